This design comes from an exercise in tuning for small area on the open sky130 flow, not from production work. Only simulation tests tie the RTL to the original design; equivalence was not proved. Order is by start time. A run may have started before the one above it ended, and the first run may already hold edits. Not every run is shown, and edits may drop behaviour that the tests do not exercise. Power figures rest on the tool's default switching activity, not on a simulated workload.

## config.mk

```make
export PLATFORM = sky130hd
export DESIGN_NAME = shtrih_link
export DESIGN_NICKNAME = shtrih_link
export VERILOG_FILES = /design/flow/design.v
export SDC_FILE = /design/flow/constraint.sdc
export NUM_CORES = 4
export LEC_CHECK = 0
export CAP_MARGIN = 20
export CORE_MARGIN = 2
export CORE_UTILIZATION = 40
export SLEW_MARGIN = 20
```

## constraint.sdc

```tcl
create_clock -name core_clock -period 10.0 [get_ports {clk}]
set_input_delay 2.0000 -clock core_clock [delete_from_list [all_inputs] [get_ports {clk}]]
set_output_delay 2.0000 -clock core_clock [all_outputs]
set_load 0.01 [all_outputs]
```

## run.sh

```bash
#!/bin/bash
# synth_recipe.tcl (not shown) runs the flow's synth.tcl, then flattens the netlist and writes it again
# the make line also repeats each setting of config.mk as NAME=value (left out here)
make -C /OpenROAD-flow-scripts/flow DESIGN_CONFIG=/design/flow/config.mk WORK_HOME=/design/flow/orfs CLKGATE_MAP_FILE= SYNTH_SCRIPT=/design/flow/synth_recipe.tcl finish
```

## design.v

```verilog
module shtrih_link (
    input             clk,
    input             rst,         
    input             bus_req,
    input             bus_we,
    input             bus_byte,    
    input      [9:0]  bus_addr,
    input      [31:0] bus_wdata,
    output reg [31:0] bus_rdata,
    output reg        bus_fault,
    output            irq,
    input             tick,
    output reg        link_open,
    output reg [31:0] line_baud,
    output reg [1:0]  line_parity,
    output reg        line_stop,
    input             line_fail,
    output            tx_valid,
    output reg [7:0]  tx_data,
    input             tx_ready,
    input             rx_valid,
    input      [7:0]  rx_data
);
    localparam [7:0] STX = 8'h02, ENQ = 8'h05, ACK = 8'h06, NAK = 8'h15;
    localparam [2:0] R_NONE = 3'd0, R_OK = 3'd1, R_CONFIG = 3'd2, R_BADREQ = 3'd3,
                     R_TRANSPORT = 3'd4, R_CONNECTION = 3'd5, R_EXHAUSTED = 3'd6,
                     R_MALFORMED = 3'd7;
    localparam [1:0] LS_DISC = 2'd0, LS_HS = 2'd1, LS_READY = 2'd2;
    localparam [1:0] C_CONNECT = 2'd1, C_SEND = 2'd2, C_DISCONNECT = 2'd3;
    localparam [5:0]
        S_IDLE     = 6'o00,
        S_START    = 6'o01,
        S_OPEN     = 6'o02,
        S_CA_LOW   = 6'o03,
        S_CA_FLUSH = 6'o04,
        S_RF_NAK   = 6'o05,
        S_RF_ACK   = 6'o06,
        S_RF_STX   = 6'o07,
        S_RF_OTH   = 6'o10,
        S_ACCEPT   = 6'o11,
        S_HS_ENQ   = 6'o20,
        S_CA_ENQ   = 6'o21,
        S_CA_BENQ  = 6'o22,
        S_RA_ENQ   = 6'o23,
        S_FB_ACK   = 6'o24,
        S_FB_NAK   = 6'o25,
        S_TX_STX   = 6'o30,
        S_TX_LEN   = 6'o31,
        S_TX_OP1   = 6'o32,
        S_TX_OP2   = 6'o33,
        S_TX_PAR   = 6'o34,
        S_TX_LRC   = 6'o35,
        S_HS_RD    = 6'o40,
        S_CA_RD1   = 6'o41,
        S_CA_RD2   = 6'o42,
        S_CA_BRD   = 6'o43,
        S_RA_RD    = 6'o44,
        S_RF_RD    = 6'o45,
        S_FB_LEN   = 6'o46,
        S_FB_LRC   = 6'o47,
        S_FB_P0    = 6'o50,
        S_FB_P1    = 6'o51,
        S_FB_PE    = 6'o52,
        S_FB_PD    = 6'o53,
        S_RF_WAIT  = 6'o60,
        S_FB_W1    = 6'o61,
        S_FB_W2    = 6'o62,
        S_FB_W3    = 6'o63;
    reg [5:0]  state;
    reg [1:0]  cmd;                
    reg        busy, done;
    reg [2:0]  result;
    reg        deverr, opmismatch, rx_overrun, reject;
    reg        irq_en;
    reg [1:0]  link_state;
    reg [31:0] cfg_baud;
    reg [2:0]  cfg_line;
    reg [15:0] cfg_timeout;
    reg [7:0]  cfg_attempts;
    reg [15:0] tx_opcode;
    reg [7:0]  tx_len;
    reg        rx_opc_hi;          
    reg [7:0]  rx_opc_lo;
    reg [7:0]  rx_errcode;
    reg [7:0]  rx_len;
    reg        acc_pend;           
    reg [7:0]  tx_param [0:63];
    reg [7:0]  rx_dat   [0:63];
    reg [7:0]  sa;                 
    reg [7:0]  att;                
    reg        pass2;
    reg        in_clear;
    reg        tx_intr;
    reg [15:0] tcnt;               
    reg [7:0]  tmul;               
    reg [7:0]  idx;                
    reg [7:0]  lrc;                
    reg [7:0]  rem;                
    reg        mal;                
    reg        p_hi;
    reg [7:0]  p_lo, p_err;
    reg [7:0]  fifo [0:31];
    reg [5:0]  f_rd, f_wr;
    reg        q_byte;
    reg [9:0]  q_addr;
    reg [11:0] status_q;           
    wire in_txp_rng = (bus_addr[9:8] == 2'b01);
    wire in_rxd_rng = (bus_addr[9:8] == 2'b10);
    wire bus_ok     = bus_byte ? (in_txp_rng | in_rxd_rng) : (bus_addr[1:0] == 2'b00);
    wire wr         = bus_req & bus_we & bus_ok;
    wire rd         = bus_req & ~bus_we & bus_ok;
    wire wr_lo      = wr & ~bus_byte & (bus_addr[9:8] == 2'b00);
    wire wr_cmd     = wr_lo & (bus_addr[7:2] == 6'h00);
    wire wr_irqctl  = wr_lo & (bus_addr[7:2] == 6'h02);
    wire wr_rwreg   = wr_lo & (bus_addr[7:5] == 3'b000) & (bus_addr[4:2] >= 3'd4) |
                      wr_lo & (bus_addr[7:2] == 6'h08) | wr_lo & (bus_addr[7:2] == 6'h09);
    wire wr_txp     = wr & in_txp_rng & (bus_addr[7:6] == 2'b00);
    wire [7:0] cmd_code = bus_wdata[7:0];
    wire cfg_ok = (cfg_baud != 32'd0) && (cfg_line[1:0] != 2'd3) &&
                  (cfg_timeout != 16'd0) && (cfg_attempts != 8'd0);
    wire opc_adm = ((tx_opcode[15:8] == 8'h00) && (tx_opcode[7:0] != 8'h00) &&
                    (tx_opcode[7:0] != 8'hFF)) ||
                   ((tx_opcode[15:8] == 8'hFF) && (tx_opcode[7:0] != 8'h00));
    wire req_ok = (tx_len <= 8'd64) && opc_adm;
    wire [15:0] t_low = (cfg_timeout[15:1] == 15'd0) ? 16'd1 : {1'b0, cfg_timeout[15:1]};
    wire sa_more  = (sa < cfg_attempts);
    wire att_more = (att < cfg_attempts);
    wire       f_empty = (f_rd == f_wr);
    wire       f_full  = (f_rd[4:0] == f_wr[4:0]) & (f_rd[5] != f_wr[5]);
    wire [7:0] f_head  = fifo[f_rd[4:0]];
    wire st_send = (state[5:4] == 2'b01);
    wire st_read = (state[5:4] == 2'b10);
    wire st_wait = (state[5:4] == 2'b11);
    wire tx_w = tx_opcode[15];     
    always @(*) begin
        case (state)
            S_FB_ACK: tx_data = ACK;
            S_FB_NAK: tx_data = NAK;
            S_TX_STX: tx_data = STX;
            S_TX_LEN: tx_data = tx_intr ? 8'd1 : (tx_len + (tx_w ? 8'd2 : 8'd1));
            S_TX_OP1: tx_data = tx_intr ? 8'h03 : (tx_w ? tx_opcode[15:8] : tx_opcode[7:0]);
            S_TX_OP2: tx_data = tx_opcode[7:0];
            S_TX_PAR: tx_data = tx_param[idx[5:0]];
            S_TX_LRC: tx_data = lrc;
            default:  tx_data = ENQ;
        endcase
    end
    assign tx_valid = st_send;
    wire send_done = st_send & tx_ready;
    wire link_down = (st_send | st_read) & line_fail;
    wire rd_ok     = st_read & ~line_fail;
    wire rd_byte   = rd_ok & ~f_empty;
    wire        backoff   = (state == S_CA_BRD);
    wire [15:0] tunit     = backoff ? t_low : cfg_timeout;
    wire [15:0] tcnt_inc  = tcnt + 16'd1;
    wire [7:0]  tmul_inc  = tmul + 8'd1;
    wire        unit_done = tick & (tcnt_inc == tunit);
    wire        last_unit = backoff ? (tmul_inc == att) : (st_wait ? tmul[0] : 1'b1);
    wire        tmo_hit   = unit_done & last_unit;
    wire        rd_tmo    = rd_ok & f_empty & tmo_hit;
    wire        wait_done = st_wait & tmo_hit;
    wire        tm_clr    = ~(st_read | st_wait) | (st_read & (line_fail | ~f_empty)) | tmo_hit;
    function [5:0] rf_state(input [7:0] b);
        begin
            if (b == NAK)      rf_state = S_RF_NAK;
            else if (b == ACK) rf_state = S_RF_ACK;
            else if (b == STX) rf_state = S_RF_STX;
            else               rf_state = S_RF_OTH;
        end
    endfunction
    wire [15:0] p_eopc = {{8{p_hi}}, p_lo};
    reg f_flush;
    task complete(input [2:0] code);
        begin
            result <= code;
            busy   <= 1'b0;
            done   <= 1'b1;
            state  <= S_IDLE;
        end
    endtask
    task hs_ok;
        begin
            link_state <= LS_READY;
            if (cmd == C_CONNECT) begin
                complete(R_OK);
            end else begin
                tx_intr <= 1'b0;
                state <= S_TX_STX;
            end
        end
    endtask
    task hs_fail;
        begin
            link_open  <= 1'b0;
            f_flush     = 1'b1;
            link_state <= LS_DISC;
            complete(R_CONNECTION);
        end
    endtask
    task start_hs;
        begin
            link_state <= LS_HS;
            att <= 8'd1;
            state <= S_HS_ENQ;
        end
    endtask
    task hs_retry;
        begin
            if (att_more) begin
                att <= att + 8'd1;
                state <= S_HS_ENQ;
            end else begin
                hs_fail;
            end
        end
    endtask
    task round_end(input nak_seen);
        begin
            if (in_clear) begin
                state <= S_CA_ENQ;
            end else if (nak_seen) begin
                if (sa_more) begin
                    sa <= sa + 8'd1;
                    tx_intr <= 1'b0;
                    state <= S_TX_STX;
                end else begin
                    link_state <= LS_DISC;
                    complete(R_EXHAUSTED);
                end
            end else if (att_more) begin
                state <= S_RA_ENQ;
            end else if (sa_more) begin
                sa <= sa + 8'd1;
                start_hs;
            end else begin
                link_state <= LS_DISC;
                complete(R_EXHAUSTED);
            end
        end
    endtask
    task pay_next(input [5:0] nxt);
        begin
            lrc <= lrc ^ f_head;
            rem <= rem - 8'd1;
            state <= (rem == 8'd1) ? S_FB_W3 : nxt;
        end
    endtask
    always @(posedge clk) begin
        f_flush = 1'b0;
        bus_fault <= bus_req & ~bus_ok;
        q_byte   <= bus_byte & ~rst;
        q_addr   <= rst ? 10'h00C : bus_addr;
        status_q <= {reject, rx_overrun, opmismatch, deverr, result,
                     done, busy, link_open, link_state};
        if (tm_clr) begin
            tcnt <= 16'd0;
            tmul <= 8'd0;
        end else if (unit_done) begin
            tcnt <= 16'd0;
            tmul <= tmul_inc;
        end else if (tick) begin
            tcnt <= tcnt_inc;
        end
        if (rst) begin
            state <= S_IDLE;
            cmd <= 2'd0;
            busy <= 1'b0; done <= 1'b0; result <= R_NONE;
            deverr <= 1'b0; opmismatch <= 1'b0; rx_overrun <= 1'b0; reject <= 1'b0;
            irq_en <= 1'b0; link_state <= LS_DISC; link_open <= 1'b0;
            cfg_baud <= 32'd0; cfg_line <= 3'd0; cfg_timeout <= 16'd0; cfg_attempts <= 8'd0;
            tx_opcode <= 16'd0; tx_len <= 8'd0;
            rx_opc_hi <= 1'b0; rx_opc_lo <= 8'd0; rx_errcode <= 8'd0; rx_len <= 8'd0;
            acc_pend <= 1'b0;
            line_baud <= 32'd0; line_parity <= 2'd0; line_stop <= 1'b0;
            f_rd <= 6'd0; f_wr <= 6'd0;
        end else begin
            acc_pend <= 1'b0;
            if (acc_pend) begin
                rx_opc_hi  <= p_hi;
                rx_opc_lo  <= p_lo;
                rx_errcode <= p_err;
                rx_len     <= idx;
            end
            if (wr_irqctl) begin
                irq_en <= bus_wdata[0];
                if (bus_wdata[1]) done <= 1'b0;
                if (bus_wdata[2]) begin
                    rx_overrun <= 1'b0;
                    reject <= 1'b0;
                end
            end
            if (busy) begin
                if ((wr_cmd && cmd_code != 8'd0) || wr_rwreg || wr_txp)
                    reject <= 1'b1;
            end else begin
                if (wr_rwreg) begin
                    case (bus_addr[4:2])
                        3'd4: cfg_baud     <= bus_wdata;
                        3'd5: cfg_line     <= bus_wdata[2:0];
                        3'd6: cfg_timeout  <= bus_wdata[15:0];
                        3'd7: cfg_attempts <= bus_wdata[7:0];
                        3'd0: tx_opcode    <= bus_wdata[15:0];
                        default: tx_len    <= bus_wdata[7:0];
                    endcase
                end
                if (wr_cmd && cmd_code != 8'd0) begin
                    if (cmd_code[7:2] != 6'd0) begin
                        reject <= 1'b1;
                    end else begin
                        cmd        <= cmd_code[1:0];
                        busy       <= 1'b1;
                        done       <= 1'b0;
                        result     <= R_NONE;
                        deverr     <= 1'b0;
                        opmismatch <= 1'b0;
                        state      <= S_START;
                    end
                end
            end
            if (link_down) begin
                link_open  <= 1'b0;
                f_flush     = 1'b1;
                link_state <= LS_DISC;
                complete(R_TRANSPORT);
            end else begin
                case (state)
                    S_START: begin
                        if (cmd == C_DISCONNECT) begin
                            link_open  <= 1'b0;
                            f_flush     = 1'b1;
                            link_state <= LS_DISC;
                            complete(R_OK);
                        end else if (!cfg_ok) begin
                            complete(R_CONFIG);
                        end else if (cmd == C_SEND && !req_ok) begin
                            complete(R_BADREQ);
                        end else begin
                            sa <= 8'd1;
                            in_clear <= 1'b0;
                            if (cmd == C_SEND && link_state == LS_READY) begin
                                tx_intr <= 1'b0;
                                state <= S_TX_STX;
                            end else if (!link_open) begin
                                state <= S_OPEN;
                            end else begin
                                start_hs;
                            end
                        end
                    end
                    S_OPEN: begin
                        if (line_fail) begin
                            link_state <= LS_DISC;
                            complete(R_TRANSPORT);
                        end else begin
                            link_open   <= 1'b1;
                            f_flush      = 1'b1;
                            line_baud   <= cfg_baud;
                            line_parity <= cfg_line[1:0];
                            line_stop   <= cfg_line[2];
                            start_hs;
                        end
                    end
                    S_HS_ENQ: if (send_done) state <= S_HS_RD;
                    S_HS_RD: begin
                        if (rd_byte) begin
                            if (f_head == NAK) begin
                                hs_ok;
                            end else if (f_head == ACK) begin
                                in_clear <= 1'b1;
                                pass2 <= 1'b0;
                                state <= S_CA_RD1;
                            end else begin
                                hs_retry;
                            end
                        end else if (rd_tmo) begin
                            hs_retry;
                        end
                    end
                    S_CA_RD1: begin
                        if (rd_byte) begin
                            if (f_head == NAK) begin
                                in_clear <= 1'b0;
                                hs_ok;
                            end else begin
                                state <= rf_state(f_head);
                            end
                        end else if (rd_tmo) begin
                            state <= S_RF_OTH;
                        end
                    end
                    S_CA_ENQ: if (send_done) state <= S_CA_RD2;
                    S_CA_RD2: begin
                        if (rd_byte && f_head == NAK) begin
                            in_clear <= 1'b0;
                            hs_ok;
                        end else if (rd_byte || rd_tmo) begin
                            if (!pass2) begin
                                pass2 <= 1'b1;
                                state <= rd_byte ? rf_state(f_head) : S_RF_OTH;
                            end else begin
                                state <= S_CA_LOW;
                            end
                        end
                    end
                    S_CA_LOW: begin
                        tx_intr <= 1'b1;
                        state <= S_TX_STX;
                    end
                    S_CA_FLUSH: begin
                        f_flush = 1'b1;
                        att <= 8'd1;
                        state <= S_CA_BENQ;
                    end
                    S_CA_BENQ: if (send_done) state <= S_CA_BRD;
                    S_CA_BRD: begin
                        if (rd_byte && f_head == NAK) begin
                            in_clear <= 1'b0;
                            hs_ok;
                        end else if (rd_byte || rd_tmo) begin
                            if (att_more) begin
                                att <= att + 8'd1;
                                state <= S_CA_BENQ;
                            end else begin
                                in_clear <= 1'b0;
                                hs_fail;
                            end
                        end
                    end
                    S_TX_STX: begin
                        idx <= 8'd0;
                        if (send_done) state <= S_TX_LEN;
                    end
                    S_TX_LEN: begin
                        if (send_done) begin
                            lrc <= tx_data;
                            state <= S_TX_OP1;
                        end
                    end
                    S_TX_OP1: begin
                        if (send_done) begin
                            lrc <= lrc ^ tx_data;
                            if (!tx_intr && tx_w)
                                state <= S_TX_OP2;
                            else if (!tx_intr && tx_len != 8'd0)
                                state <= S_TX_PAR;
                            else
                                state <= S_TX_LRC;
                        end
                    end
                    S_TX_OP2: begin
                        if (send_done) begin
                            lrc <= lrc ^ tx_data;
                            state <= (tx_len != 8'd0) ? S_TX_PAR : S_TX_LRC;
                        end
                    end
                    S_TX_PAR: begin
                        if (send_done) begin
                            lrc <= lrc ^ tx_data;
                            idx <= idx + 8'd1;
                            if (idx + 8'd1 == tx_len)
                                state <= S_TX_LRC;
                        end
                    end
                    S_TX_LRC: begin
                        if (send_done) begin
                            if (tx_intr) begin
                                state <= S_CA_FLUSH;
                            end else begin
                                att <= 8'd1;
                                state <= S_RA_RD;
                            end
                        end
                    end
                    S_RA_RD: begin
                        if (rd_byte)
                            state <= rf_state(f_head);
                        else if (rd_tmo)
                            state <= S_RF_OTH;
                    end
                    S_RA_ENQ: begin
                        if (send_done) begin
                            att <= att + 8'd1;
                            state <= S_RA_RD;
                        end
                    end
                    S_RF_NAK: round_end(1'b1);
                    S_RF_OTH: round_end(1'b0);
                    S_RF_ACK: state <= S_RF_WAIT;
                    S_RF_STX: state <= S_FB_W1;
                    S_RF_WAIT: if (wait_done) state <= S_RF_RD;
                    S_RF_RD: begin
                        if (rd_byte) begin
                            if (f_head == STX)
                                state <= S_FB_W1;
                            else
                                round_end(1'b0);
                        end else if (rd_tmo) begin
                            round_end(1'b0);
                        end
                    end
                    S_FB_W1: begin
                        idx <= 8'd0;
                        mal <= 1'b1;
                        if (wait_done) state <= S_FB_LEN;
                    end
                    S_FB_LEN: begin
                        if (rd_byte) begin
                            rem <= f_head;
                            lrc <= f_head;
                            state <= S_FB_W2;
                        end else if (rd_tmo) begin
                            round_end(1'b0);
                        end
                    end
                    S_FB_W2: if (wait_done) state <= (rem == 8'd0) ? S_FB_W3 : S_FB_P0;
                    S_FB_P0: begin
                        if (rd_byte) begin
                            p_hi <= 1'b0;
                            p_lo <= f_head;
                            pay_next((f_head == 8'hFF) ? S_FB_P1 : S_FB_PE);
                        end else if (rd_tmo) begin
                            round_end(1'b0);
                        end
                    end
                    S_FB_P1: begin
                        if (rd_byte) begin
                            p_hi <= 1'b1;
                            p_lo <= f_head;
                            pay_next(S_FB_PE);
                        end else if (rd_tmo) begin
                            round_end(1'b0);
                        end
                    end
                    S_FB_PE: begin
                        if (rd_byte) begin
                            p_err <= f_head;
                            mal <= 1'b0;
                            pay_next(S_FB_PD);
                        end else if (rd_tmo) begin
                            round_end(1'b0);
                        end
                    end
                    S_FB_PD: begin
                        if (rd_byte) begin
                            if (idx[7:6] == 2'b00)
                                rx_dat[idx[5:0]] <= f_head;
                            idx <= idx + 8'd1;
                            pay_next(S_FB_PD);
                        end else if (rd_tmo) begin
                            round_end(1'b0);
                        end
                    end
                    S_FB_W3: if (wait_done) state <= S_FB_LRC;
                    S_FB_LRC: begin
                        if (rd_byte) begin
                            state <= (f_head == lrc) ? S_FB_ACK : S_FB_NAK;
                        end else if (rd_tmo) begin
                            round_end(1'b0);
                        end
                    end
                    S_FB_ACK: begin
                        if (send_done)
                            state <= in_clear ? S_CA_ENQ : S_ACCEPT;
                    end
                    S_FB_NAK: if (send_done) round_end(1'b0);
                    S_ACCEPT: begin
                        if (mal) begin
                            complete(R_MALFORMED);
                        end else begin
                            acc_pend   <= 1'b1;
                            deverr     <= (p_err != 8'd0);
                            opmismatch <= (p_eopc != tx_opcode);
                            complete(R_OK);
                        end
                    end
                    default: ;
                endcase
            end
            if (f_flush) begin
                f_rd <= 6'd0; f_wr <= 6'd0;
            end else begin
                if (rx_valid && link_open && !f_full) begin
                    fifo[f_wr[4:0]] <= rx_data;
                    f_wr <= f_wr + 6'd1;
                end
                if (rd_byte)
                    f_rd <= f_rd + 6'd1;
            end
            if (rx_valid && link_open && f_full && !f_flush)
                rx_overrun <= 1'b1;
        end
        if (!rst && !busy && wr_txp) begin
            if (bus_byte) begin
                tx_param[bus_addr[5:0]] <= bus_wdata[7:0];
            end else begin
                tx_param[{bus_addr[5:2], 2'd0}] <= bus_wdata[7:0];
                tx_param[{bus_addr[5:2], 2'd1}] <= bus_wdata[15:8];
                tx_param[{bus_addr[5:2], 2'd2}] <= bus_wdata[23:16];
                tx_param[{bus_addr[5:2], 2'd3}] <= bus_wdata[31:24];
            end
        end
    end
    assign irq = done & irq_en;
    wire [5:0] qw = q_addr[5:2];
    wire [31:0] txp_word = {tx_param[{q_addr[5:2], 2'd3}], tx_param[{q_addr[5:2], 2'd2}],
                            tx_param[{q_addr[5:2], 2'd1}], tx_param[{q_addr[5:2], 2'd0}]};
    wire [31:0] rxd_word = {rx_dat[{q_addr[5:2], 2'd3}], rx_dat[{q_addr[5:2], 2'd2}],
                            rx_dat[{q_addr[5:2], 2'd1}], rx_dat[{q_addr[5:2], 2'd0}]};
    wire [31:0] buf_word = q_addr[9] ? rxd_word : ((q_addr[7:6] == 2'b00) ? txp_word : 32'd0);
    reg [31:0] reg_word;
    always @(*) begin
        case (q_addr[7:2])
            6'h00: reg_word = {30'd0, cmd};
            6'h01: reg_word = {14'd0, status_q[11:10], 2'b00, status_q[9:8], 1'b0,
                               status_q[7:5], 3'b000, status_q[4:0]};
            6'h02: reg_word = {31'd0, irq_en};
            6'h04: reg_word = cfg_baud;
            6'h05: reg_word = {29'd0, cfg_line};
            6'h06: reg_word = {16'd0, cfg_timeout};
            6'h07: reg_word = {24'd0, cfg_attempts};
            6'h08: reg_word = {16'd0, tx_opcode};
            6'h09: reg_word = {24'd0, tx_len};
            6'h0C: reg_word = {16'd0, {8{rx_opc_hi}}, rx_opc_lo};
            6'h0D: reg_word = {24'd0, rx_errcode};
            6'h0E: reg_word = {24'd0, rx_len};
            6'h0F: reg_word = {24'd0, rx_errcode};
            default: reg_word = 32'd0;
        endcase
    end
    reg [7:0] buf_byte;
    always @(*) begin
        case (q_addr[1:0])
            2'd0: buf_byte = buf_word[7:0];
            2'd1: buf_byte = buf_word[15:8];
            2'd2: buf_byte = buf_word[23:16];
            default: buf_byte = buf_word[31:24];
        endcase
    end
    always @(*) begin
        if (q_byte)
            bus_rdata = {24'd0, buf_byte};
        else if (q_addr[9:8] == 2'b00)
            bus_rdata = reg_word;
        else if (q_addr[9:8] == 2'b11)
            bus_rdata = 32'd0;
        else
            bus_rdata = buf_word;
    end
endmodule
```

==> metrics list, run 1 <==
* Run status: complete, no violations
* Areal power density over the cells: 177 nW/um^2
* Number of hold buffers added after cts: 0
- Total grt overflow: 0
* Top post-synthesis cells by area: sky130_fd_sc_hd__edfxtp_1 (54%), sky130_fd_sc_hd__mux4_2 (17%), sky130_fd_sc_hd__nand2_1 (6.5%), sky130_fd_sc_hd__dfxtp_1 (6.3%), sky130_fd_sc_hd__nor2_1 (2.1%)
- 138 I/O pins were placed.
- The die is 437 um wide.
* Worst hold path type: flip-flop to flip-flop
- The number of nets handed over by synthesis was 5,735.
- Cell Chain, Critical Path: buf_4 -> mux4_2 -> mux4_2 -> mux2i_1 -> nor2_1 -> a21oi_1 -> o21ai_0 -> clkdlybuf4s50_1
- Counting flops with a built-in enable in the synthesized netlist gives 1,341.
- Detailed placement ended at an HPWL of 184 mm.
- The cell area that synthesis handed to floorplanning was 75,100 um^2.
- Part of the cycle the worst path needs: 75.5%
- Overall Global Routing Usage: 27.6%
- Top cell type by total area after synthesis: sky130_fd_sc_hd__edfxtp_1
* Lkg Pwr: 27.6 nW
- CTS placed an instance of sky130_fd_sc_hd__clkbuf_16 at the clock tree root.
* Mean area per synthesized cell: 13.3 um^2
- Signed area change from the synthesized netlist to the final layout: 13.3%
- After synthesis, flip-flops and latches occupy 59.9% of the total area.
* Ratio of cells with drive above 1 in the final layout: 18.7%
- Number of global-route vias before repair: 49,445
* Worst-path maximum fanout: 32
- After synthesis, the netlist uses 89 different library cells.
- Die Y: 437 um
* Longest individual stage delay on the worst path: 0.81 ns
- CTS tree: built
* Insertion delay of the later-clocked pin in the worst-skew pair: 0.85 ns
- Delay-heaviest family, CP: multiplexers
- For this block, the initial DRC count from the detailed router was 8,158.
- Slowest CP cell: sky130_fd_sc_hd__dfxtp_4
- By instance count, the leading cell after synthesis is sky130_fd_sc_hd__edfxtp_1.
* Antenna violations before repair: 28
- Input and output buffers added on the ports amount to 137.
* Total of cells resized after clock tree synthesis: 0
* Minimum period implied by the final worst setup slack: 7.55 ns
- Die outline area: 191,000 um^2
- RSZ-0062 raised after global routing: false
- Instance count on the critical path: 8
- Fill count: 16,379
- On the final layout, the worst clock skew is 0.0678 ns.
- Once the floorplan was initialized, standard cells occupied 40.1% of the core.
- Number of iterations in the first detailed-routing pass: 7
- Required time of the critical path: 8.00 ns
* Peak ir drop on the vdd network: 131 uV
- In this run the remaining antenna-violating nets after routing total 0.
- After detailed routing, the number of vias per cell comes to 6.24.
- The core region is 187,000 um^2.
- Summed over all layers, the routed wires come to 268 mm.
* Prevailing post-synth register cell: sky130_fd_sc_hd__edfxtp_1
- The first global-routing pass estimated 378 mm of wire.
- Headroom to the max-slew limit came out at 17.4%.
- The most numerous cell type found on the critical path is sky130_fd_sc_hd__mux4_2.
* CTS Buf Count: 169
* Worst R2R Path Depth: 13
- CTS built an H-tree with a depth of 4.
- Clock transition at path regs: 0.06 ns
- Dividing the detail-routed wire length by the instance count gives 32.0 um.
* Pwr Total: 15.0 mW
- Buffers and inverters on the worst path: 2
- Buffers inserted during post-CTS setup optimization: 0
- Remaining design rule violation count: 0
- Routed via count: 52,233
- For this run, the number of Yosys warnings is 1.
* Maximum number of pins on one net before global-route repair: 159
- Number of max-cap violations: 0
- The critical path in this run is classified as flip-flop to primary output.
- Number of endpoints with negative hold slack in the final report: 0
- Number of cells traversed by the worst hold path: 0
- The tree built by TritonCTS fans out to 1,577 sinks.
* Async set or reset register ratio after synthesis: 0%
* Final setup violating endpoints: 0
* Max Clk Rate: 132 MHz
- Routability-driven placement finished with a final weighted congestion of 1.02.
* Number of synthesized register bits: 1,577
* Number of cell rows: 159
* Critical path capture point type: primary output
- After the last flow step, the layout net total stands at 5,798.
* Transition time at the pin with the least slew margin: 1.23 ns
* Fin. max-slew vios: 0
- Synthesis handed over a netlist of 5,641 instances.
* Setup_tns: 0 ns
- For the worst setup path, the data arrival time is 5.55 ns.
- Counting along the longest clock path gives a buffer depth of 3.
* Startpoint type of the worst setup path: flip-flop
* Most frequent cells after synthesis: sky130_fd_sc_hd__edfxtp_1 (1,341), sky130_fd_sc_hd__nand2_1 (1,307), sky130_fd_sc_hd__mux4_2 (565), sky130_fd_sc_hd__nor2_1 (419), sky130_fd_sc_hd__clkbuf_1 (316)
* Fraction of synthesized cell area taken by the top area cell type: 53.6%
metrics by stage:
stage	area [um^2]	cells	worst slack [ns]	util [%]	hold WS [ns]
3_3_place_gp	79300	8023	1.98	42.4	0.340
5_1_grt	85100	8354	2.44	45.5	0.355
3_5_place_dp	79400	8028	2.91	42.4	0.355
2_1_floorplan	75100	5641	4.55	-	0.331
6_report	85100	8364	2.45	45.5	0.363
4_1_cts	85000	8343	2.50	45.4	0.342
worst paths after layout:
kind | start | to | slack, ns
max | flip-flop | tx_data[4] | 2.45
min | deverr | status_q[8] | 0.36
max reg2reg | flip-flop | fifo[2][2] | 3.12
min reg2reg | deverr | status_q[8] | 0.36
state kept, by name, summed over array words and instances, names as in the netlist, 8 cells and up, named ones only:
| signal | cells |
|---|---|
| status_q | 12 |
| tx_len | 8 |
| rx_len | 8 |
| tmul | 8 |
| cfg_attempts | 8 |
| sa | 8 |
| p_err | 8 |
| lrc | 8 |
| rem | 8 |
| idx | 8 |
| tx_opcode | 16 |
| rx_opc_lo | 8 |
| p_lo | 8 |
| tcnt | 16 |
| cfg_baud | 32 |
| rx_dat | 512 |
| q_addr | 10 |
| rx_errcode | 8 |
| cfg_timeout | 16 |
| att | 8 |
| fifo | 256 |
| line_baud | 32 |
| tx_param | 512 |
final cells by class:
type,instances,area [um^2],area share (%)
tap,2495,3120,3.67
clock buffer,211,4500,5.28
inverter,52,198,0.232
timing repair buffer,304,2580,3.03
antenna,21,52.6,0.0617
clock inverter,104,1150,1.35
sequential,1577,45000,52.9
multi-input combinational,3600,28500,33.5
layer usage:
layer	wire (um)	share of wire [%]	global-route usage [%]	vias up
li1	-	-	-	21540
met1	99500	37	36.3	26379
met2	119000	45	41.3	3583
met3	28700	11	6.12	715
met4	20200	7.5	18.0	16
met5	105	0.039	0	-
cell families (layout without fill, tap and decap cells):
family / Yosys count / after routing / share of synthesized area (%)
muxes: 661 / 661 / 18.2
buffers and inverters: 464 / 671 / 2.36
xor gates and xnor gates: 128 / 128 / 1.51
and+or+nand+nor: 2110 / 2110 / 11.8
other: 0 / 21 / 0
DFF: 1577 / 1577 / 59.9
adders and majority gates: 35 / 35 / 0.593
AOI/OAI and AO/OA: 666 / 666 / 5.63
power by group:
part	switching [mW]	internal, mW	total (mW)
combinational	0.957	0.471	1.43
clock	2.77	3.62	6.39
sequential	0.0709	7.14	7.21
total	3.80	11.2	15.0
cell usage in the layout, fill, tap and decap left out, drive strengths merged, types with 55 or more instances in the layout:
cell type | netlist | final
clkinv | 4 | 74
edfxtp | 1341 | 1341
clkdlybuf4s50 | 0 | 120
xnor2 | 68 | 68
nand3 | 95 | 95
nor3 | 55 | 55
o21ai | 129 | 129
mux4 | 565 | 565
buf | 96 | 184
nand2 | 1307 | 1307
nor2 | 422 | 422
dfxtp | 236 | 236
xor2 | 59 | 59
mux2i | 80 | 80
a21oi | 233 | 233
clkbuf | 316 | 211
==> run 2: changes to the inputs <==
--- a/design.v
+++ b/design.v
@@ -86,4 +86,4 @@
     reg        acc_pend;           
-    reg [7:0]  tx_param [0:63];
-    reg [7:0]  rx_dat   [0:63];
+    reg [511:0] tx_param;          
+    reg [511:0] rx_dat;
     reg [7:0]  sa;                 
@@ -94,3 +94,3 @@
     reg [15:0] tcnt;               
-    reg [7:0]  tmul;               
+    reg        half;               
     reg [7:0]  idx;                
@@ -100,8 +100,11 @@
     reg        p_hi;
-    reg [7:0]  p_lo, p_err;
-    reg [7:0]  fifo [0:31];
-    reg [5:0]  f_rd, f_wr;
+    reg [255:0] fifo;              
+    reg [5:0]  f_cnt;
     reg        q_byte;
     reg [9:0]  q_addr;
-    reg [11:0] status_q;           
+    reg [15:0] q_word;             
+    reg [15:0] t_word;             
+    wire [7:0] p_lo  = t_word[7:0];
+    wire [7:0] p_err = t_word[15:8];
+    reg [8:0]  status_q;           
     wire in_txp_rng = (bus_addr[9:8] == 2'b01);
@@ -127,5 +130,6 @@
     wire att_more = (att < cfg_attempts);
-    wire       f_empty = (f_rd == f_wr);
-    wire       f_full  = (f_rd[4:0] == f_wr[4:0]) & (f_rd[5] != f_wr[5]);
-    wire [7:0] f_head  = fifo[f_rd[4:0]];
+    wire       f_empty = (f_cnt == 6'd0);
+    wire       f_full  = f_cnt[5];
+    wire [4:0] f_hd    = f_cnt[4:0] - 5'd1;
+    wire [7:0] f_head  = fifo[{f_hd, 3'd0} +: 8];
     wire st_send = (state[5:4] == 2'b01);
@@ -134,2 +138,4 @@
     wire tx_w = tx_opcode[15];     
+    wire [31:0] t_wsel = word_sel(tx_param, t_word);
+    wire [7:0]  t_byte = t_wsel[{idx[1:0], 3'd0} +: 8];
     always @(*) begin
@@ -142,3 +148,3 @@
             S_TX_OP2: tx_data = tx_opcode[7:0];
-            S_TX_PAR: tx_data = tx_param[idx[5:0]];
+            S_TX_PAR: tx_data = t_byte;
             S_TX_LRC: tx_data = lrc;
@@ -152,2 +158,3 @@
     wire rd_byte   = rd_ok & ~f_empty;
+    wire fif_push  = rx_valid & link_open & ~f_full;
     wire        backoff   = (state == S_CA_BRD);
@@ -155,5 +162,5 @@
     wire [15:0] tcnt_inc  = tcnt + 16'd1;
-    wire [7:0]  tmul_inc  = tmul + 8'd1;
+    wire [7:0]  idx_inc   = idx + 8'd1;
     wire        unit_done = tick & (tcnt_inc == tunit);
-    wire        last_unit = backoff ? (tmul_inc == att) : (st_wait ? tmul[0] : 1'b1);
+    wire        last_unit = backoff ? (idx_inc == att) : (st_wait ? half : 1'b1);
     wire        tmo_hit   = unit_done & last_unit;
@@ -170,3 +177,2 @@
     endfunction
-    wire [15:0] p_eopc = {{8{p_hi}}, p_lo};
     reg f_flush;
@@ -251,11 +257,11 @@
         q_byte   <= bus_byte & ~rst;
-        q_addr   <= rst ? 10'h00C : bus_addr;
-        status_q <= {reject, rx_overrun, opmismatch, deverr, result,
-                     done, busy, link_open, link_state};
+        q_addr   <= rst ? 10'h300 : bus_addr;
+        q_word   <= 16'd1 << bus_addr[5:2];
+        status_q <= {rx_overrun, result, done, busy, link_open, link_state};
         if (tm_clr) begin
             tcnt <= 16'd0;
-            tmul <= 8'd0;
+            half <= 1'b0;
         end else if (unit_done) begin
             tcnt <= 16'd0;
-            tmul <= tmul_inc;
+            half <= 1'b1;
         end else if (tick) begin
@@ -269,4 +275,2 @@
             irq_en <= 1'b0; link_state <= LS_DISC; link_open <= 1'b0;
-            cfg_baud <= 32'd0; cfg_line <= 3'd0; cfg_timeout <= 16'd0; cfg_attempts <= 8'd0;
-            tx_opcode <= 16'd0; tx_len <= 8'd0;
             rx_opc_hi <= 1'b0; rx_opc_lo <= 8'd0; rx_errcode <= 8'd0; rx_len <= 8'd0;
@@ -274,3 +278,3 @@
             line_baud <= 32'd0; line_parity <= 2'd0; line_stop <= 1'b0;
-            f_rd <= 6'd0; f_wr <= 6'd0;
+            f_cnt <= 6'd0;
         end else begin
@@ -278,2 +282,4 @@
             if (acc_pend) begin
+                deverr     <= (p_err != 8'd0);
+                opmismatch <= (p_hi != tx_opcode[15]) || (p_lo != tx_opcode[7:0]);
                 rx_opc_hi  <= p_hi;
@@ -295,12 +301,2 @@
             end else begin
-                if (wr_rwreg) begin
-                    case (bus_addr[4:2])
-                        3'd4: cfg_baud     <= bus_wdata;
-                        3'd5: cfg_line     <= bus_wdata[2:0];
-                        3'd6: cfg_timeout  <= bus_wdata[15:0];
-                        3'd7: cfg_attempts <= bus_wdata[7:0];
-                        3'd0: tx_opcode    <= bus_wdata[15:0];
-                        default: tx_len    <= bus_wdata[7:0];
-                    endcase
-                end
                 if (wr_cmd && cmd_code != 8'd0) begin
@@ -413,3 +409,6 @@
                     end
-                    S_CA_BENQ: if (send_done) state <= S_CA_BRD;
+                    S_CA_BENQ: begin
+                        idx <= 8'd0;
+                        if (send_done) state <= S_CA_BRD;
+                    end
                     S_CA_BRD: begin
@@ -426,2 +425,4 @@
                             end
+                        end else if (unit_done) begin
+                            idx <= idx_inc;
                         end
@@ -430,2 +431,3 @@
                         idx <= 8'd0;
+                        t_word <= 16'd1;
                         if (send_done) state <= S_TX_LEN;
@@ -458,4 +460,6 @@
                             lrc <= lrc ^ tx_data;
-                            idx <= idx + 8'd1;
-                            if (idx + 8'd1 == tx_len)
+                            idx <= idx_inc;
+                            if (idx[1:0] == 2'd3)
+                                t_word <= {t_word[14:0], 1'b0};
+                            if (idx_inc == tx_len)
                                 state <= S_TX_LRC;
@@ -518,3 +522,3 @@
                             p_hi <= 1'b0;
-                            p_lo <= f_head;
+                            t_word[7:0] <= f_head;
                             pay_next((f_head == 8'hFF) ? S_FB_P1 : S_FB_PE);
@@ -527,3 +531,3 @@
                             p_hi <= 1'b1;
-                            p_lo <= f_head;
+                            t_word[7:0] <= f_head;
                             pay_next(S_FB_PE);
@@ -535,3 +539,3 @@
                         if (rd_byte) begin
-                            p_err <= f_head;
+                            t_word[15:8] <= f_head;
                             mal <= 1'b0;
@@ -544,5 +548,3 @@
                         if (rd_byte) begin
-                            if (idx[7:6] == 2'b00)
-                                rx_dat[idx[5:0]] <= f_head;
-                            idx <= idx + 8'd1;
+                            idx <= idx_inc;
                             pay_next(S_FB_PD);
@@ -570,4 +572,2 @@
                             acc_pend   <= 1'b1;
-                            deverr     <= (p_err != 8'd0);
-                            opmismatch <= (p_eopc != tx_opcode);
                             complete(R_OK);
@@ -579,10 +579,5 @@
             if (f_flush) begin
-                f_rd <= 6'd0; f_wr <= 6'd0;
+                f_cnt <= 6'd0;
             end else begin
-                if (rx_valid && link_open && !f_full) begin
-                    fifo[f_wr[4:0]] <= rx_data;
-                    f_wr <= f_wr + 6'd1;
-                end
-                if (rd_byte)
-                    f_rd <= f_rd + 6'd1;
+                f_cnt <= f_cnt + {5'd0, fif_push} - {5'd0, rd_byte};
             end
@@ -591,40 +586,62 @@
         end
-        if (!rst && !busy && wr_txp) begin
-            if (bus_byte) begin
-                tx_param[bus_addr[5:0]] <= bus_wdata[7:0];
-            end else begin
-                tx_param[{bus_addr[5:2], 2'd0}] <= bus_wdata[7:0];
-                tx_param[{bus_addr[5:2], 2'd1}] <= bus_wdata[15:8];
-                tx_param[{bus_addr[5:2], 2'd2}] <= bus_wdata[23:16];
-                tx_param[{bus_addr[5:2], 2'd3}] <= bus_wdata[31:24];
-            end
-        end
+    end
+    wire txp_we_any = ~rst & ~busy & wr_txp;
+    wire rxd_we_any = (state == S_FB_PD) & rd_byte & (idx[7:6] == 2'b00);
+    genvar gi;
+    generate
+        for (gi = 0; gi < 64; gi = gi + 1) begin : g_txp
+            wire we = txp_we_any & (bus_addr[5:2] == gi / 4) &
+                      (~bus_byte | (bus_addr[1:0] == gi % 4));
+            always @(posedge clk)
+                if (we) tx_param[8*gi +: 8] <= bus_byte ? bus_wdata[7:0] : bus_wdata[8*(gi%4) +: 8];
+        end
+        for (gi = 0; gi < 64; gi = gi + 1) begin : g_rxd
+            wire we = rxd_we_any & (idx[5:0] == gi);
+            always @(posedge clk)
+                if (we) rx_dat[8*gi +: 8] <= f_head;
+        end
+    endgenerate
+    always @(posedge clk)
+        if (fif_push) fifo <= {fifo[247:0], rx_data};
+    wire        cfg_wr = wr_rwreg & ~busy;
+    wire [31:0] wdz    = bus_wdata & {32{~rst}};
+    always @(posedge clk) begin
+        if (rst | cfg_wr & (bus_addr[4:2] == 3'd4)) cfg_baud     <= wdz;
+        if (rst | cfg_wr & (bus_addr[4:2] == 3'd5)) cfg_line     <= wdz[2:0];
+        if (rst | cfg_wr & (bus_addr[4:2] == 3'd6)) cfg_timeout  <= wdz[15:0];
+        if (rst | cfg_wr & (bus_addr[4:2] == 3'd7)) cfg_attempts <= wdz[7:0];
+        if (rst | cfg_wr & (bus_addr[4:2] == 3'd0)) tx_opcode    <= wdz[15:0];
+        if (rst | cfg_wr & (bus_addr[4:2] == 3'd1)) tx_len       <= wdz[7:0];
     end
     assign irq = done & irq_en;
-    wire [5:0] qw = q_addr[5:2];
-    wire [31:0] txp_word = {tx_param[{q_addr[5:2], 2'd3}], tx_param[{q_addr[5:2], 2'd2}],
-                            tx_param[{q_addr[5:2], 2'd1}], tx_param[{q_addr[5:2], 2'd0}]};
-    wire [31:0] rxd_word = {rx_dat[{q_addr[5:2], 2'd3}], rx_dat[{q_addr[5:2], 2'd2}],
-                            rx_dat[{q_addr[5:2], 2'd1}], rx_dat[{q_addr[5:2], 2'd0}]};
+    function [31:0] word_sel(input [511:0] m, input [15:0] oh);
+        integer k;
+        begin
+            word_sel = 32'd0;
+            for (k = 0; k < 16; k = k + 1)
+                word_sel = word_sel | ({32{oh[k]}} & m[32*k +: 32]);
+        end
+    endfunction
+    wire [31:0] txp_word = word_sel(tx_param, q_word);
+    wire [31:0] rxd_word = word_sel(rx_dat, q_word);
     wire [31:0] buf_word = q_addr[9] ? rxd_word : ((q_addr[7:6] == 2'b00) ? txp_word : 32'd0);
-    reg [31:0] reg_word;
-    always @(*) begin
-        case (q_addr[7:2])
-            6'h00: reg_word = {30'd0, cmd};
-            6'h01: reg_word = {14'd0, status_q[11:10], 2'b00, status_q[9:8], 1'b0,
-                               status_q[7:5], 3'b000, status_q[4:0]};
-            6'h02: reg_word = {31'd0, irq_en};
-            6'h04: reg_word = cfg_baud;
-            6'h05: reg_word = {29'd0, cfg_line};
-            6'h06: reg_word = {16'd0, cfg_timeout};
-            6'h07: reg_word = {24'd0, cfg_attempts};
-            6'h08: reg_word = {16'd0, tx_opcode};
-            6'h09: reg_word = {24'd0, tx_len};
-            6'h0C: reg_word = {16'd0, {8{rx_opc_hi}}, rx_opc_lo};
-            6'h0D: reg_word = {24'd0, rx_errcode};
-            6'h0E: reg_word = {24'd0, rx_len};
-            6'h0F: reg_word = {24'd0, rx_errcode};
-            default: reg_word = 32'd0;
-        endcase
-    end
+    wire [511:0] regs = {
+        {24'd0, rx_errcode},                                     
+        {24'd0, rx_len},                                         
+        {24'd0, rx_errcode},                                     
+        {16'd0, {8{rx_opc_hi}}, rx_opc_lo},                      
+        64'd0,                                                   
+        {24'd0, tx_len},                                         
+        {16'd0, tx_opcode},                                      
+        {24'd0, cfg_attempts},                                   
+        {16'd0, cfg_timeout},                                    
+        {29'd0, cfg_line},                                       
+        cfg_baud,                                                
+        32'd0,                                                   
+        {31'd0, irq_en},                                         
+        {14'd0, reject, status_q[8], 2'b00, opmismatch, deverr, 1'b0,
+         status_q[7:5], 3'b000, status_q[4:0]},                  
+        {30'd0, cmd}                                             
+    };
+    wire [31:0] reg_word = (q_addr[7:6] == 2'b00) ? word_sel(regs, q_word) : 32'd0;
     reg [7:0] buf_byte;
==> flow/run.sh (new file) <==
#!/bin/bash
set -o pipefail
cp standard.sh standard_sh_copy.log
export CTS_ARGS="-sink_clustering_enable -repair_clock_nets -dont_use_dummy_load -buf_list sky130_fd_sc_hd__clkbuf_16 -sink_clustering_size 20 -sink_clustering_max_diameter 100"
export BUFFER_PORTS_ARGS="-buffer_cell sky130_fd_sc_hd__buf_1"
bash standard.sh > standard.log 2>&1
==> standard.sh (new file) <==
#!/bin/bash
# synth_recipe.tcl (not shown) runs the flow's synth.tcl, then flattens the netlist and writes it again
# the make line also repeats each setting of config.mk as NAME=value (left out here)
make -C /OpenROAD-flow-scripts/flow DESIGN_CONFIG=/design/flow/config.mk WORK_HOME=/design/flow/orfs CLKGATE_MAP_FILE= SYNTH_SCRIPT=/design/flow/synth_recipe.tcl "${@:-finish}"
--- a/config.mk
+++ b/config.mk
@@ -9,3 +9,4 @@
 export CORE_MARGIN = 2
-export CORE_UTILIZATION = 40
+export CORE_UTILIZATION = 55
+export PLACE_DENSITY = 0.65
 export SLEW_MARGIN = 20
removed: run.sh
==> run 2 against run 1 <==
  * Clock-buffer cell count fell by 121
  * Die area down 34%
  * Largest cell class unchanged
  * Final cell count shrank 19%
  * Largest power group unchanged
  * Wire length shrank 9.7%
  * Highest routed layer unchanged
  * Critical path depth rose by 2
  * Clock power fell by 44%
  * Worst setup slack better by 0.84 ns
  * Register-to-register slack improved by 0.41 ns
  * Global-route usage up 9.6 points
  * Combinational power rose by 76%
  * Worst hold slack better by 0.042 ns
==> metrics list, run 2 <==
* Fill count: 9,745
- The die covers 127,000 um^2.
* Worst-path maximum fanout: 18
* Ratio of cells with drive above 1 in the final layout: 8.69%
* Fin. max-slew vios: 0
* Number of enable flip-flop cells after synthesis: 1,424
- Syn Nets: 5,187
- After clock tree synthesis, the clock-pin slew on the worst setup and hold paths is 0.09 ns.
- Share of synthesized cell area in and, or, nand and nor gates: 8.98%
- The number of global-route vias before repair is 46,361.
- Final setup violating endpoints: 0
- Of all cell types, the one taking the most synthesized area is sky130_fd_sc_hd__edfxtp_1.
- Setup_tns: 0 ns
- The clock passes through at most 3 buffers.
* Fraction of synthesized cell area taken by the top area cell type: 62.8%
- Buffers inserted during clock tree synthesis total 90.
- The kind of cell with the highest combined delay along the critical path is compound AO/OA/AOI/OAI gates.
- In this run, post-CTS repair resized a total of 0 instances.
- Entering global routing, the biggest net connects 130 pins.
- Insertion delay of the later-clocked pin in the worst-skew pair: 0.74 ns
* Input/output buffers: 137
- Across all layers, the routed design uses 49,950 vias.
- Leaving out fill and tap cells, the most frequent cell in the layout is sky130_fd_sc_hd__edfxtp_1.
- After detailed routing, the number of vias per cell comes to 7.39.
* Compound-cell area share of the yosys netlist: 15.8%
- Of the total synthesized cell area, the portion taken by full adders, half adders and majority gates is 0.882%.
- Row generation in the floorplan step produced 129 rows.
- Lkg Pwr: 22.8 nW
- Most repeated cell in the gate-level netlist after synthesis: sky130_fd_sc_hd__edfxtp_1
* Signed area change from the synthesized netlist to the final layout: 7.18%
* Library cell appearing most often on the critical path: sky130_fd_sc_hd__buf_4
- After the first detailed-routing iteration, the DRC count stood at 9,581.
- Share of the yosys chip area belonging to registers: 66.8%
* Slew HR: 17.3%
* Longest individual stage delay on the worst path: 0.97 ns
* Num Clock Sinks: 1,562
- Antenna violations before repair: 12
* Post-route setup slack: 3.29 ns
- Placeable Area: 123,000 um^2
- The clock network burns 25.5% of the power.
* Yosys cell types: 104
* Syn Std Cell Area: 68,100 um^2
- Wire length of the first global-routing pass: 338 mm
- The commonest cells after synthesis are sky130_fd_sc_hd__edfxtp_1 (1,424), sky130_fd_sc_hd__nor2_1 (359), sky130_fd_sc_hd__a22oi_1 (317), sky130_fd_sc_hd__nand2_1 (302), sky130_fd_sc_hd__clkbuf_1 (261).
- Number of placed I/O pins: 138
- Buffers and inverters on the worst path: 3
- Number of endpoints with negative hold slack in the final report: 0
- Remaining design rule violation count: 0
- Critical path capture point type: primary output
- After synthesis, the mean cell area works out to 13.4 um^2.
- After synthesis, the share of flip-flops with an asynchronous set or reset is 0%.
- After synthesis, the largest family of logic cells by area is compound AO/OA/AOI/OAI gates.
* Number of hold buffers added after cts: 0
* Mux cell area share after synthesis: 2.98%
- The floorplan step set the die width to 356 um.
* Minimum period implied by the final worst setup slack: 6.71 ns
* Total grt overflow: 0
- CTS tree: built
- Max Clk Rate: 149 MHz
* Xor-xnor portion of the synthesized cell area: 1.55%
- For this run, the leading register cell type out of synthesis is sky130_fd_sc_hd__edfxtp_1.
* Worst hold path type: flip-flop to flip-flop
- Dividing the detail-routed wire length by the instance count gives 35.7 um.
- The slowest stage of the critical path belongs to the cell sky130_fd_sc_hd__a2111oi_2.
* Count of nets after finishing: 5,226
- The library cells used most frequently in the layout, excluding fill and tap cells, are sky130_fd_sc_hd__edfxtp_1 (1,424), sky130_fd_sc_hd__nor2_1 (342), sky130_fd_sc_hd__a22oi_1 (317), sky130_fd_sc_hd__nand2_1 (302), sky130_fd_sc_hd__a22o_1 (253).
* Post-detail-place hpwl: 155 mm
- Buffers inserted during post-CTS setup optimization: 0
* Number of synthesized register bits: 1,562
- Gate power share: 17.7%
* Post-Route Skew: 0.0965 ns
- Run status: complete, no violations
- STA puts the critical path data arrival time at 4.71 ns.
- Setup repair after global routing left no endpoint under its margin.
* Switching power: 4.11 mW
- Prior to clock tree synthesis, the placed netlist has a worst setup slack of 3.32 ns.
- Startpoint type of the worst setup path: flip-flop
- Peak ir drop on the vdd network: 228 uV
- Number of max-cap violations: 0
- Of the total power, registers draw 56.8%.
- Synthesis handed over a netlist of 5,082 instances.
* Warnings from Yosys: 1
- Transition time at the pin with the least slew margin: 1.24 ns
- CTS H-tree depth: 3
* Routability Congestion: 1.02
- The worst setup path is of the flip-flop to primary output kind.
- The detail route stage leaves a number of antenna-violating nets equal to 0.
- Wires add up to 242 mm.
- STA puts the critical path data required time at 8.00 ns.
* Pint: 10.1 mW
* Cell Chain, Critical Path: buf_4 -> buf_4 -> a22o_1 -> a221oi_1 -> nand3_1 -> a2111oi_2 -> a31oi_1 -> a21oi_1 -> o221ai_1 -> buf_1
* Number of iterations in the first detailed-routing pass: 9
- Once the floorplan was initialized, standard cells occupied 55.2% of the core.
* Top post-synthesis cells by area: sky130_fd_sc_hd__edfxtp_1 (63%), sky130_fd_sc_hd__dfxtp_1 (4.1%), sky130_fd_sc_hd__a22oi_1 (3.5%), sky130_fd_sc_hd__a22o_1 (3.3%), sky130_fd_sc_hd__a221oi_1 (3.2%)
- Die Y: 356 um
- In the finished design, the share of the clock period the worst path needs comes to 67.1%.
- Clk root buf: sky130_fd_sc_hd__clkbuf_16
- Areal power density over the cells: 194 nW/um^2
- Global routing used 37.2% of the available tracks.
* Sw Ratio: 29.0%
==> run 2: cell types whose count changed after synthesis, sizes merged, moves of 83 or more <==
cell and change:
mux4 -553, nand3 +111, a22oi +272, nand2 -1004
a22o +235, a221oi +226, dfxtp -98, edfxtp +83
nand4 +96
==> run 2: power by group through the flow <==
stage / clock network (mW) / registers, mW / logic [mW]
global route: 3.85 / 8.06 / 2.64
CTS: 3.64 / 8.03 / 2.45
detailed placement: 0 / 8.18 / 2.44
floorplan: 0 / 8.09 / 1.45
finish: 3.61 / 8.04 / 2.51
global placement: 0 / 8.18 / 2.40
==> run 2: worst paths after layout <==
kind / start / endpoint / slack, ns / depth (start not counted)
worst max register to register: f_cnt[0] / rx_overrun / 3.53 / 14
worst min-delay path: fifo[151] / fifo[159] / 0.41 / 0
worst max-delay path: t_word[9] / tx_data[6] / 3.29 / 10
worst min register to register: fifo[151] / fifo[159] / 0.41 / 0
==> run 2: metal layers <==
| metal | track usage, % | vias up | wire length [um] |
|---|---|---|---|
| li1 | - | 20273 | - |
| met4 | 17.3 | 20 | 13300 |
| met1 | 52.2 | 24728 | 90900 |
| met5 | 0.0377 | - | 146 |
| met2 | 53.3 | 4105 | 102000 |
| met3 | 11.5 | 824 | 35600 |
==> run 2: metrics by stage <==
stage | hold slack [ns] | std cells | util (%) | power, mW | area, um^2
2_1_floorplan | 0.323 | 5082 | - | 9.54 | 68100
3_3_place_gp | 0.403 | 6662 | 57.3 | 10.6 | 70600
3_5_place_dp | 0.401 | 6665 | 57.3 | 10.6 | 70700
4_1_cts | 0.405 | 6755 | 59.1 | 14.1 | 72900
5_1_grt | 0.415 | 6756 | 59.2 | 14.5 | 73000
6_report | 0.405 | 6763 | 59.2 | 14.2 | 73000
==> run 2: worst reg2reg max path, stage by stage (launching register included) <==
cell and delay (ns):
sky130_fd_sc_hd__dfxtp_2 0.88, sky130_fd_sc_hd__inv_1 0.23, sky130_fd_sc_hd__buf_4 0.31, sky130_fd_sc_hd__ha_1 0.38
sky130_fd_sc_hd__xor2_4 0.81, sky130_fd_sc_hd__nand2_1 0.67, sky130_fd_sc_hd__o22ai_1 0.31, sky130_fd_sc_hd__nor3_1 0.11
sky130_fd_sc_hd__nor4_4 0.77, sky130_fd_sc_hd__and3_1 0.38, sky130_fd_sc_hd__o211ai_1 0.36, sky130_fd_sc_hd__o21bai_1 0.31
sky130_fd_sc_hd__a21oi_2 0.19, sky130_fd_sc_hd__o21ai_1 0.35, sky130_fd_sc_hd__o31ai_1 0.31
==> run 2: final cells by class <==
| cell class | instances | area (um^2) | area share, % |
|---|---|---|---|
| timing repair buffer | 329 | 1970 | 2.70 |
| inverter | 106 | 418 | 0.573 |
| antenna | 7 | 17.5 | 0.0240 |
| sequential | 1562 | 45600 | 62.5 |
| multi-input combinational | 3032 | 20700 | 28.4 |
| tap | 1637 | 2050 | 2.81 |
| clock buffer | 90 | 2250 | 3.09 |
==> run 2: cells by family (layout without fill, tap and decap cells) <==
family	count (synthesis)	in the layout
flops	1562	1562
compound gates	1435	1435
simple gates	1263	1263
buf+inv	488	525
mux	177	177
xor+xnor	110	110
fa+ha+maj	47	47
other cells	0	7
==> run 3: changes to the inputs <==
--- a/design.v
+++ b/design.v
@@ -52,2 +52,6 @@
         S_TX_LRC   = 6'o35,
+        S_TI_STX   = 6'o26,    
+        S_TI_LEN   = 6'o27,
+        S_TI_OP    = 6'o36,
+        S_TI_LRC   = 6'o37,
         S_HS_RD    = 6'o40,
@@ -70,3 +74,3 @@
     reg [1:0]  cmd;                
-    reg        busy, done;
+    reg        done;
     reg [2:0]  result;
@@ -92,3 +96,2 @@
     reg        in_clear;
-    reg        tx_intr;
     reg [15:0] tcnt;               
@@ -137,2 +140,3 @@
     wire st_wait = (state[5:4] == 2'b11);
+    wire busy = (state != S_IDLE);   
     wire tx_w = tx_opcode[15];     
@@ -145,4 +149,8 @@
             S_TX_STX: tx_data = STX;
-            S_TX_LEN: tx_data = tx_intr ? 8'd1 : (tx_len + (tx_w ? 8'd2 : 8'd1));
-            S_TX_OP1: tx_data = tx_intr ? 8'h03 : (tx_w ? tx_opcode[15:8] : tx_opcode[7:0]);
+            S_TX_LEN: tx_data = tx_len + (tx_w ? 8'd2 : 8'd1);
+            S_TX_OP1: tx_data = tx_w ? tx_opcode[15:8] : tx_opcode[7:0];
+            S_TI_STX: tx_data = STX;
+            S_TI_LEN: tx_data = 8'h01;
+            S_TI_OP:  tx_data = 8'h03;
+            S_TI_LRC: tx_data = 8'h02;
             S_TX_OP2: tx_data = tx_opcode[7:0];
@@ -181,3 +189,2 @@
             result <= code;
-            busy   <= 1'b0;
             done   <= 1'b1;
@@ -192,3 +199,2 @@
             end else begin
-                tx_intr <= 1'b0;
                 state <= S_TX_STX;
@@ -229,3 +235,2 @@
                     sa <= sa + 8'd1;
-                    tx_intr <= 1'b0;
                     state <= S_TX_STX;
@@ -272,3 +277,3 @@
             cmd <= 2'd0;
-            busy <= 1'b0; done <= 1'b0; result <= R_NONE;
+            done <= 1'b0; result <= R_NONE;
             deverr <= 1'b0; opmismatch <= 1'b0; rx_overrun <= 1'b0; reject <= 1'b0;
@@ -306,3 +311,2 @@
                         cmd        <= cmd_code[1:0];
-                        busy       <= 1'b1;
                         done       <= 1'b0;
@@ -336,3 +340,2 @@
                             if (cmd == C_SEND && link_state == LS_READY) begin
-                                tx_intr <= 1'b0;
                                 state <= S_TX_STX;
@@ -401,4 +404,3 @@
                     S_CA_LOW: begin
-                        tx_intr <= 1'b1;
-                        state <= S_TX_STX;
+                        state <= S_TI_STX;
                     end
@@ -443,5 +445,5 @@
                             lrc <= lrc ^ tx_data;
-                            if (!tx_intr && tx_w)
+                            if (tx_w)
                                 state <= S_TX_OP2;
-                            else if (!tx_intr && tx_len != 8'd0)
+                            else if (tx_len != 8'd0)
                                 state <= S_TX_PAR;
@@ -469,10 +471,10 @@
                         if (send_done) begin
-                            if (tx_intr) begin
-                                state <= S_CA_FLUSH;
-                            end else begin
-                                att <= 8'd1;
-                                state <= S_RA_RD;
-                            end
+                            att <= 8'd1;
+                            state <= S_RA_RD;
                         end
                     end
+                    S_TI_STX: if (send_done) state <= S_TI_LEN;
+                    S_TI_LEN: if (send_done) state <= S_TI_OP;
+                    S_TI_OP:  if (send_done) state <= S_TI_LRC;
+                    S_TI_LRC: if (send_done) state <= S_CA_FLUSH;
                     S_RA_RD: begin
==> flow/run.sh (replaced) <==
#!/bin/bash
set -o pipefail
export CTS_ARGS="-sink_clustering_enable -repair_clock_nets -dont_use_dummy_load -buf_list sky130_fd_sc_hd__clkbuf_4 -sink_clustering_size 8 -sink_clustering_max_diameter 50"
export BUFFER_PORTS_ARGS="-buffer_cell sky130_fd_sc_hd__buf_1"
bash standard.sh > standard.log 2>&1
==> run 3 against run 2 <==
  * Global-route usage rose by 2.1 points
  * Critical path depth shrank 2
  * Critical endpoint is now tx_data[0]
  * Worst hold slack got worse by 0.10 ns
  * First-iteration DRC count rose by 11%
  * Still clean on timing, DRC and antenna
  * Utilization decreased by 0.18 points
  * Synthesized cell count up 0.18%
  * Clock power decreased by 14%
  * Wire length up 4.9%
  * Worst setup slack worse by 0.77 ns
  * Fmax shrank 10%
  * Largest power group unchanged
==> metrics list, run 3 <==
- The run finished with no timing, DRC or antenna violations.
- The first TritonRoute pass finished after 8 iterations.
- The critical path goes through buf_4 -> a222oi_1 -> nand3_1 -> a2111oi_0 -> nor3_1 -> o21ai_0 -> o2111ai_1 -> buf_1.
- For hold timing, the worst endpoint is status_q[7].
- Max Clk Rate: 134 MHz
- Wire per inst: 36.8 um
- The most used flip-flop cell after synthesis is sky130_fd_sc_hd__edfxtp_1.
* Remaining design rule violation count: 0
- Each instance of the synthesized netlist takes up on average 13.3 um^2.
* Post-Route WL: 253 mm
- Post-Route Skew: 0.120 ns
- Number of violations reported at the end of detailed-routing iteration 0: 10,611
* Async set or reset register ratio after synthesis: 0%
- Yosys instantiated no cell more often than sky130_fd_sc_hd__edfxtp_1.
- The commonest cells after synthesis are sky130_fd_sc_hd__edfxtp_1 (1,423), sky130_fd_sc_hd__nor2_1 (368), sky130_fd_sc_hd__nand2_1 (304), sky130_fd_sc_hd__a22oi_1 (281), sky130_fd_sc_hd__nand3_1 (279).
- Clock transition at path regs: 0.09 ns
- The synthesized design spends more area on one cell type than any other, namely sky130_fd_sc_hd__edfxtp_1.
* CTS H-tree depth: 4
- Clk root buf: sky130_fd_sc_hd__clkbuf_4
- Number of cells traversed by the worst hold path: 0
* Antenna violations before repair: 16
- Peak ir drop on the vdd network: 464 uV
* Wire length of the first global-routing pass: 354 mm
* Syn Std Cell Area: 67,800 um^2
* Worst path arrival time: 5.47 ns
- The synthesized design contains 1,560 register bits.
- RSZ-0062 raised after global routing: false
- Worst R2R Path Depth: 12
- Yosys cell types: 98
- Counting every net in the synthesized netlist gives 5,194.
- Dividing the final minimum period by the clock period gives 74.7%.
* Startpoint type of the worst setup path: flip-flop
- Worst R2R Setup Slack: 3.63 ns
- The detailed router placed 51,521 vias in this run.
- For the pin with the worst max-slew slack, the measured transition is 1.29 ns.
- The worst path needs 7.47 ns of the cycle, external delays included.
* Ratio of cells with drive above 1 in the final layout: 9.25%
- The share of synthesized area in the top cell type comes to 63.1%.
* Number of placed I/O pins: 138
- Clk buf depth: 3
* Synthesized netlist cell count: 5,091
- Dividing the detail-routed via count by the number of cells gives 7.48.
- CTS Buf Count: 221
- In this run the static leakage power is 22.6 nW.
- Adding up every negative setup slack in the final design gives 0 ns.
* Fin. max-slew vios: 0
- Number of enable flip-flop cells after synthesis: 1,423
* Number of hold buffers added after cts: 0
- At the worst endpoint, the required time is 8.00 ns.
- Longest individual stage delay on the worst path: 1.01 ns
* Post-detail-place hpwl: 162 mm
* Buffers inserted during post-CTS setup optimization: 0
- Number of cell rows: 128
* Total of cells resized after clock tree synthesis: 0
- Warnings from Yosys: 1
* Fill count: 9,798
- Once detail routing completed, the nets flagged for antenna violations numbered 0.
* Signed area change from the synthesized netlist to the final layout: 6.29%
- Routability-driven placement finished with a final weighted congestion of 1.04.
* Input/output buffers: 137
* Commonest non-fill, non-tap cells in the layout: sky130_fd_sc_hd__edfxtp_1 (1,423), sky130_fd_sc_hd__nor2_1 (366), sky130_fd_sc_hd__nand2_1 (304), sky130_fd_sc_hd__a22oi_1 (281), sky130_fd_sc_hd__nand3_1 (279)
- Die Y: 355 um
* Count of nets after finishing: 5,360
- Fraction of the core area covered by cells at the end of the flow: 59.0%
- Effective utilization at floorplan: 55.5%
- After synthesis, the cell types taking the most area are sky130_fd_sc_hd__edfxtp_1 (63%), sky130_fd_sc_hd__dfxtp_1 (4.0%), sky130_fd_sc_hd__a22o_1 (3.6%), sky130_fd_sc_hd__a221oi_1 (3.4%), sky130_fd_sc_hd__a22oi_1 (3.1%).
- For this design, the slowest cell found on the critical path is sky130_fd_sc_hd__a2111oi_0.
- Total grt overflow: 0
* Worst hold path type: flip-flop to flip-flop
- The clock drives 1,560 sinks.
- CTS tree: built
- Across every metal layer, demand over resource in global routing totals 39.3%.
* Crit path kind: flip-flop to primary output
* Worst reg2reg path startpoint: f_cnt[1]
- In this run the critical register-to-register path is captured at att[7].
- Worst-path maximum fanout: 12
* Number of endpoints with negative hold slack in the final report: 0
- The startpoint identified for the worst hold timing path is result[2].
* Critical path capture point type: primary output
* Maximum number of pins on one net before global-route repair: 143
* Placeable Area: 122,000 um^2
- Leading cell type in the layout, fill and taps excluded: sky130_fd_sc_hd__edfxtp_1
- Sequential elements use 67.1% of the synthesized area.
- The floorplan step set the die width to 355 um.
- Setup violations remaining at the end of the flow were counted as 0.
- Max-cap violations in this run came to 0.
- Number of global-route vias before repair: 48,020
* Insertion delay of the later-clocked pin in the worst-skew pair: 1.27 ns
- Areal power density over the cells: 197 nW/um^2
- Slew HR: 13.3%
* Die outline area: 126,000 um^2
-- run 3: changes by cell type after synthesis, sizes merged, moves of 21 or more --
cell | previous run | this run
nand3 | 206 | 280
mux2i | 101 | 168
mux2 | 64 | 2
a22oi | 317 | 281
a22o | 253 | 278
nor3 | 71 | 50
-- run 3: through the flow --
step | total power, mW | setup slack (ns) | hold WS [ns] | cells | instance area, um^2
4_1_cts | 14.1 | 2.64 | 0.276 | 6877 | 72000
3_5_place_dp | 11.1 | 3.77 | 0.378 | 6656 | 70300
5_1_grt | 14.6 | 2.51 | 0.308 | 6886 | 72000
2_1_floorplan | 9.73 | 2.36 | 0.323 | 5091 | 67800
6_report | 14.2 | 2.53 | 0.300 | 6891 | 72000
3_3_place_gp | 11.1 | 3.84 | 0.385 | 6656 | 70300
-- run 3: area by class of cell --
class                   instances  area (um^2)  area share, %
multi-input cells            3062        20500           28.5
flip-flops and latches       1560        45500           63.2
well taps                    1625         2030           2.82
repair buffers                310         1820           2.53
inverters                     102          397          0.551
clock buffers                 221         1660           2.30
diodes                         11         27.5         0.0382
-- run 3: logic make-up after synthesis --
logic type,share of synthesized area [%]
AO/OA/AOI/OAI,15.7
buffers and inverters,2.72
flip-flops,67.1
AND/OR/NAND/NOR,9.50
adder cells (fa/ha/maj),0.835
multiplexers,2.78
XOR/XNOR,1.37
-- run 3: how the worst max path moves through the flow --
| stage | to | depth (start not counted) | from | slack [ns] |
|---|---|---|---|---|
| finish | tx_data[0] | 8 | t_word[0] | 2.53 |
| global route | tx_data[0] | 8 | t_word[0] | 2.51 |
| CTS | tx_data[0] | 9 | t_word[2] | 2.64 |
| detailed placement | tx_param[98] | 8 | bus_byte | 3.77 |
| global placement | rx_overrun | 13 | f_cnt[1] | 3.84 |
| floorplan | fifo[0] | 2 | rx_valid | 2.36 |
-- run 3: critical path: cells and delay by family (launching register included) --
kind | cells | cell delay (ns)
AO/OA/AOI/OAI | 4 | 2.56
flip-flops | 1 | 0.67
buffers and inverters | 2 | 0.58
AND/OR/NAND/NOR | 2 | 0.40
-- run 3: report_power, final --
part	total (mW)	internal (mW)	switching (mW)
sequential	8.09	7.94	0.155
clock	3.10	1.00	2.09
combinational	3.00	0.642	2.36
total	14.2	9.59	4.60
-- run 3: per-layer routing --
metal	part of all wire, %	global-route usage, %	vias up	routed length, um
met5	0.15	1.62	-	382
met4	6.0	19.5	18	15100
met3	16	16.5	1044	41400
met2	41	54.6	4787	104000
met1	36	53.0	25015	92200
li1	-	-	20657	-
==> run 4: changes to the inputs <==
==> flow/run.sh (replaced) <==
#!/bin/bash
set -o pipefail
export CTS_ARGS="-sink_clustering_enable -repair_clock_nets -dont_use_dummy_load -buf_list sky130_fd_sc_hd__clkbuf_16 -sink_clustering_size 20 -sink_clustering_max_diameter 100"
export BUFFER_PORTS_ARGS="-buffer_cell sky130_fd_sc_hd__buf_1"
bash standard.sh > standard.log 2>&1
==> run 4 against run 3 <==
  * Still clean on timing, DRC and antenna
  * Sequential cell count stayed put
  * Power is 3.7% higher
  * Global-route usage is 0.47 points lower
  * Fmax is 8.1% higher
  * Area after synthesis stayed put
  * Final area is 0.76% higher
  * Sequential power hardly changed
  * Wire length is 0.82% lower
  * Critical path type unchanged
  * Critical endpoint unchanged
==> metrics list, run 4 <==
- Post-detail-place hpwl: 162 mm
* CTS H-tree depth: 3
- Worst R2R Path Depth: 12
* Post-Route WL: 251 mm
* Die outline area: 126,000 um^2
- Along the worst path, the maximum fanout reaches 12.
- Placeable Area: 122,000 um^2
- The clock net in this run drives a total of 1,560 sinks.
- Synthesized netlist cell count: 5,091
* Number of max-cap violations: 0
* Fin. max-slew vios: 0
- The first global-routing pass estimated 350 mm of wire.
- Setup violations remaining at the end of the flow were counted as 0.
- Slew HR: 14.8%
- The most used flip-flop cell after synthesis is sky130_fd_sc_hd__edfxtp_1.
- Post-route setup slack: 3.08 ns
- Yosys cell types: 98
* Post-Route Skew: 0.0748 ns
- Counting flops and latches in the post-synthesis netlist gives 1,560.
* RSZ-0062 raised after global routing: false
- Warnings from Yosys: 1
* Fill count: 9,618
- In this run the cell area of the synthesized design comes to 67,800 um^2.
- Cells with a size suffix above 1 make up 6.89% of the layout.
* Syn Nets: 5,194
- Number of iterations in the first detailed-routing pass: 10
- The min-delay analysis places its worst path in the category flip-flop to flip-flop.
- The worst setup path is launched from a flip-flop.
- The run finished with no timing, DRC or antenna violations.
- End of the worst register-to-register path: att[7]
- Of all cell types, the one taking the most synthesized area is sky130_fd_sc_hd__edfxtp_1.
- Pint: 10.2 mW
* Worst path arrival time: 4.92 ns
- On the final layout, the worst hold slack is 0.348 ns.
- In this run the most critical hold path is launched from result[2].
* Routed via count: 50,793
- In this run the critical register-to-register path is launched from f_cnt[1].
- After detailed routing, the average wire length per cell comes to 37.2 um.
- In this run the power density over the cells is 203 nW/um^2.
* Commonest non-fill, non-tap cells in the layout: sky130_fd_sc_hd__edfxtp_1 (1,423), sky130_fd_sc_hd__nor2_1 (366), sky130_fd_sc_hd__nand2_1 (304), sky130_fd_sc_hd__a22oi_1 (281), sky130_fd_sc_hd__nand3_1 (279)
* Minimum period implied by the final worst setup slack: 6.92 ns
- In the synthesized netlist the async set-or-reset flop fraction comes to 0%.
- In the finished design, the share of the clock period the worst path needs comes to 69.2%.
* Most repeated cell in the gate-level netlist after synthesis: sky130_fd_sc_hd__edfxtp_1
- Remaining design rule violation count: 0
- Antenna viol nets, final: 0
- For this run the aggregate overflow at the end of global routing stands at 0.
* Number of enable flip-flop cells after synthesis: 1,423
- The critical path is of the flip-flop to primary output type.
- The analysis attributes to net switching a power of 4.56 mW.
* Footprint of the multi-input gates: 20,500 um^2
* Share of the yosys chip area belonging to registers: 67.1%
- The floorplan step set the die height to 355 um.
* Clk root buf: sky130_fd_sc_hd__clkbuf_16
- Buffers added to address setup during post-CTS repair amount to 0.
- CTS Buf Count: 89
* Sequential power share: 55.0%
- In the final layout, flip-flops and latches occupy 45,500 um^2.
* Clock transition at path regs: 0.09 ns
- Total of cells resized after clock tree synthesis: 0
- DR vias/cell: 7.52
* Fraction of synthesized cell area taken by the top area cell type: 63.1%
- Clk buf depth: 3
* Leading cell type in the layout, fill and taps excluded: sky130_fd_sc_hd__edfxtp_1
* Number of hold buffers added after cts: 0
- TritonCTS built the clock tree.
- Antenna violations before repair: 7
- Across all register-to-register paths, the minimum setup slack is 3.70 ns.
- Peak ir drop on the vdd network: 461 uV
* Gate power share: 20.4%
- Effective utilization at floorplan: 55.5%
- The count of buffers added on input and output ports is 137.
- Of the total power, the clock network draws 24.6%.
* Number of cell rows: 128
* Count of nets after finishing: 5,227
- Sorting the synthesized cells by how often they occur yields sky130_fd_sc_hd__edfxtp_1 (1,423), sky130_fd_sc_hd__nor2_1 (368), sky130_fd_sc_hd__nand2_1 (304), sky130_fd_sc_hd__a22oi_1 (281), sky130_fd_sc_hd__nand3_1 (279).
- Clock latency on the worst-skew pair, taken at its later pin, is 0.72 ns.
- After routing, the total negative slack on setup checks comes to 0 ns.
- In this run the count of I/O pins placed on the die edge is 138.
- Along the worst hold path, the cell count comes to 0.
* Worst min-delay path endpoint: status_q[7]
- Transition time at the pin with the least slew margin: 1.26 ns
- The hold violation total from the final report came to 0.
- Routability Congestion: 1.04
- Lkg Pwr: 22.7 nW
- Derived from the worst setup path, the maximum achievable clock frequency is 145 MHz.
* Signed area change from the synthesized netlist to the final layout: 7.10%
- Worst setup slack before clock tree synthesis: 3.77 ns
- Critical path capture point type: primary output
- Required time of the critical path: 8.00 ns
* Number of global-route vias before repair: 46,893
* Number of violations reported at the end of detailed-routing iteration 0: 9,825
- Top post-synthesis cells by area: sky130_fd_sc_hd__edfxtp_1 (63%), sky130_fd_sc_hd__dfxtp_1 (4.0%), sky130_fd_sc_hd__a22o_1 (3.6%), sky130_fd_sc_hd__a221oi_1 (3.4%), sky130_fd_sc_hd__a22oi_1 (3.1%)
* Maximum number of pins on one net before global-route repair: 143
* Width of the chip: 355 um
- Net switching is 31.0% of the power.
- Overall Global Routing Usage: 38.9%
* Mean area per synthesized cell: 13.3 um^2
==> run 4: worst max path at each step <==
stage	start	end	slack, ns	cells past startpoint
floorplan	rx_valid	fifo[0]	2.36	2
global placement	f_cnt[1]	rx_overrun	3.84	13
detailed placement	bus_byte	tx_param[98]	3.77	8
CTS	t_word[2]	tx_data[0]	3.26	9
global route	t_word[0]	tx_data[0]	3.18	8
finish	t_word[0]	tx_data[0]	3.08	8
==> run 4: cell families after synthesis <==
family                     count (synthesis)  synth area share, %
AOI/OAI and AO/OA                       1398                 15.7
xor gates and xnor gates                 101                 1.37
adders and majority gates                 44                0.835
buffers and inverters                    469                 2.72
DFF                                     1560                 67.1
muxes                                    178                 2.78
and+or+nand+nor                         1341                 9.50
==> run 4: layer usage <==
layer  wire length (um)  track usage, %  up-vias  part of all wire (%)
li1                   -               -    20357                     -
met1              92300            53.1    24919                    37
met2             104000            54.3     4589                    41
met3              39500            15.0      920                    16
met4              15200            18.8        8                   6.0
met5                289            1.70        -                  0.11
==> run 4: final cells by class <==
type	instances	share of cell area [%]
diodes	7	0.0241
flip-flops and latches	1560	62.8
well taps	1625	2.80
clock buffers	89	3.07
multi-input cells	3062	28.3
repair buffers	309	2.50
inverters	102	0.547
==> run 4: through the flow <==
step	power (mW)	area, um^2	cells	util (%)
after floorplan	9.73	67800	5091	-
after global placement	11.1	70300	6656	57.6
after detailed placement	11.1	70300	6656	57.6
after CTS	14.6	72500	6745	59.4
after global routing	15.1	72600	6750	59.5
final	14.7	72600	6754	59.5
==> run 4: critical path, stage by stage, from the launching register on <==
cell and delay, ns:
sky130_fd_sc_hd__edfxtp_1 0.66, sky130_fd_sc_hd__buf_4 0.33, sky130_fd_sc_hd__a222oi_1 0.35, sky130_fd_sc_hd__nand3_1 0.13, sky130_fd_sc_hd__a2111oi_0 1.01, sky130_fd_sc_hd__nor3_1 0.26
sky130_fd_sc_hd__o21ai_0 0.74, sky130_fd_sc_hd__o2111ai_1 0.49, sky130_fd_sc_hd__buf_1 0.25
==> run 4: power by group through the flow <==
stage	registers [mW]	clock network, mW	logic (mW)
floorplan	8.17	0	1.56
global placement	8.23	0	2.86
detailed placement	8.23	0	2.89
CTS	8.08	3.65	2.89
global route	8.10	3.85	3.11
finish	8.09	3.63	3.00

-- port drivers added, routing unchanged --
The results above use ideal ports. As a check the final layouts listed here were re-extracted and re-timed, cells and wires unchanged.
Step 1, drivers: a clkbuf_16 drives clk and a buf_2 each remaining input, both assumed.
Step 2 also shifts input and output timing later by t, the mid clock arrival at the registers, as if the neighbouring blocks saw the same clock.
a / b / c = ideal ports / drivers / drivers and shift; a / b = the first two.
run | t, ns | setup WS [ns] | hold slack, ns
run 1 | 0.903 | 2.453 / 2.367 / 3.116 | 0.363 / 0.363 / 0.363
run 2 | 0.760 | 3.292 / 3.220 / 3.528 | 0.405 / 0.405 / 0.405
run 3 | 1.290 | 2.526 / 2.446 / 3.416 | 0.300 / 0.300 / 0.300
run 4 | 0.768 | 3.084 / 3.002 / 3.444 | 0.348 / 0.348 / 0.348
After both steps every run listed still meets setup and hold.
